From an optimization exercise on the open Yosys and OpenROAD flow, aimed at small area and few clock cycles; shortcuts taken in it are not production practice. In this exercise RTL edits were held to simulation tests only and were not proved equivalent to the original. The runs stand in the order in which they began. Some may have run side by side, so a run need not build on the results above it, and the first need not be the original design. Not every run is shown, and edits may drop behaviour that the tests do not exercise.

[flow/design.v]
module fe (
    input  wire        clk,
    input  wire        rst,           
    input  wire        op_valid,
    output wire        op_ready,
    input  wire [31:0] op_word,
    input  wire [7:0]  op_tlen,       
    input  wire        txt_valid,
    output wire        txt_ready,
    input  wire [7:0]  txt_data,
    output reg         res_valid,
    output reg  [3:0]  res_status,
    output reg  [15:0] res_data,
    output wire [15:0] flags,
    output wire [7:0]  cursor,
    output wire [7:0]  fend,
    input  wire [7:0]  rx_count,      
    input  wire [7:0]  rx_data,       
    output wire        rx_pop,
    input  wire        rx_tmo,        
    output wire        tx_valid,
    output wire [7:0]  tx_data,
    output wire        tx_log
);
    localparam [3:0] ST_OK        = 4'd0,
                     ST_OVERFLOW  = 4'd1,
                     ST_TIMEOUT   = 4'd3,
                     ST_MISMATCH  = 4'd4,
                     ST_LENEXC    = 4'd5,
                     ST_UNDERRUN  = 4'd6,
                     ST_INCOMPL   = 4'd7,
                     ST_ILLEGAL   = 4'd8,
                     ST_UNUSABLE  = 4'd9;
    localparam [1:0] M_IDLE = 2'd0, M_TX = 2'd1, M_RX = 2'd2;
    localparam [7:0] HDR_A = 8'h5A, HDR_B = 8'hA5;
    localparam [7:0] CMD_WREG = 8'h80, CMD_RREG = 8'h81, CMD_WRAM = 8'h82,
                     CMD_RRAM = 8'h83, CMD_WCURVE = 8'h84;
    localparam [3:0] S_IDLE   = 4'd0,
                     S_TEXT   = 4'd1,
                     S_SEND   = 4'd2,
                     S_HUNT_A = 4'd3,
                     S_HUNT_B = 4'd4,
                     S_LEN    = 4'd5,
                     S_BWAIT  = 4'd6,
                     S_BODY   = 4'd7,
                     S_CHECK  = 4'd8;
    localparam [1:0] CHK_NONE = 2'd0, CHK_REG = 2'd1, CHK_RAM = 2'd2;
    reg [7:0]  fbuf [0:254];
    reg [7:0]  pos;
    reg [7:0]  fend_r;
    reg [1:0]  mode;
    reg        err;
    reg [3:0]  ecode;
    reg        req_valid;
    reg        req_kind;       
    reg [15:0] req_addr;
    reg [7:0]  req_cnt;
    reg [3:0]  state;
    reg [7:0]  idx;            
    reg [7:0]  tleft;          
    reg [7:0]  tkeep;          
    reg        twrite;         
    reg [3:0]  tstatus;        
    reg [7:0]  tpos;           
    reg        slog;           
    reg [7:0]  rxlen;
    reg [1:0]  rchk;
    reg [15:0] rchk_addr;
    reg [7:0]  rchk_cnt;
    wire busy = (state == S_HUNT_A) || (state == S_HUNT_B) || (state == S_LEN) ||
                (state == S_BWAIT) || (state == S_BODY) || (state == S_CHECK);
    assign op_ready  = (state == S_IDLE);
    assign flags     = {6'd0, busy, req_valid & req_kind, req_valid, ecode, err, mode};
    assign cursor    = pos;
    assign fend      = fend_r;
    wire [7:0]  opc = op_word[31:24];
    wire [15:0] opa = op_word[23:8];
    wire [7:0]  opb = op_word[7:0];
    wire is_reset    = (op_word == 32'h01000000);
    wire is_resetcmd = (opc == 8'h02) && (opa == 16'd0);
    wire is_app8     = ((opc == 8'h10) || (opc == 8'h14) || (opc == 8'h15)) && (opa == 16'd0);
    wire is_app16    = ((opc == 8'h11) || (opc == 8'h16)) && (opb == 8'd0);
    wire is_text_op  = (opc == 8'h12) || (opc == 8'h13);
    wire is_apptext  = (op_word == 32'h12000000);
    wire is_apptrunc = (opc == 8'h13) && (opa == 16'd0);
    wire is_send     = (opc == 8'h20) && (op_word[23:1] == 23'd0);
    wire is_avail    = (opc == 8'h21) && (opa == 16'd0);
    wire is_receive  = (op_word == 32'h22000000);
    wire is_ext8     = (op_word == 32'h30000000) || (op_word == 32'h33000000) ||
                       (op_word == 32'h34000000);
    wire is_ext16    = (op_word == 32'h31000000) || (op_word == 32'h32000000) ||
                       (op_word == 32'h35000000);
    wire is_wreg     = (opc == 8'h40) && (opa == 16'd0);
    wire is_rreg     = (opc == 8'h41) && (op_word[23:16] == 8'd0);
    wire is_rregresp = (opc == 8'h42) && (op_word[23:16] == 8'd0);
    wire is_rregmat  = (op_word == 32'h43000000);
    wire is_wram     = (opc == 8'h44) && (opb == 8'd0);
    wire is_rram     = (opc == 8'h45);
    wire is_rramresp = (opc == 8'h46);
    wire is_rrammat  = (op_word == 32'h47000000);
    wire is_wcurve   = (opc == 8'h48) && (opa == 16'd0);
    wire accept = op_valid && op_ready;
    wire [7:0] trun = is_apptrunc ? ((opb < op_tlen) ? opb : op_tlen) : op_tlen;
    wire [7:0] rd_pos   = fbuf[pos];
    wire [7:0] rd_pos1  = fbuf[pos + 8'd1];
    wire [7:0] rd_send  = fbuf[idx];
    assign tx_valid = (state == S_SEND);
    assign tx_data  = rd_send;
    assign tx_log   = (state == S_SEND) && slog;
    assign txt_ready = (state == S_TEXT);
    wire   txt_take  = txt_valid && txt_ready;
    assign rx_pop = (rx_count != 8'd0) &&
                    ((state == S_HUNT_A) || (state == S_HUNT_B) || (state == S_LEN) ||
                     (state == S_BODY));
    wire [8:0] rlen9 = {1'b0, fend_r} - 9'd3;
    wire chk_reg_ok = (rlen9 >= 9'd3) && (fbuf[3] == CMD_RREG) &&
                      (fbuf[4] == rchk_addr[7:0]) && (fbuf[5] == rchk_cnt) &&
                      (rlen9 >= 9'd3 + {1'b0, rchk_cnt});
    wire chk_ram_ok = (rlen9 >= 9'd4) && (fbuf[3] == CMD_RRAM) &&
                      ({fbuf[4], fbuf[5]} == rchk_addr) && (fbuf[6] == rchk_cnt) &&
                      ({1'b0, rlen9} >= 10'd4 + {1'b0, rchk_cnt, 1'b0});
    task automatic complete(input [3:0] st, input [15:0] d);
        begin
            res_valid  <= 1'b1;
            res_status <= st;
            res_data   <= (st == ST_OK) ? d : 16'd0;
        end
    endtask
    task automatic rx_start(input [1:0] chk, input [15:0] a, input [7:0] c);
        begin
            mode      <= M_RX;
            err       <= 1'b0;
            ecode     <= 4'd0;
            pos       <= 8'd0;
            fend_r    <= 8'd0;
            rchk      <= chk;
            rchk_addr <= a;
            rchk_cnt  <= c;
            state     <= S_HUNT_A;
        end
    endtask
    task automatic rx_fail(input [3:0] code);
        begin
            err    <= 1'b1;
            ecode  <= code;
            pos    <= 8'd0;
            fend_r <= 8'd0;
            rchk   <= CHK_NONE;
            state  <= S_IDLE;
            complete(code, 16'd0);
        end
    endtask
    always @(posedge clk) begin
        if (rst) begin
            pos        <= 8'd0;
            fend_r     <= 8'd0;
            mode       <= M_IDLE;
            err        <= 1'b0;
            ecode      <= 4'd0;
            req_valid  <= 1'b0;
            state      <= S_IDLE;
            rchk       <= CHK_NONE;
            res_valid  <= 1'b0;
            res_status <= ST_OK;
            res_data   <= 16'd0;
            slog       <= 1'b0;
        end else begin
            res_valid <= 1'b0;
            case (state)
            S_IDLE: if (accept) begin
                if (is_reset) begin
                    pos <= 8'd0; fend_r <= 8'd0; mode <= M_IDLE; err <= 1'b0; ecode <= 4'd0;
                    complete(ST_OK, 16'd0);
                end else if (is_resetcmd) begin
                    fbuf[0] <= HDR_A; fbuf[1] <= HDR_B; fbuf[2] <= 8'd1; fbuf[3] <= opb;
                    pos <= 8'd4; fend_r <= 8'd0; mode <= M_TX; err <= 1'b0; ecode <= 4'd0;
                    complete(ST_OK, 16'd0);
                end else if (is_app8 || is_app16) begin
                    if (mode == M_RX) complete(ST_ILLEGAL, 16'd0);
                    else if (err) complete(ST_UNUSABLE, 16'd0);
                    else begin
                        mode <= M_TX;
                        if ({1'b0, pos} + (is_app16 ? 9'd2 : 9'd1) > 9'd255) begin
                            err <= 1'b1; ecode <= ST_OVERFLOW;
                            complete(ST_OVERFLOW, 16'd0);
                        end else begin
                            if (is_app16) begin
                                fbuf[pos]        <= opa[15:8];
                                fbuf[pos + 8'd1] <= opa[7:0];
                                pos <= pos + 8'd2;
                                if (pos + 8'd2 >= 8'd3) fbuf[2] <= pos + 8'd2 - 8'd3;
                            end else begin
                                fbuf[pos] <= opb;
                                pos <= pos + 8'd1;
                                if (pos + 8'd1 >= 8'd3) fbuf[2] <= pos + 8'd1 - 8'd3;
                            end
                            complete(ST_OK, 16'd0);
                        end
                    end
                end else if (is_text_op) begin
                    twrite <= 1'b0;
                    tpos   <= pos;
                    if (!(is_apptext || is_apptrunc)) tstatus <= ST_ILLEGAL;
                    else if (mode == M_RX) tstatus <= ST_ILLEGAL;
                    else if (err) tstatus <= ST_UNUSABLE;
                    else begin
                        mode <= M_TX;
                        if ({1'b0, pos} + {1'b0, trun} > 9'd255) begin
                            err <= 1'b1; ecode <= ST_OVERFLOW;
                            tstatus <= ST_OVERFLOW;
                        end else begin
                            tstatus <= ST_OK;
                            twrite  <= 1'b1;
                            tpos    <= pos + trun;
                        end
                    end
                    idx   <= pos;
                    tleft <= op_tlen;
                    tkeep <= trun;
                    state <= S_TEXT;
                end else if (is_send) begin
                    if (mode != M_TX) complete(ST_ILLEGAL, 16'd0);
                    else if (err) complete(ST_UNUSABLE, 16'd0);
                    else if (pos < 8'd4) complete(ST_INCOMPL, 16'd0);
                    else begin
                        fbuf[2] <= pos - 8'd3;
                        slog  <= op_word[0];
                        idx   <= 8'd0;
                        state <= S_SEND;
                    end
                end else if (is_avail) begin
                    complete(ST_OK, {15'd0, rx_count >= opb});
                end else if (is_ext8 || is_ext16) begin
                    if (mode != M_RX) complete(ST_ILLEGAL, 16'd0);
                    else if (err) complete(ST_UNUSABLE, 16'd0);
                    else if ({1'b0, pos} + (is_ext16 ? 9'd2 : 9'd1) > {1'b0, fend_r}) begin
                        err <= 1'b1; ecode <= ST_UNDERRUN;
                        complete(ST_UNDERRUN, 16'd0);
                    end else if (is_ext16) begin
                        pos <= pos + 8'd2;
                        complete(ST_OK, {rd_pos, rd_pos1});
                    end else begin
                        pos <= pos + 8'd1;
                        complete(ST_OK, {8'd0, rd_pos});
                    end
                end else if (is_wreg || is_wcurve) begin
                    fbuf[0] <= HDR_A; fbuf[1] <= HDR_B; fbuf[2] <= 8'd2;
                    fbuf[3] <= is_wreg ? CMD_WREG : CMD_WCURVE; fbuf[4] <= opb;
                    pos <= 8'd5; fend_r <= 8'd0; mode <= M_TX; err <= 1'b0; ecode <= 4'd0;
                    complete(ST_OK, 16'd0);
                end else if (is_rreg) begin
                    fbuf[0] <= HDR_A; fbuf[1] <= HDR_B; fbuf[2] <= 8'd3;
                    fbuf[3] <= CMD_RREG; fbuf[4] <= opb; fbuf[5] <= op_word[15:8];
                    pos <= 8'd6; fend_r <= 8'd0; mode <= M_TX; err <= 1'b0; ecode <= 4'd0;
                    req_valid <= 1'b1; req_kind <= 1'b0;
                    req_addr <= {8'd0, opb}; req_cnt <= op_word[15:8];
                    complete(ST_OK, 16'd0);
                end else if (is_wram) begin
                    fbuf[0] <= HDR_A; fbuf[1] <= HDR_B; fbuf[2] <= 8'd3;
                    fbuf[3] <= CMD_WRAM; fbuf[4] <= opa[15:8]; fbuf[5] <= opa[7:0];
                    pos <= 8'd6; fend_r <= 8'd0; mode <= M_TX; err <= 1'b0; ecode <= 4'd0;
                    complete(ST_OK, 16'd0);
                end else if (is_rram) begin
                    fbuf[0] <= HDR_A; fbuf[1] <= HDR_B; fbuf[2] <= 8'd4;
                    fbuf[3] <= CMD_RRAM; fbuf[4] <= opa[15:8]; fbuf[5] <= opa[7:0];
                    fbuf[6] <= opb;
                    pos <= 8'd7; fend_r <= 8'd0; mode <= M_TX; err <= 1'b0; ecode <= 4'd0;
                    req_valid <= 1'b1; req_kind <= 1'b1;
                    req_addr <= opa; req_cnt <= opb;
                    complete(ST_OK, 16'd0);
                end else if (is_receive) begin
                    rx_start(CHK_NONE, 16'd0, 8'd0);
                end else if (is_rregresp) begin
                    rx_start(CHK_REG, {8'd0, opb}, op_word[15:8]);
                end else if (is_rramresp) begin
                    rx_start(CHK_RAM, opa, opb);
                end else if (is_rregmat) begin
                    if (!req_valid || req_kind) complete(ST_ILLEGAL, 16'd0);
                    else rx_start(CHK_REG, req_addr, req_cnt);
                end else if (is_rrammat) begin
                    if (!req_valid || !req_kind) complete(ST_ILLEGAL, 16'd0);
                    else rx_start(CHK_RAM, req_addr, req_cnt);
                end else begin
                    complete(ST_ILLEGAL, 16'd0);
                end
            end
            S_TEXT: begin
                if (tleft == 8'd0) begin
                    if (twrite) begin
                        pos <= tpos;
                        if (tpos >= 8'd3) fbuf[2] <= tpos - 8'd3;
                    end
                    state <= S_IDLE;
                    complete(tstatus, 16'd0);
                end else if (txt_take) begin
                    if (twrite && tkeep != 8'd0) begin
                        fbuf[idx] <= txt_data;
                        idx   <= idx + 8'd1;
                        tkeep <= tkeep - 8'd1;
                    end
                    tleft <= tleft - 8'd1;
                end
            end
            S_SEND: begin
                idx <= idx + 8'd1;
                if (idx + 8'd1 == pos) begin
                    state <= S_IDLE;
                    complete(ST_OK, 16'd0);
                end
            end
            S_HUNT_A: if (rx_count != 8'd0) begin
                if (rx_data == HDR_A) state <= S_HUNT_B;
            end
            S_HUNT_B: if (rx_count != 8'd0) begin
                if (rx_data == HDR_B) begin
                    fbuf[0] <= HDR_A; fbuf[1] <= HDR_B;
                    state <= S_LEN;
                end else if (rx_data != HDR_A) begin
                    state <= S_HUNT_A;
                end
            end
            S_LEN: begin
                if (rx_count != 8'd0) begin
                    fbuf[2] <= rx_data;
                    if (rx_data > 8'd252) rx_fail(ST_LENEXC);
                    else begin
                        rxlen <= rx_data;
                        state <= S_BWAIT;
                    end
                end else if (rx_tmo) begin
                    rx_fail(ST_TIMEOUT);
                end
            end
            S_BWAIT: begin
                if (rx_count >= rxlen) begin
                    idx <= 8'd0;
                    if (rxlen == 8'd0) begin
                        fend_r <= 8'd3;
                        pos    <= 8'd3;
                        state  <= S_CHECK;
                    end else begin
                        state <= S_BODY;
                    end
                end else if (rx_tmo) begin
                    rx_fail(ST_TIMEOUT);
                end
            end
            S_BODY: begin
                fbuf[idx + 8'd3] <= rx_data;
                idx <= idx + 8'd1;
                if (idx + 8'd1 == rxlen) begin
                    fend_r <= rxlen + 8'd3;
                    pos    <= 8'd3;
                    state  <= S_CHECK;
                end
            end
            S_CHECK: begin
                state <= S_IDLE;
                rchk  <= CHK_NONE;
                if (rchk == CHK_NONE) begin
                    complete(ST_OK, 16'd0);
                end else if (rchk == CHK_REG) begin
                    if (chk_reg_ok) begin
                        pos <= 8'd6;
                        complete(ST_OK, 16'd0);
                    end else begin
                        err <= 1'b1; ecode <= ST_MISMATCH;
                        complete(ST_MISMATCH, 16'd0);
                    end
                end else begin
                    if (chk_ram_ok) begin
                        pos <= 8'd7;
                        complete(ST_OK, 16'd0);
                    end else begin
                        err <= 1'b1; ecode <= ST_MISMATCH;
                        complete(ST_MISMATCH, 16'd0);
                    end
                end
            end
            default: state <= S_IDLE;
            endcase
        end
    end
endmodule
[flow/run.sh]
#!/bin/bash
# synth_recipe.tcl (not shown) runs the flow's synth.tcl, then flattens the netlist and writes it again
# the make line also repeats each setting of config.mk as NAME=value (left out here)
make -C /OpenROAD-flow-scripts/flow DESIGN_CONFIG=/design/flow/config.mk WORK_HOME=/design/flow/orfs CLKGATE_MAP_FILE= SYNTH_SCRIPT=/design/flow/synth_recipe.tcl finish
[flow/config.mk]
export PLATFORM = sky130hd
export DESIGN_NAME = fe
export DESIGN_NICKNAME = fe
export VERILOG_FILES = /design/flow/design.v
export SDC_FILE = /design/flow/constraint.sdc
export NUM_CORES = 4
export LEC_CHECK = 0
export CAP_MARGIN = 20
export CELL_PAD_IN_SITES_DETAIL_PLACEMENT = 2
export CELL_PAD_IN_SITES_GLOBAL_PLACEMENT = 2
export CORE_MARGIN = 2
export CORE_UTILIZATION = 25
export PLACE_DENSITY = 0.35
export SLEW_MARGIN = 20
[flow/constraint.sdc]
create_clock -name core_clock -period 10.0 [get_ports {clk}]
set_input_delay 2.0000 -clock core_clock [delete_from_list [all_inputs] [get_ports {clk}]]
set_output_delay 2.0000 -clock core_clock [all_outputs]
set_load 0.01 [all_outputs]
==> results of run 1 <==
## routing by layer
layer,vias up,part of all wire
met4,52,0.057
li1,51800,-
met3,1551,0.075
met1,75000,0.42
met5,-,0.00051
met2,6933,0.44
## worst max-delay path: stages (launching register included)
cell and delay [ns]:
dfxtp_4 0.92, buf_4 0.47, buf_12 0.41, mux4_2 0.65, mux4_2 0.65, mux4_2 0.65
mux4_2 0.69, clkdlybuf4s50_1 0.56
## registers in the layout, summed over array words and instances (netlist names), 8 cells and up, named ones only
| name | count |
|---|---|
| tpos | 8 |
| idx | 8 |
| req_addr | 16 |
| rchk_addr | 16 |
| tleft | 8 |
| res_data | 16 |
| fbuf | 2048 |
| req_cnt | 8 |
| rxlen | 8 |
| fend_r | 8 |
| pos | 8 |
| tkeep | 8 |
| rchk_cnt | 8 |
## worst min-delay path by stage
stage | from | slack [ns] | cells after the start | endpoint
after global placement | res_status[3]$_SDFFE_PP0P_ | 0.45 | 2 | res_status[3]$_SDFFE_PP0P_
after floorplan | slog$_SDFFE_PP0P_ | 0.44 | 2 | slog$_SDFFE_PP0P_
final | res_status[1]$_SDFFE_PP0P_ | 0.46 | 2 | res_status[1]$_SDFFE_PP0P_
after global routing | res_status[1]$_SDFFE_PP0P_ | 0.52 | 2 | res_status[1]$_SDFFE_PP0P_
after detailed placement | res_status[1]$_SDFFE_PP0P_ | 0.45 | 2 | res_status[1]$_SDFFE_PP0P_
after CTS | res_status[1]$_SDFFE_PP0P_ | 0.46 | 2 | res_status[1]$_SDFFE_PP0P_
## cell families (layout without fill, tap and decap cells)
family / after synthesis / after routing
AOI/OAI and AO/OA: 3436 / 3436
xor gates and xnor gates: 138 / 138
adders and majority gates: 84 / 84
buffers and inverters: 1605 / 1565
DFF: 2208 / 2208
muxes: 2033 / 2033
other: 1 / 141
and+or+nand+nor: 4030 / 4030
## metrics by stage
step           area (um2)  utilization  hold WS [ns]  setup slack, ns  std cells
3_5_place_dp       164000        0.272         0.452            0.978      20900
2_1_floorplan      151000            -         0.445             3.25      13500
4_1_cts            174000        0.289         0.460             1.64      21500
6_report           175000        0.290         0.460             1.65      21700
5_1_grt            175000        0.290         0.516             1.62      21600
3_3_place_gp       164000        0.272         0.452            0.815      20900
## cell usage after synthesis (50+ instances only)
cell,number,area (um2)
a21oi_1,188,941
a221oi_1,173,1520
a22oi_1,93,698
a31oi_1,50,313
buf_1,137,514
buf_2,320,1600
clkbuf_1,1026,3850
dfxtp_1,68,1360
edfxtp_1,2140,64300
ha_1,82,1030
inv_1,77,289
mux2i_1,451,4510
mux4_2,1546,34800
nand2_1,2790,10500
nand2b_1,68,425
nand3_1,213,1070
nand4_1,67,419
nor2_1,376,1410
nor2_2,112,701
nor3_1,101,505
nor4_1,53,332
o21ai_0,2399,12000
o22ai_1,62,388
xnor2_1,95,832
## area by class of cell
cell class              count  area [um2]  share of cell area
diodes                    135         338             0.00193
clock buffers             392        8380              0.0479
clock inverters           195        1810              0.0103
inverters                  84         323             0.00185
multi-input cells        9727       80200               0.459
flip-flops and latches   2208       65700               0.376
well taps                8036       10100              0.0575
repair buffers            894        8120              0.0464
==> impl_metrics.ini, run 1 <==
[logic_synthesis]
synth-compound-area-share = 0.132
yosys.area_share.simple = 0.114
synth.area.mux_share = 0.262
synth-async-reset-ratio = 0
ys_seq_elements = 2208
syn_area_per_cell_um2 = 11.2
synthDistinctLibCells = 106
synth_edf_count = 2140
syn-cell-area_mm2 = 0.151
synthAdderAreaFrac = 0.00704
synth_comb_area_leader = multiplexers
synth-xor-area-share = 0.00844
synth_flop_cell = edfxtp_1
synthCells = 13500
ys_seq_area_frac = 0.433
yosysWarnings = 1

[cts]
cts_setup_buffers = 0
clk-insertion-delay-late_ns = 1.05
postCtsHoldBufs = 0
root_buffer = clkbuf_16
clockBufferDepth = 4
tritoncts = done
post_cts_resized = 0
path_clk_slew_ns = 0.05
cts_buffers = 319
cts.htree.levels = 5
cts_num_sinks = 2208

[grt]
busiest_layer = met2
antenna_found_initial = 207
grt_pass1_vias = 133000
grt_util_met3 = 0.0617
grt_max_degree = 114
met2_usage = 0.529
grt.total_usage = 0.344
grt_pass1_wl_um = 1400000
met1_usage = 0.467
grt-ovfl-total = 0

[place]
io_buffers = 128
gp_congestion = 0.928
place_hpwl_um = 763000

[route]
wl_per_cell_um = 50.0
routed-via-count = 135000
routed_wl_um = 1080000
drc = 0
drt_iter0_drc = 17500
vias_per_cell = 6.25
ant_nets = 0
drt_first_pass_iters = 6

[floorplan]
dieArea_mm2 = 0.612
ios = 135
start_util = 0.251
die_x_um = 782
row_count = 285
die_h_um = 782
coreArea_mm2 = 0.603

[cells_and_area]
layout_common_cells = nand2_1 (2,769), o21ai_0 (2,201), edfxtp_1 (2,140)
final_common_cell = nand2_1
area_growth_pct = 15.5
final_nets = 13400
fillers = 64300
drive_gt1_frac = 0.238

[job]
drv_cap = 0

[timing]
relSlewSlack = 0.0927
slew_violations = 0
worst_pin_slew_ns = 1.36
rsz0062_at_grt = false
setup_viol = 0
finalSetupTns_ns = 0
skew_ns = 0.0634
fmax_mhz = 120
hold_violations = 0
layout_min_cycle_time_ns = 8.35
finalCritPeriodShare = 0.835

[critical_path]
worstSetupEndpointType = output pin
crit_path_start_kind = flip-flop
r2r-start = state[1]$_SDFFE_PP0P_
r2r_slack_ns = 3.03
rr_endpoint = fbuf[149][3]$_DFFE_PP_
reg2reg_depth = 11
arrival_ns = 6.35
critPathCapture = tx_data[4]
cp.required_ns = 8.00
critPathKind = flip-flop to output pin
path_max_fanout = 48

[hold_path]
hp-class = flip-flop to flip-flop

[outcome]
status = complete, no violations
Testbench counts, summed over its fixed seeds: cycles 87,303.
Power of run 1 is not shown: the default activity estimate is doubtful for this run.
==> run 2, diff against run 1 <==
==> flow/design.v (replaced) <==
module fe (
    input  wire        clk,
    input  wire        rst,           
    input  wire        op_valid,
    output wire        op_ready,
    input  wire [31:0] op_word,
    input  wire [7:0]  op_tlen,       
    input  wire        txt_valid,
    output wire        txt_ready,
    input  wire [7:0]  txt_data,
    output reg         res_valid,
    output reg  [3:0]  res_status,
    output reg  [15:0] res_data,
    output wire [15:0] flags,
    output wire [7:0]  cursor,
    output wire [7:0]  fend,
    input  wire [7:0]  rx_count,      
    input  wire [7:0]  rx_data,       
    output wire        rx_pop,
    input  wire        rx_tmo,        
    output wire        tx_valid,
    output wire [7:0]  tx_data,
    output wire        tx_log
);
    localparam [3:0] ST_OK        = 4'd0,
                     ST_OVERFLOW  = 4'd1,
                     ST_TIMEOUT   = 4'd3,
                     ST_MISMATCH  = 4'd4,
                     ST_LENEXC    = 4'd5,
                     ST_UNDERRUN  = 4'd6,
                     ST_INCOMPL   = 4'd7,
                     ST_ILLEGAL   = 4'd8,
                     ST_UNUSABLE  = 4'd9;
    localparam [1:0] M_IDLE = 2'd0, M_TX = 2'd1, M_RX = 2'd2;
    localparam [7:0] HDR_A = 8'h5A, HDR_B = 8'hA5;
    localparam [3:0] S_IDLE   = 4'd0,
                     S_TEXT   = 4'd1,
                     S_SEND   = 4'd2,
                     S_HUNT_A = 4'd3,
                     S_HUNT_B = 4'd4,
                     S_LEN    = 4'd5,
                     S_BWAIT  = 4'd6,
                     S_BODY   = 4'd7,
                     S_CHECK  = 4'd8;
    localparam [1:0] CHK_NONE = 2'd0, CHK_REG = 2'd1, CHK_RAM = 2'd2;
    reg [7:0]  ebank [0:127];   
    reg [7:0]  obank [0:126];   
    reg [7:0]  pos;
    reg [7:0]  fend_r;
    reg [1:0]  mode;
    reg        err;
    reg [3:0]  ecode;
    reg        req_valid;
    reg        req_kind;       
    reg [15:0] req_addr;
    reg [7:0]  req_cnt;
    reg [3:0]  state;
    reg [7:0]  idx;            
    reg [7:0]  tleft;          
    reg [7:0]  tkeep;          
    reg [3:0]  tstatus;        
    reg        slog;           
    reg [1:0]  rchk;
    reg [15:0] rchk_addr;
    reg [7:0]  rchk_cnt;
    wire busy = (state == S_HUNT_A) || (state == S_HUNT_B) || (state == S_LEN) ||
                (state == S_BWAIT) || (state == S_BODY) || (state == S_CHECK);
    assign op_ready  = (state == S_IDLE);
    assign flags     = {6'd0, busy, req_valid & req_kind, req_valid, ecode, err, mode};
    assign cursor    = pos;
    assign fend      = fend_r;
    wire [7:0]  opc = op_word[31:24];
    wire [15:0] opa = op_word[23:8];
    wire [7:0]  opb = op_word[7:0];
    wire is_reset    = (op_word == 32'h01000000);
    wire is_resetcmd = (opc == 8'h02) && (opa == 16'd0);
    wire is_app8     = ((opc == 8'h10) || (opc == 8'h14) || (opc == 8'h15)) && (opa == 16'd0);
    wire is_app16    = ((opc == 8'h11) || (opc == 8'h16)) && (opb == 8'd0);
    wire is_text_op  = (opc == 8'h12) || (opc == 8'h13);
    wire is_apptext  = (op_word == 32'h12000000);
    wire is_apptrunc = (opc == 8'h13) && (opa == 16'd0);
    wire is_send     = (opc == 8'h20) && (op_word[23:1] == 23'd0);
    wire is_avail    = (opc == 8'h21) && (opa == 16'd0);
    wire is_receive  = (op_word == 32'h22000000);
    wire is_ext8     = (op_word == 32'h30000000) || (op_word == 32'h33000000) ||
                       (op_word == 32'h34000000);
    wire is_ext16    = (op_word == 32'h31000000) || (op_word == 32'h32000000) ||
                       (op_word == 32'h35000000);
    wire is_wreg     = (opc == 8'h40) && (opa == 16'd0);
    wire is_rreg     = (opc == 8'h41) && (op_word[23:16] == 8'd0);
    wire is_rregresp = (opc == 8'h42) && (op_word[23:16] == 8'd0);
    wire is_rregmat  = (op_word == 32'h43000000);
    wire is_wram     = (opc == 8'h44) && (opb == 8'd0);
    wire is_rram     = (opc == 8'h45);
    wire is_rramresp = (opc == 8'h46);
    wire is_rrammat  = (op_word == 32'h47000000);
    wire is_wcurve   = (opc == 8'h48) && (opa == 16'd0);
    wire accept = op_valid && op_ready;
    wire idle_acc = (state == S_IDLE) && op_valid;
    wire [7:0] trun = is_apptrunc ? ((opb < op_tlen) ? opb : op_tlen) : op_tlen;
    wire app_mode_bad = (mode == M_RX);
    wire [8:0] app_end = {1'b0, pos} + (is_app16 ? 9'd2 : 9'd1);
    wire app_ok = !app_mode_bad && !err && !app_end[8];
    wire [8:0] txt_end = {1'b0, pos} + {1'b0, trun};
    wire txt_legal = (is_apptext || is_apptrunc) && !app_mode_bad;
    wire txt_ok = txt_legal && !err && !txt_end[8];
    wire [3:0] txt_st = !txt_legal ? ST_ILLEGAL : err ? ST_UNUSABLE :
                        txt_end[8] ? ST_OVERFLOW : ST_OK;
    wire [7:0] a      = (state == S_SEND) ? idx : pos;
    wire [7:0] e_addr = a[7:1] + {6'd0, a[0]};    
    wire [6:0] o_addr = a[7:1];                   
    wire [7:0] e_rd   = ebank[e_addr[6:0]];
    wire [7:0] o_rd   = obank[o_addr];
    wire [7:0] rd_a   = a[0] ? o_rd : e_rd;       
    wire [7:0] rd_a1  = a[0] ? e_rd : o_rd;       
    reg        w1, w2;
    reg  [7:0] wd0, wd1;
    always @(*) begin
        w1 = 1'b0; w2 = 1'b0; wd0 = opb; wd1 = opa[7:0];
        case (state)
        S_IDLE: if (op_valid) begin
            if (is_app8 && app_ok) begin w1 = 1'b1; wd0 = opb; end
            if (is_app16 && app_ok) begin w1 = 1'b1; w2 = 1'b1; wd0 = opa[15:8]; end
        end
        S_TEXT: if (txt_valid && tleft != 8'd0 && tkeep != 8'd0) begin w1 = 1'b1; wd0 = txt_data; end
        S_BODY: begin w1 = 1'b1; wd0 = rx_data; end
        default: ;
        endcase
    end
    wire       e_we = a[0] ? w2 : w1;
    wire       o_we = a[0] ? w1 : w2;
    wire [7:0] e_wd = a[0] ? wd1 : wd0;
    wire [7:0] o_wd = a[0] ? wd0 : wd1;
    wire bld_hdr = idle_acc && (is_resetcmd || is_wreg || is_wcurve || is_rreg || is_wram || is_rram);
    wire bld_4   = idle_acc && (is_wreg || is_wcurve || is_rreg || is_wram || is_rram);
    wire bld_5   = idle_acc && (is_rreg || is_wram || is_rram);
    wire bld_6   = idle_acc && is_rram;
    wire [7:0] bld_b3 = is_resetcmd ? opb :
                        is_wreg ? 8'h80 : is_rreg ? 8'h81 : is_wram ? 8'h82 :
                        is_rram ? 8'h83 : 8'h84;
    wire [7:0] bld_b4 = (is_wram || is_rram) ? opa[15:8] : opb;
    always @(posedge clk) begin
        if (e_we && e_addr[6:0] != 7'd1 && !e_addr[7]) ebank[e_addr[6:0]] <= e_wd;
        if (o_we && o_addr != 7'd127) obank[o_addr] <= o_wd;
        if (bld_hdr) begin
            ebank[0] <= HDR_A;
            obank[0] <= HDR_B;
            obank[1] <= bld_b3;
        end
        if (bld_4) ebank[2] <= bld_b4;
        if (bld_5) obank[2] <= op_word[15:8];
        if (bld_6) ebank[3] <= opb;
    end
    assign tx_valid = (state == S_SEND);
    assign tx_data  = (idx == 8'd2) ? pos - 8'd3 : rd_a;
    assign tx_log   = (state == S_SEND) && slog;
    assign txt_ready = (state == S_TEXT);
    wire   txt_take  = txt_valid && txt_ready;
    assign rx_pop = (rx_count != 8'd0) &&
                    ((state == S_HUNT_A) || (state == S_HUNT_B) || (state == S_LEN) ||
                     (state == S_BODY));
    wire chk_reg_ok = (fend_r >= 8'd6) && (obank[1] == 8'h81) &&
                      (ebank[2] == rchk_addr[7:0]) && (obank[2] == rchk_cnt) &&
                      ({1'b0, fend_r} >= 9'd6 + {1'b0, rchk_cnt});
    wire chk_ram_ok = (fend_r >= 8'd7) && (obank[1] == 8'h83) &&
                      ({ebank[2], obank[2]} == rchk_addr) && (ebank[3] == rchk_cnt) &&
                      ({2'b0, fend_r} >= 10'd7 + {1'b0, rchk_cnt, 1'b0});
    task automatic complete(input [3:0] st, input [15:0] d);
        begin
            res_valid  <= 1'b1;
            res_status <= st;
            res_data   <= (st == ST_OK) ? d : 16'd0;
        end
    endtask
    task automatic rx_start(input [1:0] chk, input [15:0] ad, input [7:0] c);
        begin
            mode      <= M_RX;
            err       <= 1'b0;
            ecode     <= 4'd0;
            pos       <= 8'd0;
            fend_r    <= 8'd0;
            rchk      <= chk;
            rchk_addr <= ad;
            rchk_cnt  <= c;
            state     <= S_HUNT_A;
        end
    endtask
    task automatic rx_fail(input [3:0] code);
        begin
            err    <= 1'b1;
            ecode  <= code;
            pos    <= 8'd0;
            fend_r <= 8'd0;
            state  <= S_IDLE;
            complete(code, 16'd0);
        end
    endtask
    task automatic rx_finish(input reg_ok, input ram_ok);
        begin
            state <= S_IDLE;
            pos   <= 8'd3;
            if (rchk == CHK_NONE) begin
                complete(ST_OK, 16'd0);
            end else if (rchk == CHK_REG ? reg_ok : ram_ok) begin
                pos <= (rchk == CHK_REG) ? 8'd6 : 8'd7;
                complete(ST_OK, 16'd0);
            end else begin
                err <= 1'b1; ecode <= ST_MISMATCH;
                complete(ST_MISMATCH, 16'd0);
            end
        end
    endtask
    always @(posedge clk) begin
        if (rst) begin
            pos        <= 8'd0;
            fend_r     <= 8'd0;
            mode       <= M_IDLE;
            err        <= 1'b0;
            ecode      <= 4'd0;
            req_valid  <= 1'b0;
            state      <= S_IDLE;
            res_valid  <= 1'b0;
            res_status <= ST_OK;
            res_data   <= 16'd0;
            slog       <= 1'b0;
        end else begin
            res_valid <= 1'b0;
            case (state)
            S_IDLE: if (accept) begin
                if (is_reset) begin
                    pos <= 8'd0; fend_r <= 8'd0; mode <= M_IDLE; err <= 1'b0; ecode <= 4'd0;
                    complete(ST_OK, 16'd0);
                end else if (is_resetcmd) begin
                    pos <= 8'd4; fend_r <= 8'd0; mode <= M_TX; err <= 1'b0; ecode <= 4'd0;
                    complete(ST_OK, 16'd0);
                end else if (is_app8 || is_app16) begin
                    if (app_mode_bad) complete(ST_ILLEGAL, 16'd0);
                    else if (err) complete(ST_UNUSABLE, 16'd0);
                    else begin
                        mode <= M_TX;
                        if (app_end[8]) begin
                            err <= 1'b1; ecode <= ST_OVERFLOW;
                            complete(ST_OVERFLOW, 16'd0);
                        end else begin
                            pos <= app_end[7:0];
                            complete(ST_OK, 16'd0);
                        end
                    end
                end else if (is_text_op) begin
                    if (txt_legal && !err) mode <= M_TX;
                    if (txt_legal && !err && txt_end[8]) begin
                        err <= 1'b1; ecode <= ST_OVERFLOW;
                    end
                    tstatus <= txt_st;
                    tleft   <= op_tlen;
                    tkeep   <= txt_ok ? trun : 8'd0;
                    state   <= S_TEXT;
                end else if (is_send) begin
                    if (mode != M_TX) complete(ST_ILLEGAL, 16'd0);
                    else if (err) complete(ST_UNUSABLE, 16'd0);
                    else if (pos < 8'd4) complete(ST_INCOMPL, 16'd0);
                    else begin
                        slog  <= op_word[0];
                        idx   <= 8'd0;
                        state <= S_SEND;
                    end
                end else if (is_avail) begin
                    complete(ST_OK, {15'd0, rx_count >= opb});
                end else if (is_ext8 || is_ext16) begin
                    if (mode != M_RX) complete(ST_ILLEGAL, 16'd0);
                    else if (err) complete(ST_UNUSABLE, 16'd0);
                    else if ({1'b0, pos} + (is_ext16 ? 9'd2 : 9'd1) > {1'b0, fend_r}) begin
                        err <= 1'b1; ecode <= ST_UNDERRUN;
                        complete(ST_UNDERRUN, 16'd0);
                    end else if (is_ext16) begin
                        pos <= pos + 8'd2;
                        complete(ST_OK, {rd_a, rd_a1});
                    end else begin
                        pos <= pos + 8'd1;
                        complete(ST_OK, {8'd0, rd_a});
                    end
                end else if (is_wreg || is_wcurve) begin
                    pos <= 8'd5; fend_r <= 8'd0; mode <= M_TX; err <= 1'b0; ecode <= 4'd0;
                    complete(ST_OK, 16'd0);
                end else if (is_rreg) begin
                    pos <= 8'd6; fend_r <= 8'd0; mode <= M_TX; err <= 1'b0; ecode <= 4'd0;
                    req_valid <= 1'b1; req_kind <= 1'b0;
                    req_addr <= {8'd0, opb}; req_cnt <= op_word[15:8];
                    complete(ST_OK, 16'd0);
                end else if (is_wram) begin
                    pos <= 8'd6; fend_r <= 8'd0; mode <= M_TX; err <= 1'b0; ecode <= 4'd0;
                    complete(ST_OK, 16'd0);
                end else if (is_rram) begin
                    pos <= 8'd7; fend_r <= 8'd0; mode <= M_TX; err <= 1'b0; ecode <= 4'd0;
                    req_valid <= 1'b1; req_kind <= 1'b1;
                    req_addr <= opa; req_cnt <= opb;
                    complete(ST_OK, 16'd0);
                end else if (is_receive) begin
                    rx_start(CHK_NONE, 16'd0, 8'd0);
                end else if (is_rregresp) begin
                    rx_start(CHK_REG, {8'd0, opb}, op_word[15:8]);
                end else if (is_rramresp) begin
                    rx_start(CHK_RAM, opa, opb);
                end else if (is_rregmat) begin
                    if (!req_valid || req_kind) complete(ST_ILLEGAL, 16'd0);
                    else rx_start(CHK_REG, req_addr, req_cnt);
                end else if (is_rrammat) begin
                    if (!req_valid || !req_kind) complete(ST_ILLEGAL, 16'd0);
                    else rx_start(CHK_RAM, req_addr, req_cnt);
                end else begin
                    complete(ST_ILLEGAL, 16'd0);
                end
            end
            S_TEXT: begin
                if (tleft == 8'd0) begin
                    state <= S_IDLE;
                    complete(tstatus, 16'd0);
                end else if (txt_take) begin
                    if (tkeep != 8'd0) begin
                        pos   <= pos + 8'd1;
                        tkeep <= tkeep - 8'd1;
                    end
                    tleft <= tleft - 8'd1;
                end
            end
            S_SEND: begin
                idx <= idx + 8'd1;
                if (idx + 8'd1 == pos) begin
                    state <= S_IDLE;
                    complete(ST_OK, 16'd0);
                end
            end
            S_HUNT_A: if (rx_count != 8'd0) begin
                if (rx_data == HDR_A) state <= S_HUNT_B;
            end
            S_HUNT_B: if (rx_count != 8'd0) begin
                if (rx_data == HDR_B) state <= S_LEN;
                else if (rx_data != HDR_A) state <= S_HUNT_A;
            end
            S_LEN: begin
                if (rx_count != 8'd0) begin
                    if (rx_data > 8'd252) rx_fail(ST_LENEXC);
                    else begin
                        fend_r <= rx_data + 8'd3;
                        pos    <= 8'd3;
                        state  <= S_BWAIT;
                    end
                end else if (rx_tmo) begin
                    rx_fail(ST_TIMEOUT);
                end
            end
            S_BWAIT: begin
                if ({1'b0, rx_count} + 9'd3 >= {1'b0, fend_r}) begin
                    state <= (fend_r == 8'd3) ? S_CHECK : S_BODY;
                end else if (rx_tmo) begin
                    rx_fail(ST_TIMEOUT);
                end
            end
            S_BODY: begin
                pos <= pos + 8'd1;
                if (pos + 8'd1 == fend_r) state <= S_CHECK;
            end
            S_CHECK: rx_finish(chk_reg_ok, chk_ram_ok);
            default: state <= S_IDLE;
            endcase
        end
    end
endmodule
==> impl_metrics.ini, run 2 <==
[outcome]
status = complete, no violations

[critical_path]
arrival_ns = 7.83
crit_path_start_kind = flip-flop
worstSetupEndpointType = output pin
cp.required_ns = 8.00
path_max_fanout = 50
critPathKind = flip-flop to output pin

[hold_path]
hp-class = flip-flop to flip-flop

[grt]
met1_usage = 0.339
grt_pass1_wl_um = 583000
grt.total_usage = 0.233
grt_pass1_vias = 63000
grt_util_met3 = 0.0265
met2_usage = 0.377
grt_max_degree = 129
grt-ovfl-total = 0
busiest_layer = met2
antenna_found_initial = 44

[cts]
root_buffer = clkbuf_16
path_clk_slew_ns = 0.06
cts_buffers = 280
clk-insertion-delay-late_ns = 0.93
clockBufferDepth = 4
cts_num_sinks = 2175
tritoncts = done
cts.htree.levels = 5
postCtsHoldBufs = 0

[logic_synthesis]
ys_seq_area_frac = 0.720
synth-async-reset-ratio = 0
synth_flop_cell = edfxtp_1
synth_commonest_cells = edfxtp_1 (2,109), nand2_1 (533), nor2_1 (506), a22oi_1 (427), clkbuf_1 (284)
synthCells = 6189
ys_seq_elements = 2175
syn-cell-area_mm2 = 0.0897
synth_edf_count = 2109
synthDistinctLibCells = 92
yosysTopAreaCell = edfxtp_1
synth_most_common_cell = edfxtp_1
syn_area_per_cell_um2 = 14.5
yosysWarnings = 1
synth_area_leaders = edfxtp_1 (71%), a22oi_1 (3.6%), nand2_1 (2.2%)
synth_top_area_share = 0.706

[cells_and_area]
drive_gt1_frac = 0.161
reg_top3 = ebank: 1024 flops, obank: 1024 flops
area_growth_pct = 21.7
final_common_cell = edfxtp_1
final_nets = 6853
layout_common_cells = edfxtp_1 (2,109), nand2_1 (532), nor2_1 (478)
utilization = 0.305

[floorplan]
start_util = 0.251
die_h_um = 603
die_x_um = 603
ios = 135
coreArea_mm2 = 0.358
row_count = 220
dieArea_mm2 = 0.364

[place]
io_buffers = 128
gp_congestion = 0.781
place_hpwl_um = 288000

[timing]
layout_min_cycle_time_ns = 9.83
skew_ns = 0.0546
finalCritPeriodShare = 0.983
slew_violations = 0
hold_violations = 0
worst_pin_slew_ns = 1.17
setup_viol = 0
relSlewSlack = 0.211
fmax_mhz = 102
rsz0062_at_grt = false
finalSetupTns_ns = 0

[route]
ant_nets = 0
drt_first_pass_iters = 9
vias_per_cell = 5.12
drc = 0
drt_iter0_drc = 5057
routed_wl_um = 431000
routed-via-count = 60000
wl_per_cell_um = 36.8

[job]
drv_cap = 0
[run 2: cell types whose count changed after synthesis, moves of 285 or more]
cell      previous run  this run
mux2i_1            451       166
a22oi_1             93       427
o21ai_0           2399       161
mux4_2            1546        50
clkbuf_1          1026       284
nand2_1           2790       533
[run 2: cells by family (layout without fill, tap and decap cells)]
family	after synthesis	in the layout	synth area share
adders and majority gates	77	77	0.0109
xor gates and xnor gates	125	125	0.0130
other	1	32	0.0000418
AOI/OAI and AO/OA	1495	1495	0.117
muxes	267	267	0.0376
DFF	2175	2175	0.720
buffers and inverters	488	1196	0.0222
and+or+nand+nor	1561	1561	0.0784
[run 2: metal layers]
metal / wire, um / vias to the layer above
met5: 0 / -
met4: 6130 / 0
met3: 17000 / 340
met2: 201000 / 1374
met1: 207000 / 32700
li1: - / 25500
[run 2: worst max-delay path, stage by stage (launching register included)]
cell and delay (ns):
dfxtp_1 0.56, or4b_4 0.61, buf_4 0.38, mux2_8 0.63, buf_12 0.29, a221oi_1 0.63
a31oi_1 0.52, nor4_2 0.80, nand3_1 0.28, or4_1 0.83, mux2i_1 0.51, o21ai_0 0.18
clkdlybuf4s50_1 0.62
[run 2: stage by stage]
stage	setup slack, ns	area, um2	hold slack [ns]	std cells
2_1_floorplan	0.868	89800	0.445	6210
3_3_place_gp	-0.495	100000	0.445	11200
3_5_place_dp	0.409	100000	0.450	11200
4_1_cts	0.00771	109000	0.458	11700
5_1_grt	0.0200	109000	0.487	11700
6_report	0.170	109000	0.451	11700
[run 2: area by class of cell]
| cell class | instances | area (um2) |
|---|---|---|
| diodes | 10 | 25.0 |
| clock buffers | 365 | 7600 |
| clock inverters | 128 | 1110 |
| fillers | 36900 | 249000 |
| inverters | 74 | 290 |
| multi-input cells | 3547 | 24000 |
| flip-flops and latches | 2175 | 64700 |
| well taps | 4773 | 5970 |
| repair buffers | 629 | 5590 |
[run 2: final timing paths]
check,startpoint,endpoint,slack (ns),cells after the start
setup / recovery,state[1]$_SDFFE_PP0P_,tx_data[1],0.17,12
hold / removal,ecode[3]$_SDFFE_PP0P_,ecode[3]$_SDFFE_PP0P_,0.45,2
setup reg to reg,state[1]$_SDFFE_PP0P_,ebank[94][0]$_DFFE_PP_,3.56,14
hold reg to reg,ecode[3]$_SDFFE_PP0P_,ecode[3]$_SDFFE_PP0P_,0.45,2
[run 2: repair_timing]
item	in CTS	in global routing
resized for setup	9	5
setup buffers	19	4
pin swaps	5	2
endpoints found under the setup margin	6	6
Testbench counts for the RTL of run 2, summed over its fixed seeds: cycles 87,303.
Power of run 2 is not shown: the default activity estimate is doubtful for this run.
==> run 3, diff against run 2 <==
--- a/flow/design.v
+++ b/flow/design.v
@@ -1,3 +1,12 @@
+module fe_rd2 (
+    input  wire d0,
+    input  wire s0n,
+    input  wire d1,
+    input  wire s1n,
+    output wire y
+);
+    assign y = ~((d0 | s0n) & (d1 | s1n));
+endmodule
 module fe (
     input  wire        clk,
     input  wire        rst,           
@@ -55,14 +64,17 @@
     reg [15:0] req_addr;
     reg [7:0]  req_cnt;
     reg [3:0]  state;
-    reg [7:0]  idx;            
-    reg [7:0]  tleft;          
-    reg [7:0]  tkeep;          
-    reg [3:0]  tstatus;        
-    reg        slog;           
-    reg [1:0]  rchk;
-    reg [15:0] rchk_addr;
-    reg [7:0]  rchk_cnt;
+    reg [7:0]  idx;
+    reg [7:0]  sa;
+    reg [7:0]  sb;
+    reg [1:0]  sm;
+    wire [7:0] tleft    = idx;
+    wire [7:0] tkeep    = sa;
+    wire [3:0] tstatus  = {sm[1], 2'b00, sm[0]};    
+    wire       slog     = sm[0];
+    wire [1:0] rchk     = sm;
+    wire [15:0] rchk_addr = {sb, sa};
+    wire [7:0] rchk_cnt = idx;
     wire busy = (state == S_HUNT_A) || (state == S_HUNT_B) || (state == S_LEN) ||
                 (state == S_BWAIT) || (state == S_BODY) || (state == S_CHECK);
     assign op_ready  = (state == S_IDLE);
@@ -106,11 +118,30 @@
     wire txt_ok = txt_legal && !err && !txt_end[8];
     wire [3:0] txt_st = !txt_legal ? ST_ILLEGAL : err ? ST_UNUSABLE :
                         txt_end[8] ? ST_OVERFLOW : ST_OK;
-    wire [7:0] a      = (state == S_SEND) ? idx : pos;
+    wire [1:0] txt_code = {txt_st[3], txt_st[0]};
+    wire [7:0] a      = pos;
     wire [7:0] e_addr = a[7:1] + {6'd0, a[0]};    
     wire [6:0] o_addr = a[7:1];                   
-    wire [7:0] e_rd   = ebank[e_addr[6:0]];
-    wire [7:0] o_rd   = obank[o_addr];
+    wire [127:0] esel, osel;
+    genvar gk, gb;
+    generate for (gk = 0; gk < 128; gk = gk + 1) begin : g_sel
+        assign esel[gk] = (e_addr == gk) && (gk != 1);
+        assign osel[gk] = (o_addr == gk) && (gk != 127);
+    end endgenerate
+    wire [7:0] e_rd, o_rd;
+    generate for (gb = 0; gb < 8; gb = gb + 1) begin : g_rd
+        wire [62:0] ey, oy;
+        for (gk = 0; gk < 63; gk = gk + 1) begin : g_leaf
+            localparam integer E0 = (gk == 0) ? 0 : 2 * gk + 1;
+            localparam integer E1 = (gk == 0) ? 2 : 2 * gk + 2;
+            fe_rd2 ue (.d0(ebank[E0][gb]), .s0n(~esel[E0]), .d1(ebank[E1][gb]), .s1n(~esel[E1]),
+                       .y(ey[gk]));
+            fe_rd2 uo (.d0(obank[2 * gk][gb]), .s0n(~osel[2 * gk]),
+                       .d1(obank[2 * gk + 1][gb]), .s1n(~osel[2 * gk + 1]), .y(oy[gk]));
+        end
+        assign e_rd[gb] = ~(|ey) & (ebank[127][gb] | ~esel[127]);
+        assign o_rd[gb] = ~(|oy) & (obank[126][gb] | ~osel[126]);
+    end endgenerate
     wire [7:0] rd_a   = a[0] ? o_rd : e_rd;       
     wire [7:0] rd_a1  = a[0] ? e_rd : o_rd;       
     reg        w1, w2;
@@ -139,20 +170,41 @@
                         is_wreg ? 8'h80 : is_rreg ? 8'h81 : is_wram ? 8'h82 :
                         is_rram ? 8'h83 : 8'h84;
     wire [7:0] bld_b4 = (is_wram || is_rram) ? opa[15:8] : opb;
-    always @(posedge clk) begin
-        if (e_we && e_addr[6:0] != 7'd1 && !e_addr[7]) ebank[e_addr[6:0]] <= e_wd;
-        if (o_we && o_addr != 7'd127) obank[o_addr] <= o_wd;
-        if (bld_hdr) begin
-            ebank[0] <= HDR_A;
-            obank[0] <= HDR_B;
-            obank[1] <= bld_b3;
+    generate for (gk = 0; gk < 128; gk = gk + 1) begin : g_wr
+        if (gk == 0) begin : g_e0
+            always @(posedge clk) begin
+                if (bld_hdr) begin ebank[0] <= HDR_A; obank[0] <= HDR_B; end
+                else begin
+                    if (e_we && esel[0]) ebank[0] <= e_wd;
+                    if (o_we && osel[0]) obank[0] <= o_wd;
+                end
+            end
+        end else if (gk == 1) begin : g_e1
+            always @(posedge clk)
+                if (bld_hdr) obank[1] <= bld_b3;
+                else if (o_we && osel[1]) obank[1] <= o_wd;
+        end else if (gk == 2) begin : g_e2
+            always @(posedge clk) begin
+                if (bld_4) ebank[2] <= bld_b4;
+                else if (e_we && esel[2]) ebank[2] <= e_wd;
+                if (bld_5) obank[2] <= op_word[15:8];
+                else if (o_we && osel[2]) obank[2] <= o_wd;
+            end
+        end else if (gk == 3) begin : g_e3
+            always @(posedge clk) begin
+                if (bld_6) ebank[3] <= opb;
+                else if (e_we && esel[3]) ebank[3] <= e_wd;
+                if (o_we && osel[3]) obank[3] <= o_wd;
+            end
+        end else begin : g_n
+            always @(posedge clk) begin
+                if (e_we && esel[gk]) ebank[gk] <= e_wd;
+                if (gk != 127 && o_we && osel[gk]) obank[gk] <= o_wd;
+            end
         end
-        if (bld_4) ebank[2] <= bld_b4;
-        if (bld_5) obank[2] <= op_word[15:8];
-        if (bld_6) ebank[3] <= opb;
-    end
+    end endgenerate
     assign tx_valid = (state == S_SEND);
-    assign tx_data  = (idx == 8'd2) ? pos - 8'd3 : rd_a;
+    assign tx_data  = (pos == 8'd2) ? idx - 8'd3 : rd_a;
     assign tx_log   = (state == S_SEND) && slog;
     assign txt_ready = (state == S_TEXT);
     wire   txt_take  = txt_valid && txt_ready;
@@ -179,9 +231,9 @@
             ecode     <= 4'd0;
             pos       <= 8'd0;
             fend_r    <= 8'd0;
-            rchk      <= chk;
-            rchk_addr <= ad;
-            rchk_cnt  <= c;
+            sm        <= chk;
+            {sb, sa}  <= ad;
+            idx       <= c;
             state     <= S_HUNT_A;
         end
     endtask
@@ -222,7 +274,6 @@
             res_valid  <= 1'b0;
             res_status <= ST_OK;
             res_data   <= 16'd0;
-            slog       <= 1'b0;
         end else begin
             res_valid <= 1'b0;
             case (state)
@@ -251,17 +302,18 @@
                     if (txt_legal && !err && txt_end[8]) begin
                         err <= 1'b1; ecode <= ST_OVERFLOW;
                     end
-                    tstatus <= txt_st;
-                    tleft   <= op_tlen;
-                    tkeep   <= txt_ok ? trun : 8'd0;
+                    sm      <= txt_code;
+                    idx     <= op_tlen;
+                    sa      <= txt_ok ? trun : 8'd0;
                     state   <= S_TEXT;
                 end else if (is_send) begin
                     if (mode != M_TX) complete(ST_ILLEGAL, 16'd0);
                     else if (err) complete(ST_UNUSABLE, 16'd0);
                     else if (pos < 8'd4) complete(ST_INCOMPL, 16'd0);
                     else begin
-                        slog  <= op_word[0];
-                        idx   <= 8'd0;
+                        sm    <= {1'b0, op_word[0]};
+                        idx   <= pos;
+                        pos   <= 8'd0;
                         state <= S_SEND;
                     end
                 end else if (is_avail) begin
@@ -317,15 +369,15 @@
                     complete(tstatus, 16'd0);
                 end else if (txt_take) begin
                     if (tkeep != 8'd0) begin
-                        pos   <= pos + 8'd1;
-                        tkeep <= tkeep - 8'd1;
+                        pos <= pos + 8'd1;
+                        sa  <= tkeep - 8'd1;
                     end
-                    tleft <= tleft - 8'd1;
+                    idx <= tleft - 8'd1;
                 end
             end
             S_SEND: begin
-                idx <= idx + 8'd1;
-                if (idx + 8'd1 == pos) begin
+                pos <= pos + 8'd1;
+                if (pos + 8'd1 == idx) begin
                     state <= S_IDLE;
                     complete(ST_OK, 16'd0);
                 end
--- a/flow/config.mk
+++ b/flow/config.mk
@@ -9,6 +9,11 @@
 export CELL_PAD_IN_SITES_DETAIL_PLACEMENT = 2
 export CELL_PAD_IN_SITES_GLOBAL_PLACEMENT = 2
 export CORE_MARGIN = 2
-export CORE_UTILIZATION = 25
-export PLACE_DENSITY = 0.35
+export CORE_UTILIZATION = 50
+export CTS_BUF_LIST = sky130_fd_sc_hd__clkbuf_8 sky130_fd_sc_hd__clkbuf_4
+export CTS_CLUSTER_DIAMETER = 100
+export CTS_CLUSTER_SIZE = 30
+export PLACE_DENSITY = 0.6
 export SLEW_MARGIN = 20
+export SYNTH_HIERARCHICAL = 1
+export SYNTH_MINIMUM_KEEP_SIZE = 0
==> impl_metrics.ini, run 3 <==
[logic_synthesis]
synth_area_leaders = edfxtp_1 (74%), o22ai_1 (7.6%), nand2_1 (2.2%)
synth-async-reset-ratio = 0
synthDistinctLibCells = 81
ys_seq_elements = 2132
syn-cell-area_mm2 = 0.0835
synth_commonest_cells = edfxtp_1 (2,067), o22ai_1 (1,016), nand2_1 (489), nor2_1 (400), nor4_1 (278)
synth_top_area_share = 0.743
synthCells = 5608
synth_most_common_cell = edfxtp_1
yosysWarnings = 11
synth_flop_cell = edfxtp_1
synth_edf_count = 2067
ys_seq_area_frac = 0.759
yosysTopAreaCell = edfxtp_1
syn_area_per_cell_um2 = 14.9

[place]
io_buffers = 128
place_hpwl_um = 270000
gp_congestion = 0.927

[floorplan]
die_h_um = 413
row_count = 150
die_x_um = 413
ios = 135
start_util = 0.502

[outcome]
status = aborted with a tool error
failing_step = 3_5_place_dp
error_message = [ERROR DPL-0033] detailed placement checks failed during check placement.
[run 3: how the worst min path moves through the flow]
stage / end / slack [ns]
after global placement: ebank[0][5]$_SDFFE_PP0P_ / 0.44
after floorplan: ebank[0][0]$_SDFFE_PP0P_ / 0.43
[run 3: Yosys stat by module (local to each module, per instance)]
module / times used / cell area [um2]
fe_rd2: 1008 / 6.26
fe: 1 / 77200
[run 3: logic make-up after synthesis]
kind of cell | share of synthesized area
muxes | 0.00957
xor gates and xnor gates | 0.0117
adders and majority gates | 0.0123
AOI/OAI and AO/OA | 0.110
and+or+nand+nor | 0.0866
buffers and inverters | 0.0117
other | 0.0000449
DFF | 0.759
[run 3: through the flow]
step	std cells	setup WS, ns	instance area [um2]	hold slack (ns)
floorplan	5613	3.03	83600	0.432
global placement	7902	0.982	88100	0.439
Testbench counts for the RTL of run 3, summed over its fixed seeds: cycles 87,303.
==> run 4, diff against run 3 <==
==> flow/config.mk (replaced) <==
export PLATFORM = sky130hd
export DESIGN_NAME = fe
export DESIGN_NICKNAME = fe
export VERILOG_FILES = /design/flow/design.v
export SDC_FILE = /design/flow/constraint.sdc
export NUM_CORES = 4
export LEC_CHECK = 0
export CAP_MARGIN = 20
export CELL_PAD_IN_SITES_DETAIL_PLACEMENT = 1
export CELL_PAD_IN_SITES_GLOBAL_PLACEMENT = 1
export CORE_MARGIN = 2
export CORE_UTILIZATION = 60
export CTS_BUF_LIST = sky130_fd_sc_hd__clkbuf_16 sky130_fd_sc_hd__clkbuf_8
export CTS_CLUSTER_DIAMETER = 60
export CTS_CLUSTER_SIZE = 18
export PLACE_DENSITY = 0.68
export SLEW_MARGIN = 20
export SYNTH_HIERARCHICAL = 1
export SYNTH_MINIMUM_KEEP_SIZE = 0
==> impl_metrics.ini, run 4 <==
[critical_path]
rr_endpoint = res_data[0]$_SDFFE_PP0P_
path_max_fanout = 27
cp.required_ns = 8.00
reg2reg_depth = 14
r2r-start = pos[2]$_SDFFE_PP0P_
r2r_slack_ns = 3.86
worstSetupEndpointType = output pin
critPathKind = flip-flop to output pin
arrival_ns = 7.40
crit_path_start_kind = flip-flop

[logic_synthesis]
synth_commonest_cells = edfxtp_1 (2,067), o22ai_1 (1,016), nand2_1 (489), nor2_1 (400), nor4_1 (278)
synth_edf_count = 2067
syn-cell-area_mm2 = 0.0835
synth-async-reset-ratio = 0
synth_top_area_share = 0.743
syn_area_per_cell_um2 = 14.9
synthCells = 5608
synthDistinctLibCells = 81
ys_seq_elements = 2132
yosysWarnings = 11
synth_area_leaders = edfxtp_1 (74%), o22ai_1 (7.6%), nand2_1 (2.2%)
ys_seq_area_frac = 0.759
yosysTopAreaCell = edfxtp_1
synth_most_common_cell = edfxtp_1
synth_flop_cell = edfxtp_1

[timing]
finalSetupTns_ns = 0
finalCritPeriodShare = 0.940
skew_ns = 0.0542
hold_violations = 0
layout_min_cycle_time_ns = 9.40
fmax_mhz = 106
relSlewSlack = 0.171
worst_pin_slew_ns = 1.23
slew_violations = 0
setup_viol = 0
rsz0062_at_grt = false

[place]
placed_cells = 7456
post_dp_cell_area_mm2 = 0.0873
gp_congestion = 0.968
place_hpwl_um = 190000
io_buffers = 128

[cts]
cts.htree.levels = 4
cts_buffers = 152
path_clk_slew_ns = 0.08
cts_setup_buffers = 0
root_buffer = clkbuf_16
postCtsHoldBufs = 0
cts_num_sinks = 2132
post_cts_resized = 0
clk-insertion-delay-late_ns = 0.82
clockBufferDepth = 3
tritoncts = done

[cells_and_area]
layout_common_cells = edfxtp_1 (2,067), o22ai_1 (1,016), nand2_1 (489)
utilization = 0.667
drive_gt1_frac = 0.0654
layoutNonFillerInstCount = 7679
final_area_mm2 = 0.0919
fillers = 12300
final_nets = 5968
final_common_cell = edfxtp_1
reg_top3 = ebank: 1016 flops, obank: 1016 flops
area_growth_pct = 9.99

[job]
drv_cap = 0

[route]
wl_per_cell_um = 36.6
drc = 0
routed_wl_um = 281000
ant_nets = 0
routed-via-count = 56900
vias_per_cell = 7.41
drt_first_pass_iters = 9
drt_iter0_drc = 8411

[grt]
grt_pass1_wl_um = 402000
grt_max_degree = 102
grt_pass1_vias = 56600
grt-ovfl-total = 0
grt.total_usage = 0.394
antenna_found_initial = 14

[floorplan]
coreArea_mm2 = 0.138
row_count = 136
ios = 135
dieArea_mm2 = 0.142
start_util = 0.606
die_x_um = 377
die_h_um = 377

[hold_path]
min_to = ebank[0][0]$_SDFFE_PP0P_
hp-class = flip-flop to flip-flop
min_path_cells = 2
hold_start = ebank[0][0]$_SDFFE_PP0P_

[outcome]
status = complete, no violations
-- run 4: cell counts after synthesis --
Identical to the previous run, type by type.
-- run 4: layout make-up --
| cell class | count | area, um2 | share of cell area |
|---|---|---|---|
| sequential | 2132 | 63400 | 0.690 |
| multi-input combinational | 3233 | 19400 | 0.211 |
| clock buffer | 160 | 3960 | 0.0431 |
| tap | 1794 | 2240 | 0.0244 |
| timing repair buffer | 228 | 2030 | 0.0221 |
| clock inverter | 60 | 629 | 0.00685 |
| inverter | 71 | 294 | 0.00320 |
| antenna | 1 | 2.50 | 0.0000272 |
-- run 4: cells by family (layout without fill, tap and decap cells) --
kind of cell,after synthesis,after routing,share of synthesized area
flops,2132,2132,0.759
simple gates,1512,1512,0.0866
compound gates,1448,1448,0.110
buf+inv,248,519,0.0117
xor+xnor,110,110,0.0117
fa+ha+maj,81,81,0.0123
mux,76,76,0.00957
other cells,1,7,0.0000449
-- run 4: stage by stage --
stage / hold WS (ns) / setup WS (ns)
2_1_floorplan: 0.432 / 3.03
4_1_cts: 0.471 / 0.798
6_report: 0.471 / 0.602
3_5_place_dp: 0.456 / 1.30
5_1_grt: 0.484 / 0.448
3_3_place_gp: 0.438 / 1.37
-- run 4: Yosys stat by module, one instance, submodules excluded --
| module | copies in the design | cells inside | flip-flops and latches |
|---|---|---|---|
| fe | 1 | 4600 | 2132 |
| fe_rd2 | 1008 | 1 | 0 |
-- run 4: critical path, cell delays in order, from the launching register on --
cell             delay, ns
dfxtp_1               0.33
buf_4                 0.38
inv_1                 0.12
ha_1                  0.50
buf_4                 0.28
nand2b_1              0.18
nor2_1                0.10
buf_4                 0.24
nand2_1               0.27
o22ai_1               0.22
nor4_1                0.75
nand4_1               0.39
nor4_1                1.03
o21ai_0               0.46
mux2i_1               0.49
nor2_1                0.09
a21oi_1               0.17
clkdlybuf4s50_1       0.57
-- run 4: per-layer routing --
metal	share of wire	GRT usage	up-vias	wire length, um
li1	-	-	23200	-
met1	0.37	0.542	28900	105000
met2	0.46	0.609	3998	129000
met3	0.12	0.0890	816	32900
met4	0.050	0.172	10	14200
met5	0.00025	0	-	69
-- run 4: how the worst max path moves through the flow --
stage / start / endpoint / slack, ns
floorplan: op_word[1] / ebank[100][1]$_DFFE_PP_ / 3.03
global placement: op_word[24] / ebank[23][2]$_DFFE_PP_ / 1.37
detailed placement: op_word[24] / ebank[21][7]$_DFFE_PP_ / 1.30
CTS: pos[1]$_SDFFE_PP0P_ / tx_data[7] / 0.80
global route: pos[1]$_SDFFE_PP0P_ / tx_data[7] / 0.45
finish: pos[0]$_SDFFE_PP0P_ / tx_data[7] / 0.60
Power of run 4 is not shown: the default activity estimate is doubtful for this run.
==> run 5, diff against run 4 <==
--- a/flow/config.mk
+++ b/flow/config.mk
@@ -11,8 +11,8 @@
 export CORE_MARGIN = 2
 export CORE_UTILIZATION = 60
 export CTS_BUF_LIST = sky130_fd_sc_hd__clkbuf_16 sky130_fd_sc_hd__clkbuf_8
-export CTS_CLUSTER_DIAMETER = 60
-export CTS_CLUSTER_SIZE = 18
+export CTS_CLUSTER_DIAMETER = 100
+export CTS_CLUSTER_SIZE = 26
 export PLACE_DENSITY = 0.68
 export SLEW_MARGIN = 20
 export SYNTH_HIERARCHICAL = 1
==> impl_metrics.ini, run 5 <==
[timing]
hold_violations = 0
finalCritPeriodShare = 0.928
skew_ns = 0.0574
slew_violations = 0
whs_ns = 0.472
finalSetupTns_ns = 0
fmax_mhz = 108
setup_viol = 0
worst_pin_slew_ns = 1.21
rsz0062_at_grt = false
relSlewSlack = 0.190
layout_min_cycle_time_ns = 9.28

[logic_synthesis]
synth_most_common_cell = edfxtp_1
synth_area_leaders = edfxtp_1 (74%), o22ai_1 (7.6%), nand2_1 (2.2%)
synth_comb_area_leader = compound AO/OA/AOI/OAI gates
synthCells = 5608
ys_seq_elements = 2132
yosys.area_share.simple = 0.0866
ys_seq_area_frac = 0.759
synth-compound-area-share = 0.110
synth-async-reset-ratio = 0
synth.area.mux_share = 0.00957
synth_edf_count = 2067
synth_flop_cell = edfxtp_1
yosysTopAreaCell = edfxtp_1
synthDistinctLibCells = 81
syn-cell-area_mm2 = 0.0835
syn_area_per_cell_um2 = 14.9
synthAdderAreaFrac = 0.0123
synth_top_area_share = 0.743
yosysWarnings = 11
synth-xor-area-share = 0.0117
synth_commonest_cells = edfxtp_1 (2,067), o22ai_1 (1,016), nand2_1 (489), nor2_1 (400), nor4_1 (278)

[floorplan]
die_h_um = 377
ios = 135
row_count = 136
coreArea_mm2 = 0.138
dieArea_mm2 = 0.142
start_util = 0.606
die_x_um = 377

[grt]
grt_max_degree = 102
busiest_layer = met2
grt_pass1_wl_um = 392000
met1_usage = 0.537
grt_pass1_vias = 55400
antenna_found_initial = 12
grt_util_met3 = 0.0764
grt.total_usage = 0.383
met2_usage = 0.594
grt-ovfl-total = 0

[place]
gp_congestion = 0.968
post_dp_cell_area_mm2 = 0.0873
io_buffers = 128
placed_cells = 7456
place_hpwl_um = 190000

[cts]
tritoncts = done
postCtsHoldBufs = 0
path_clk_slew_ns = 0.11
root_buffer = clkbuf_16
cts_setup_buffers = 0
cts_num_sinks = 2132
clockBufferDepth = 3
cts_buffers = 94
post_cts_resized = 0
clk-insertion-delay-late_ns = 0.79
cts.htree.levels = 3

[cells_and_area]
layout_common_cells = edfxtp_1 (2,067), o22ai_1 (1,016), nand2_1 (489)
final_area_mm2 = 0.0900
final_common_cell = edfxtp_1
layoutNonFillerInstCount = 7587
final_nets = 5909
area_growth_pct = 7.71
reg_top3 = ebank: 1016 flops, obank: 1016 flops
drive_gt1_frac = 0.0513

[route]
routed-via-count = 56100
routed_wl_um = 275000
drt_first_pass_iters = 8
ant_nets = 0
wl_per_cell_um = 36.2
drc = 0
drt_iter0_drc = 7991
vias_per_cell = 7.39

[critical_path]
crit_path_start_kind = flip-flop
path_max_fanout = 27
arrival_ns = 7.28
worstSetupEndpointType = output pin
cp_slowest_stage_delay_ns = 0.95
crit_top_cell = buf_4
cp.required_ns = 8.00
r2r_slack_ns = 3.85
slowest_stage = nor4_1
cp_cell_sequence = buf_4 -> inv_1 -> ha_1 -> buf_4 -> nand2b_1 -> nor2_1 -> buf_4 -> nand2_1 -> o22ai_1 -> nor4_1 -> nand4_1 -> nor4_1 -> o21ai_0 -> mux2i_1 -> nor2_1 -> a21oi_1 -> clkdlybuf4s50_1
critPathKind = flip-flop to output pin

[outcome]
status = complete, no violations

[job]
drv_cap = 0

[hold_path]
hp-class = flip-flop to flip-flop
==> run 5: kinds of logic (layout without fill, tap and decap cells) <==
logic type | Yosys count | in the layout
flops | 2132 | 2132
xor+xnor | 110 | 110
fa+ha+maj | 81 | 81
other cells | 1 | 10
simple gates | 1512 | 1512
mux | 76 | 76
compound gates | 1448 | 1448
buf+inv | 248 | 424
==> run 5: worst paths after layout <==
| path | start | end | depth (start not counted) |
|---|---|---|---|
| hold / removal | ebank[0][7]$_SDFFE_PP0P_ | ebank[0][7]$_SDFFE_PP0P_ | 2 |
| hold reg to reg | ebank[0][7]$_SDFFE_PP0P_ | ebank[0][7]$_SDFFE_PP0P_ | 2 |
| setup / recovery | pos[0]$_SDFFE_PP0P_ | tx_data[7] | 17 |
| setup reg to reg | pos[1]$_SDFFE_PP0P_ | res_data[0]$_SDFFE_PP0P_ | 13 |
==> run 5: cell type report <==
class	count	area (um2)
Sequential cell	2132	63400
Fill cell	12400	47900
Multi-Input combinational cell	3233	19400
Clock buffer	95	2380
Tap cell	1794	2240
Timing Repair Buffer	227	2030
Clock inverter	31	294
Inverter	71	292
Antenna cell	4	10.0
==> run 5: critical path: cells and delay by family, from the launching register on <==
family | cells | cell delay (ns)
AOI/OAI and AO/OA | 3 | 0.80
adders and majority gates | 1 | 0.50
buffers and inverters | 5 | 1.60
DFF | 1 | 0.35
muxes | 1 | 0.47
and+or+nand+nor | 7 | 2.77
==> run 5: Yosys stat by module (local to each module, per instance) <==
module  flops+latches  cells
fe_rd2              0      1
fe               2132   4600
==> run 5: stage by stage <==
stage	utilization	setup WS, ns
floorplan	-	3.03
global placement	0.633	1.37
detailed placement	0.633	1.30
CTS	0.652	0.846
global route	0.653	0.574
finish	0.653	0.718
==> run 5: per-layer routing <==
metal  share of wire  wire length [um]  vias to the layer above
li1                -                 -                    23000
met1            0.38            104000                    28600
met2            0.46            126000                     3832
met3            0.11             31400                      692
met4           0.048             13200                        6
met5         0.00011                31                        -
Power of run 5 is not shown: the default activity estimate is doubtful for this run.
==> run 6, diff against run 5 <==
--- a/flow/design.v
+++ b/flow/design.v
@@ -61,8 +61,7 @@
     reg [3:0]  ecode;
     reg        req_valid;
     reg        req_kind;       
-    reg [15:0] req_addr;
-    reg [7:0]  req_cnt;
+    reg [7:0]  req_b4, req_b5, req_b6;
     reg [3:0]  state;
     reg [7:0]  idx;
     reg [7:0]  sa;
@@ -73,8 +72,6 @@
     wire [3:0] tstatus  = {sm[1], 2'b00, sm[0]};    
     wire       slog     = sm[0];
     wire [1:0] rchk     = sm;
-    wire [15:0] rchk_addr = {sb, sa};
-    wire [7:0] rchk_cnt = idx;
     wire busy = (state == S_HUNT_A) || (state == S_HUNT_B) || (state == S_LEN) ||
                 (state == S_BWAIT) || (state == S_BODY) || (state == S_CHECK);
     assign op_ready  = (state == S_IDLE);
@@ -169,7 +166,7 @@
     wire [7:0] bld_b3 = is_resetcmd ? opb :
                         is_wreg ? 8'h80 : is_rreg ? 8'h81 : is_wram ? 8'h82 :
                         is_rram ? 8'h83 : 8'h84;
-    wire [7:0] bld_b4 = (is_wram || is_rram) ? opa[15:8] : opb;
+    wire [7:0] bld_b4 = (is_wram || is_rram || is_rramresp) ? opa[15:8] : opb;
     generate for (gk = 0; gk < 128; gk = gk + 1) begin : g_wr
         if (gk == 0) begin : g_e0
             always @(posedge clk) begin
@@ -211,12 +208,11 @@
     assign rx_pop = (rx_count != 8'd0) &&
                     ((state == S_HUNT_A) || (state == S_HUNT_B) || (state == S_LEN) ||
                      (state == S_BODY));
-    wire chk_reg_ok = (fend_r >= 8'd6) && (obank[1] == 8'h81) &&
-                      (ebank[2] == rchk_addr[7:0]) && (obank[2] == rchk_cnt) &&
-                      ({1'b0, fend_r} >= 9'd6 + {1'b0, rchk_cnt});
-    wire chk_ram_ok = (fend_r >= 8'd7) && (obank[1] == 8'h83) &&
-                      ({ebank[2], obank[2]} == rchk_addr) && (ebank[3] == rchk_cnt) &&
-                      ({2'b0, fend_r} >= 10'd7 + {1'b0, rchk_cnt, 1'b0});
+    wire       chk_ram  = rchk[1];
+    wire [9:0] chk_need = chk_ram ? {1'b0, idx, 1'b0} + 10'd7 : {2'b0, sa} + 10'd6;
+    wire chk_ok = (obank[1] == {6'b100000, chk_ram, 1'b1}) &&
+                  (ebank[2] == sb) && (obank[2] == sa) && (!chk_ram || ebank[3] == idx) &&
+                  ({2'b0, fend_r} >= chk_need);
     task automatic complete(input [3:0] st, input [15:0] d);
         begin
             res_valid  <= 1'b1;
@@ -224,7 +220,7 @@
             res_data   <= (st == ST_OK) ? d : 16'd0;
         end
     endtask
-    task automatic rx_start(input [1:0] chk, input [15:0] ad, input [7:0] c);
+    task automatic rx_start(input [1:0] chk, input [7:0] e4, input [7:0] e5, input [7:0] e6);
         begin
             mode      <= M_RX;
             err       <= 1'b0;
@@ -232,8 +228,9 @@
             pos       <= 8'd0;
             fend_r    <= 8'd0;
             sm        <= chk;
-            {sb, sa}  <= ad;
-            idx       <= c;
+            sb        <= e4;
+            sa        <= e5;
+            idx       <= e6;
             state     <= S_HUNT_A;
         end
     endtask
@@ -247,13 +244,13 @@
             complete(code, 16'd0);
         end
     endtask
-    task automatic rx_finish(input reg_ok, input ram_ok);
+    task automatic rx_finish(input ok);
         begin
             state <= S_IDLE;
             pos   <= 8'd3;
             if (rchk == CHK_NONE) begin
                 complete(ST_OK, 16'd0);
-            end else if (rchk == CHK_REG ? reg_ok : ram_ok) begin
+            end else if (ok) begin
                 pos <= (rchk == CHK_REG) ? 8'd6 : 8'd7;
                 complete(ST_OK, 16'd0);
             end else begin
@@ -337,7 +334,7 @@
                 end else if (is_rreg) begin
                     pos <= 8'd6; fend_r <= 8'd0; mode <= M_TX; err <= 1'b0; ecode <= 4'd0;
                     req_valid <= 1'b1; req_kind <= 1'b0;
-                    req_addr <= {8'd0, opb}; req_cnt <= op_word[15:8];
+                    req_b4 <= bld_b4; req_b5 <= op_word[15:8]; req_b6 <= opb;
                     complete(ST_OK, 16'd0);
                 end else if (is_wram) begin
                     pos <= 8'd6; fend_r <= 8'd0; mode <= M_TX; err <= 1'b0; ecode <= 4'd0;
@@ -345,20 +342,20 @@
                 end else if (is_rram) begin
                     pos <= 8'd7; fend_r <= 8'd0; mode <= M_TX; err <= 1'b0; ecode <= 4'd0;
                     req_valid <= 1'b1; req_kind <= 1'b1;
-                    req_addr <= opa; req_cnt <= opb;
+                    req_b4 <= bld_b4; req_b5 <= op_word[15:8]; req_b6 <= opb;
                     complete(ST_OK, 16'd0);
                 end else if (is_receive) begin
-                    rx_start(CHK_NONE, 16'd0, 8'd0);
+                    rx_start(CHK_NONE, bld_b4, op_word[15:8], opb);
                 end else if (is_rregresp) begin
-                    rx_start(CHK_REG, {8'd0, opb}, op_word[15:8]);
+                    rx_start(CHK_REG, bld_b4, op_word[15:8], opb);
                 end else if (is_rramresp) begin
-                    rx_start(CHK_RAM, opa, opb);
+                    rx_start(CHK_RAM, bld_b4, op_word[15:8], opb);
                 end else if (is_rregmat) begin
                     if (!req_valid || req_kind) complete(ST_ILLEGAL, 16'd0);
-                    else rx_start(CHK_REG, req_addr, req_cnt);
+                    else rx_start(CHK_REG, req_b4, req_b5, req_b6);
                 end else if (is_rrammat) begin
                     if (!req_valid || !req_kind) complete(ST_ILLEGAL, 16'd0);
-                    else rx_start(CHK_RAM, req_addr, req_cnt);
+                    else rx_start(CHK_RAM, req_b4, req_b5, req_b6);
                 end else begin
                     complete(ST_ILLEGAL, 16'd0);
                 end
@@ -412,7 +409,7 @@
                 pos <= pos + 8'd1;
                 if (pos + 8'd1 == fend_r) state <= S_CHECK;
             end
-            S_CHECK: rx_finish(chk_reg_ok, chk_ram_ok);
+            S_CHECK: rx_finish(chk_ok);
             default: state <= S_IDLE;
             endcase
         end
==> impl_metrics.ini, run 6 <==
[logic_synthesis]
synth_commonest_cells = edfxtp_1 (2,067), o22ai_1 (1,016), nand2_1 (461), nor2_1 (371), nor4_1 (279)
synth_edf_count = 2067
syn_area_per_cell_um2 = 15.1
synth_comb_area_leader = compound AO/OA/AOI/OAI gates
synth-compound-area-share = 0.108
synthAdderAreaFrac = 0.0105
ys_seq_elements = 2132
synth_top_area_share = 0.744
synth_flop_cell = edfxtp_1
yosysWarnings = 11
ys_seq_area_frac = 0.760
synth.area.mux_share = 0.0109
synth_area_leaders = edfxtp_1 (74%), o22ai_1 (7.6%), nor4_1 (2.1%)
syn-cell-area_mm2 = 0.0834
synthDistinctLibCells = 96
synthCells = 5517
synth-xor-area-share = 0.0111
yosysTopAreaCell = edfxtp_1
yosys.area_share.simple = 0.0878
synth_most_common_cell = edfxtp_1
synth-async-reset-ratio = 0

[outcome]
status = complete, no violations

[grt]
antenna_found_initial = 18
grt_pass1_wl_um = 405000
grt_pass1_vias = 55300
grt_max_degree = 128
grt-ovfl-total = 0
grt.total_usage = 0.402

[timing]
rsz0062_at_grt = false
layout_min_cycle_time_ns = 9.85
relSlewSlack = 0.140
fmax_mhz = 102
setup_viol = 0
skew_ns = 0.0471
finalCritPeriodShare = 0.985
hold_violations = 0
slew_violations = 0
worst_pin_slew_ns = 1.28

[cells_and_area]
layoutNonFillerInstCount = 7528
drive_gt1_frac = 0.0583
fillers = 12200
final_common_cell = edfxtp_1
multi_input_area_mm2 = 0.0194
layout_common_cells = edfxtp_1 (2,067), o22ai_1 (1,015), nand2_1 (461)
regArea_mm2 = 0.0634
final_nets = 5828
area_growth_pct = 8.29
reg_top3 = ebank: 1016 flops, obank: 1016 flops, res_data: 16 flops

[cts]
post_cts_resized = 0
cts_setup_buffers = 0
root_buffer = clkbuf_16
clockBufferDepth = 3
cts_num_sinks = 2132
cts.htree.levels = 3
path_clk_slew_ns = 0.10
clk-insertion-delay-late_ns = 0.79
postCtsHoldBufs = 0
tritoncts = done
cts_buffers = 94

[place]
placed_cells = 7386
place_hpwl_um = 193000
io_buffers = 128
gp_congestion = 1.00

[floorplan]
dieArea_mm2 = 0.142
ios = 135
start_util = 0.606
die_x_um = 377
row_count = 136
die_h_um = 377
coreArea_mm2 = 0.138

[route]
drc = 0
drt_first_pass_iters = 6
ant_nets = 0
wl_per_cell_um = 38.2
drt_iter0_drc = 8584
vias_per_cell = 7.50
routed_wl_um = 287000
routed-via-count = 56500

[critical_path]
reg2reg_depth = 11
r2r-start = pos[2]$_SDFFE_PP0P_
rr_endpoint = res_data[12]$_SDFFE_PP0P_
arrival_ns = 7.85
path_max_fanout = 15
worstSetupEndpointType = output pin
r2r_slack_ns = 3.46
crit_path_start_kind = flip-flop
cp.required_ns = 8.00
critPathKind = flip-flop to output pin

[hold_path]
min_path_cells = 2
min_to = ecode[3]$_SDFFE_PP0P_
hp-class = flip-flop to flip-flop
hold_start = ecode[3]$_SDFFE_PP0P_

[job]
drv_cap = 0
-- run 6: changes by cell type in the layout (fill, tap and decap cells not counted), sizes merged, moves of 13 or more --
| cell | previous run | this run |
|---|---|---|
| a21oi | 98 | 80 |
| o21ai | 139 | 102 |
| nand3 | 35 | 56 |
| xnor2 | 73 | 55 |
| buf | 99 | 112 |
| nor2 | 400 | 372 |
| a211oi | 30 | 13 |
| nand2 | 489 | 461 |
-- run 6: final cells by class --
class | instances | area share
Sequential cell | 2132 | 0.701
Multi-Input combinational cell | 3152 | 0.215
Clock buffer | 94 | 0.0260
Timing Repair Buffer | 240 | 0.0257
Tap cell | 1794 | 0.0248
Clock inverter | 41 | 0.00374
Inverter | 70 | 0.00294
Antenna cell | 5 | 0.000138
-- run 6: worst max-delay path, stage by stage, from the launching register on --
cell and delay (ns):
dfxtp_1 0.41, buf_4 0.25, ha_1 0.53, and2_1 0.64, nand2_1 0.46, o22ai_1 0.17, nor4_1 0.92, nand4_1 0.65
nor4_1 1.11, o21ai_0 0.54, mux2i_1 0.56, mux2_2 0.27, clkdlybuf4s50_1 0.53
-- run 6: kinds of logic (layout without fill, tap and decap cells) --
family | after synthesis | after routing
AND/OR/NAND/NOR | 1484 | 1484
AO/OA/AOI/OAI | 1405 | 1405
other | 1 | 11
multiplexers | 87 | 87
XOR/XNOR | 101 | 101
adder cells (fa/ha/maj) | 69 | 69
flip-flops | 2132 | 2132
buffers and inverters | 238 | 445
-- run 6: routing by layer --
metal,global-route usage,part of all wire,vias to the layer above
met5,0.00240,0.00051,-
met4,0.190,0.058,18
met3,0.0938,0.12,831
met2,0.609,0.45,4111
met1,0.556,0.37,28700
li1,-,-,22800
-- run 6: per-stage QoR --
stage / setup WS [ns] / setup TNS (ns) / utilization / area [um2] / hold slack (ns)
2_1_floorplan: -0.662 / -1058.92 / - / 83400 / 0.432
3_3_place_gp: 1.53 / 0 / 0.636 / 87600 / 0.431
3_5_place_dp: 1.29 / 0 / 0.636 / 87600 / 0.435
4_1_cts: 0.567 / 0 / 0.656 / 90300 / 0.449
5_1_grt: 0.525 / 0 / 0.656 / 90300 / 0.493
6_report: 0.154 / 0 / 0.656 / 90300 / 0.444
-- run 6: worst max path at each step --
stage / from / endpoint / slack (ns) / cells after the start
global placement: op_word[1] / ebank[64][2]$_DFFE_PP_ / 1.53 / 12
CTS: pos[2]$_SDFFE_PP0P_ / tx_data[4] / 0.57 / 12
global route: pos[2]$_SDFFE_PP0P_ / tx_data[4] / 0.53 / 12
floorplan: op_word[0] / ebank[100][0]$_DFFE_PP_ / -0.66 / 13
finish: pos[2]$_SDFFE_PP0P_ / tx_data[4] / 0.15 / 12
detailed placement: op_word[1] / ebank[67][6]$_DFFE_PP_ / 1.29 / 12
-- run 6: per-module statistics from Yosys (local to each module, per instance) --
module | cell area (um2) | flip-flops and latches | copies in the design
fe | 77100 | 2132 | 1
fe_rd2 | 6.26 | 0 | 1008
Testbench counts for the RTL of run 6, summed over its fixed seeds: cycles 87,303.
Power of run 6 is not shown: the default activity estimate is doubtful for this run.
==> run 7, diff against run 6 <==
--- a/flow/config.mk
+++ b/flow/config.mk
@@ -13,6 +13,7 @@
 export CTS_BUF_LIST = sky130_fd_sc_hd__clkbuf_16 sky130_fd_sc_hd__clkbuf_8
 export CTS_CLUSTER_DIAMETER = 100
 export CTS_CLUSTER_SIZE = 26
+export GPL_TIMING_DRIVEN = 0
 export PLACE_DENSITY = 0.68
 export SLEW_MARGIN = 20
 export SYNTH_HIERARCHICAL = 1
==> impl_metrics.ini, run 7 <==
[place]
dp_slack_ns = -1.47
place_hpwl_um = 210000
io_buffers = 124
gp_congestion = 1.01

[cts]
cts_num_sinks = 2132
clockBufferDepth = 3
cts_buffers = 94
tritoncts = done
path_clk_slew_ns = 0.10
cts.htree.levels = 3
clk-insertion-delay-late_ns = 0.79
root_buffer = clkbuf_16

[cells_and_area]
reg_top3 = ebank: 1016 flops, obank: 1016 flops, res_data: 16 flops
layout_common_cells = edfxtp_1 (2,067), o22ai_1 (1,015), nand2_1 (461)
area_growth_pct = 10.2
drive_gt1_frac = 0.0765
final_common_cell = edfxtp_1
final_nets = 6023

[floorplan]
die_h_um = 377
dieArea_mm2 = 0.142
coreArea_mm2 = 0.138
die_x_um = 377
ios = 135
row_count = 136
start_util = 0.606

[outcome]
failed_checks = setup timing
status = finished with violations

[critical_path]
arrival_ns = 8.15
path_max_fanout = 11
critPathKind = flip-flop to output pin
reg2reg_depth = 16
cp.required_ns = 8.00
worstSetupEndpointType = output pin
crit_path_start_kind = flip-flop
r2r_slack_ns = 3.17

[route]
vias_per_cell = 7.45
drt_first_pass_iters = 6
ant_nets = 0
wl_per_cell_um = 37.7
routed_wl_um = 291000
routed-via-count = 57500
drt_iter0_drc = 8715
drc = 0

[logic_synthesis]
yosysTopAreaCell = edfxtp_1
synth_area_leaders = edfxtp_1 (74%), o22ai_1 (7.6%), nor4_1 (2.1%)
ys_seq_elements = 2132
synth_most_common_cell = edfxtp_1
ys_seq_area_frac = 0.760
synth_commonest_cells = edfxtp_1 (2,067), o22ai_1 (1,016), nand2_1 (461), nor2_1 (371), nor4_1 (279)
synth_flop_cell = edfxtp_1
syn-cell-area_mm2 = 0.0834
synth_top_area_share = 0.744
synthCells = 5517
synthDistinctLibCells = 96
yosysWarnings = 11
synth-async-reset-ratio = 0
syn_area_per_cell_um2 = 15.1
synth_edf_count = 2067

[timing]
finalCritPeriodShare = 1.02
skew_ns = 0.0572
worst_pin_slew_ns = 1.36
rsz0062_at_grt = true
layout_min_cycle_time_ns = 10.15
relSlewSlack = 0.0807
setup_viol = 5
fmax_mhz = 98.5
slew_violations = 0
finalSetupTns_ns = -0.513
hold_violations = 0
final.setup.worst_slack_ns = -0.151

[grt]
antenna_found_initial = 9
grt_max_degree = 85
grt_pass1_vias = 56900
grt.total_usage = 0.407
grt_pass1_wl_um = 410000
grt-ovfl-total = 0

[hold_path]
hp-class = flip-flop to flip-flop
min_path_cells = 2

[job]
drv_cap = 0
-- run 7: cell counts after synthesis --
Identical to the previous run, type by type.
-- run 7: final timing paths --
kind	startpoint	endpoint
min	ecode[3]$_SDFFE_PP0P_	ecode[3]$_SDFFE_PP0P_
max reg2reg	pos[0]$_SDFFE_PP0P_	res_data[8]$_SDFFE_PP0P_
max	pos[0]$_SDFFE_PP0P_	tx_data[6]
min reg2reg	ecode[3]$_SDFFE_PP0P_	ecode[3]$_SDFFE_PP0P_
-- run 7: what timing repair did --
| action | in CTS | in global routing |
|---|---|---|
| gates resized for setup | 27 | 13 |
| pin swaps | 0 | 5 |
| hold endpoints to repair | 0 | 0 |
| setup buffers | 0 | 2 |
| setup endpoints to repair | 8 | 8 |
| hold buffers | 0 | 0 |
-- run 7: area by class of cell --
class	instances	area, um2
multi-input combinational	3152	19600
buffer	167	736
inverter	70	269
fill	12200	45700
timing repair buffer	268	2990
tap	1794	2240
antenna	3	7.51
clock inverter	40	314
clock buffer	95	2380
sequential	2132	63400
-- run 7: routing by layer --
| metal | track usage | wire [um] | vias to the layer above | part of all wire |
|---|---|---|---|---|
| met5 | 0 | 40 | - | 0.00014 |
| met1 | 0.558 | 108000 | 29300 | 0.37 |
| met4 | 0.173 | 15000 | 6 | 0.052 |
| met2 | 0.627 | 132000 | 4208 | 0.45 |
| li1 | - | - | 23200 | - |
| met3 | 0.101 | 35800 | 777 | 0.12 |
-- run 7: critical path, stage by stage, from the launching register on --
cell and delay (ns):
dfxtp_1 0.59, clkbuf_2 0.40, clkbuf_4 0.40, clkinv_2 0.26, clkbuf_2 0.44, ha_4 0.45
clkbuf_2 0.32, nand2_1 0.28, nor2_2 0.19, buf_6 0.22, nand2_1 0.28, o22ai_1 0.15
nor4_1 0.77, nand4_1 0.33, nor4_2 0.54, o21ai_0 0.30, mux2i_2 0.60, mux2_2 0.32
clkdlybuf4s50_1 0.54
-- run 7: metrics by stage --
stage                     hold WS [ns]  utilization  cell area (um2)  instances
after detailed placement         0.423        0.647            89000       7581
after floorplan                  0.432            -            83400       5522
final                            0.435        0.668            91900       7721
after CTS                        0.436        0.667            91800       7715
after global routing             0.470        0.668            91900       7718
after global placement           0.418        0.632            86900       7440
-- run 7: cell families (layout without fill, tap and decap cells) --
kind of cell / after synthesis / in the layout / share of synthesized area
AOI/OAI and AO/OA: 1405 / 1405 / 0.108
xor gates and xnor gates: 101 / 101 / 0.0111
adders and majority gates: 69 / 69 / 0.0105
buffers and inverters: 238 / 640 / 0.0119
DFF: 2132 / 2132 / 0.760
muxes: 87 / 87 / 0.0109
other: 1 / 9 / 0.0000449
and+or+nand+nor: 1484 / 1484 / 0.0878
-- run 7: Yosys stat by module (local to each module, per instance) --
| module | flops+latches | copies in the design |
|---|---|---|
| fe | 2132 | 1 |
| fe_rd2 | 0 | 1008 |
Power of run 7 is not shown: the default activity estimate is doubtful for this run.
==> run 8, diff against run 7 <==
==> flow/flow/run.sh (new file) <==
#!/bin/bash
# The standard layout, with every port buffered by a buf_1 rather than the
# resizer's default pick.
export BUFFER_PORTS_ARGS="-buffer_cell sky130_fd_sc_hd__buf_1"
bash standard.sh > standard_flow.log 2>&1
==> flow/standard.sh (new file) <==
#!/bin/bash
# synth_recipe.tcl (not shown) runs the flow's synth.tcl, then flattens the netlist and writes it again
# the make line also repeats each setting of config.mk as NAME=value (left out here)
make -C /OpenROAD-flow-scripts/flow DESIGN_CONFIG=/design/flow/config.mk WORK_HOME=/design/flow/orfs CLKGATE_MAP_FILE= SYNTH_SCRIPT=/design/flow/synth_recipe.tcl "${@:-finish}"
--- a/flow/config.mk
+++ b/flow/config.mk
@@ -11,9 +11,8 @@
 export CORE_MARGIN = 2
 export CORE_UTILIZATION = 60
 export CTS_BUF_LIST = sky130_fd_sc_hd__clkbuf_16 sky130_fd_sc_hd__clkbuf_8
-export CTS_CLUSTER_DIAMETER = 100
-export CTS_CLUSTER_SIZE = 26
-export GPL_TIMING_DRIVEN = 0
+export CTS_CLUSTER_DIAMETER = 80
+export CTS_CLUSTER_SIZE = 32
 export PLACE_DENSITY = 0.68
 export SLEW_MARGIN = 20
 export SYNTH_HIERARCHICAL = 1
removed: flow/run.sh
==> impl_metrics.ini, run 8 <==
[grt]
busiest_layer = met2
grt.total_usage = 0.397
grt_max_degree = 128
grt_pass1_wl_um = 401000
met2_usage = 0.615
antenna_found_initial = 11
grt-ovfl-total = 0
grt_pass1_vias = 55400
met1_usage = 0.550
grt_util_met3 = 0.0778

[cells_and_area]
final_common_cell = edfxtp_1
layout_common_cells = edfxtp_1 (2,067), o22ai_1 (1,015), nand2_1 (461)
final_nets = 5816
fillers = 12300
area_growth_pct = 8.10
layoutNonFillerInstCount = 7553
drive_gt1_frac = 0.0664
reg_top3 = ebank: 1016 flops, obank: 1016 flops, res_data: 16 flops

[critical_path]
reg2reg_depth = 11
critical_path_buf_inv_count = 2
critical_path.startpoint = pos[4]$_SDFFE_PP0P_
cp.required_ns = 8.00
rr_endpoint = res_data[12]$_SDFFE_PP0P_
r2r_slack_ns = 3.53
critPathKind = flip-flop to output pin
slowest_stage = nor4_1
worstSetupEndpointType = output pin
crit_top_cell = nor4_1
worst-path-stages = 12
crit_path_start_kind = flip-flop
path_max_fanout = 16
r2r-start = pos[4]$_SDFFE_PP0P_
cp_slowest_stage_delay_ns = 1.22
cp_cell_sequence = nor2_1 -> and2_1 -> buf_4 -> nand2_1 -> o22ai_1 -> nor4_1 -> nand4_1 -> nor4_1 -> o21ai_0 -> mux2i_1 -> mux2_2 -> buf_1
arrival_ns = 7.40
critPathCapture = tx_data[4]
path_delay_family = simple AND/OR/NAND/NOR gates

[floorplan]
dieArea_mm2 = 0.142
die_h_um = 377
die_x_um = 377
row_count = 136
coreArea_mm2 = 0.138
start_util = 0.606
ios = 135

[cts]
cts_num_sinks = 2132
cts_buffers = 100
clk-insertion-delay-late_ns = 0.78
tritoncts = done
post_cts_resized = 0
clockBufferDepth = 3
root_buffer = clkbuf_16
cts_setup_buffers = 0
path_clk_slew_ns = 0.09
cts.htree.levels = 3
postCtsHoldBufs = 0

[logic_synthesis]
ys_seq_elements = 2132
synthCells = 5517
syn_area_per_cell_um2 = 15.1
synth_area_leaders = edfxtp_1 (74%), o22ai_1 (7.6%), nor4_1 (2.1%)
syn-cell-area_mm2 = 0.0834
synth_flop_cell = edfxtp_1
synthDistinctLibCells = 96
synth_edf_count = 2067
synth_commonest_cells = edfxtp_1 (2,067), o22ai_1 (1,016), nand2_1 (461), nor2_1 (371), nor4_1 (279)
yosysTopAreaCell = edfxtp_1
synth-async-reset-ratio = 0
ys_seq_area_frac = 0.760
yosysWarnings = 11
synth_top_area_share = 0.744
synth_most_common_cell = edfxtp_1

[place]
placed_cells = 7368
dp_slack_ns = 1.39
place_hpwl_um = 193000
io_buffers = 128
gp_congestion = 0.983

[timing]
layout_min_cycle_time_ns = 9.40
relSlewSlack = 0.150
fmax_mhz = 106
finalCritPeriodShare = 0.940
finalSetupTns_ns = 0
rsz0062_at_grt = false
skew_ns = 0.0433
slew_violations = 0
setup_viol = 0
worst_pin_slew_ns = 1.26
hold_violations = 0
final.setup.worst_slack_ns = 0.604

[outcome]
status = complete, no violations

[route]
wl_per_cell_um = 37.6
routed-via-count = 55800
ant_nets = 0
routed_wl_um = 284000
drt_iter0_drc = 8207
vias_per_cell = 7.38
drc = 0
drt_first_pass_iters = 8

[hold_path]
hp-class = flip-flop to flip-flop

[job]
drv_cap = 0
==> run 8: cell counts after synthesis <==
No cell type changed its count.
==> run 8: metal layers <==
layer  vias up  wire length, um  share of wire
met2      3800           130000           0.46
met1     28300           105000           0.37
met5         -               70        0.00025
li1      22900                -              -
met4        10            15900          0.056
met3       774            33200           0.12
==> run 8: cells by family (layout without fill, tap and decap cells) <==
family	Yosys count	count (layout)	synth area share
mux	87	87	0.0109
compound gates	1405	1405	0.108
other cells	1	9	0.0000449
buf+inv	238	472	0.0119
simple gates	1484	1484	0.0878
flops	2132	2132	0.760
xor+xnor	101	101	0.0111
fa+ha+maj	69	69	0.0105
==> run 8: layout make-up <==
class / instances / area, um2 / share of cell area
diodes: 3 / 7.51 / 0.0000832
clock buffers: 102 / 2540 / 0.0282
clock inverters: 78 / 967 / 0.0107
inverters: 70 / 265 / 0.00294
multi-input cells: 3152 / 19400 / 0.216
flip-flops and latches: 2132 / 63400 / 0.703
well taps: 1794 / 2240 / 0.0249
repair buffers: 222 / 1350 / 0.0149
==> run 8: how the worst min path moves through the flow <==
| stage | end | start | slack (ns) | cells past startpoint |
|---|---|---|---|---|
| floorplan | ebank[0][0]$_SDFFE_PP0P_ | ebank[0][0]$_SDFFE_PP0P_ | 0.43 | 2 |
| global placement | ecode[3]$_SDFFE_PP0P_ | ecode[3]$_SDFFE_PP0P_ | 0.42 | 2 |
| detailed placement | ecode[3]$_SDFFE_PP0P_ | ecode[3]$_SDFFE_PP0P_ | 0.45 | 2 |
| CTS | ecode[3]$_SDFFE_PP0P_ | ecode[3]$_SDFFE_PP0P_ | 0.46 | 2 |
| global route | ecode[3]$_SDFFE_PP0P_ | ecode[3]$_SDFFE_PP0P_ | 0.47 | 2 |
| finish | ecode[3]$_SDFFE_PP0P_ | ecode[3]$_SDFFE_PP0P_ | 0.45 | 2 |
==> run 8: per-stage QoR <==
step,hold slack (ns),util,instance area (um2)
floorplan,0.432,-,83400
global placement,0.422,0.629,86600
detailed placement,0.452,0.629,86600
CTS,0.463,0.655,90200
global route,0.474,0.655,90200
finish,0.455,0.655,90200
==> run 8: worst reg2reg max path, cell delays in order, from the launching register on <==
cell and delay (ns):
dfxtp_1 0.88, nor2_1 0.43, and2_1 0.56, buf_4 0.34, nand2_1 0.30, o22ai_1 0.19, nor4_1 0.61, nand4_1 0.59
nor4_1 1.23, o21ai_0 0.54, mux2i_1 0.56, a22o_1 0.21
==> run 8: Yosys stat by module (local to each module, per instance) <==
| module | copies in the design | flops+latches | cells inside | area (um2) |
|---|---|---|---|---|
| fe_rd2 | 1008 | 0 | 1 | 6.26 |
| fe | 1 | 2132 | 4509 | 77100 |
Power of run 8 is not shown: the default activity estimate is doubtful for this run.
==> run 9, diff against run 8 <==
==> flow/flow/run.sh (replaced) <==
#!/bin/bash
# The standard layout, with every port buffered by a buf_2 rather than the
# resizer's default pick.
export BUFFER_PORTS_ARGS="-buffer_cell sky130_fd_sc_hd__buf_2"
bash standard.sh > standard_flow.log 2>&1
--- a/flow/config.mk
+++ b/flow/config.mk
@@ -11,8 +11,8 @@
 export CORE_MARGIN = 2
 export CORE_UTILIZATION = 60
 export CTS_BUF_LIST = sky130_fd_sc_hd__clkbuf_16 sky130_fd_sc_hd__clkbuf_8
-export CTS_CLUSTER_DIAMETER = 80
-export CTS_CLUSTER_SIZE = 32
+export CTS_CLUSTER_DIAMETER = 100
+export CTS_CLUSTER_SIZE = 29
 export PLACE_DENSITY = 0.68
 export SLEW_MARGIN = 20
 export SYNTH_HIERARCHICAL = 1
==> impl_metrics.ini, run 9 <==
[timing]
setup_viol = 0
hold_violations = 0
fmax_mhz = 111
relSlewSlack = 0.163
finalCritPeriodShare = 0.903
rsz0062_at_grt = false
worst_pin_slew_ns = 1.26
slew_violations = 0
skew_ns = 0.0424
layout_min_cycle_time_ns = 9.03

[cts]
cts_buffers = 86
post_cts_resized = 0
tritoncts = done
clockBufferDepth = 3
path_clk_slew_ns = 0.12
root_buffer = clkbuf_16
cts_setup_buffers = 0
cts_num_sinks = 2132
cts.htree.levels = 3
postCtsHoldBufs = 0
clk-insertion-delay-late_ns = 0.76

[logic_synthesis]
yosysWarnings = 11
synth_area_leaders = edfxtp_1 (74%), o22ai_1 (7.6%), nor4_1 (2.1%)
synthDistinctLibCells = 96
ys_seq_area_frac = 0.760
synth-async-reset-ratio = 0
synth_top_area_share = 0.744
syn_area_per_cell_um2 = 15.1
syn-cell-area_mm2 = 0.0834
synth_edf_count = 2067
yosysTopAreaCell = edfxtp_1
synth_flop_cell = edfxtp_1
synth_most_common_cell = edfxtp_1
ys_seq_elements = 2132
synthCells = 5517
synth_commonest_cells = edfxtp_1 (2,067), o22ai_1 (1,016), nand2_1 (461), nor2_1 (371), nor4_1 (279)

[critical_path]
arrival_ns = 7.03
crit_path_start_kind = flip-flop
reg2reg_depth = 13
critical_path_buf_inv_count = 3
path_delay_family = simple AND/OR/NAND/NOR gates
cp.required_ns = 8.00
path_max_fanout = 25
critPathKind = flip-flop to output pin
slowest_stage = nor4_1
cp_cell_sequence = clkinv_1 -> buf_4 -> ha_1 -> nand2b_1 -> nor2_1 -> nand2_1 -> o22ai_1 -> nor4_1 -> nand4_1 -> nor4_2 -> o21ai_0 -> mux2i_1 -> mux2_2 -> buf_2
worst-path-stages = 14
cp_slowest_stage_delay_ns = 0.95
worstSetupEndpointType = output pin

[place]
gp_congestion = 1.00
place_hpwl_um = 192000
post_dp_cell_area_mm2 = 0.0869
io_buffers = 128
placed_cells = 7378

[cells_and_area]
final_common_cell = edfxtp_1
reg_top3 = ebank: 1016 flops, obank: 1016 flops, res_data: 16 flops
area_growth_pct = 7.14
fillers = 12300
final_nets = 5810
layoutNonFillerInstCount = 7499
final_area_mm2 = 0.0894
layout_common_cells = edfxtp_1 (2,067), o22ai_1 (1,015), nand2_1 (461)
drive_gt1_frac = 0.0783

[floorplan]
die_h_um = 377
coreArea_mm2 = 0.138
start_util = 0.606
dieArea_mm2 = 0.142
die_x_um = 377
row_count = 136
ios = 135

[grt]
grt_max_degree = 128
antenna_found_initial = 12
grt_pass1_vias = 54700
grt-ovfl-total = 0
grt_pass1_wl_um = 397000
grt.total_usage = 0.393

[route]
routed_wl_um = 280000
drt_first_pass_iters = 8
drc = 0
vias_per_cell = 7.43
ant_nets = 0
drt_iter0_drc = 8272
routed-via-count = 55700
wl_per_cell_um = 37.3

[job]
drv_cap = 0

[hold_path]
hp-class = flip-flop to flip-flop
min_path_cells = 2

[outcome]
status = complete, no violations
run 9: Yosys stat by module, one instance, submodules excluded:
module,times used,flip-flops and latches
fe,1,2132
fe_rd2,1008,0
run 9: final timing paths:
| path | start | endpoint | slack (ns) |
|---|---|---|---|
| min | ebank[0][7]$_SDFFE_PP0P_ | ebank[0][7]$_SDFFE_PP0P_ | 0.47 |
| max reg2reg | pos[0]$_SDFFE_PP0P_ | res_data[14]$_SDFFE_PP0P_ | 3.84 |
| min reg2reg | ebank[0][7]$_SDFFE_PP0P_ | ebank[0][7]$_SDFFE_PP0P_ | 0.47 |
| max | pos[0]$_SDFFE_PP0P_ | tx_data[6] | 0.97 |
run 9: final cells by class:
| class | count | area, um2 | area share |
|---|---|---|---|
| Sequential cell | 2132 | 63400 | 0.709 |
| Inverter | 70 | 265 | 0.00297 |
| Clock inverter | 27 | 274 | 0.00307 |
| Multi-Input combinational cell | 3152 | 19500 | 0.218 |
| Antenna cell | 6 | 15.0 | 0.000168 |
| Timing Repair Buffer | 230 | 1560 | 0.0174 |
| Clock buffer | 88 | 2200 | 0.0246 |
| Tap cell | 1794 | 2240 | 0.0251 |
run 9: tightest hold or removal path, stage by stage, from the launching register on:
cell and delay [ns]:
dfxtp_1 0.33, nand2_1 0.05, a21oi_1 0.05
run 9: per-layer routing:
metal | global-route usage | part of all wire | vias up
met1 | 0.552 | 0.38 | 28400
met5 | 0 | 0.00029 | -
met3 | 0.0946 | 0.12 | 701
met4 | 0.167 | 0.050 | 10
li1 | - | - | 22800
met2 | 0.593 | 0.45 | 3864
run 9: through the flow:
stage / setup WS (ns) / setup TNS, ns / hold WS (ns) / utilization
global placement: 1.63 / 0 / 0.444 / 0.631
CTS: 1.16 / 0 / 0.463 / 0.649
floorplan: -0.662 / -1058.92 / 0.432 / -
detailed placement: 1.99 / 0 / 0.449 / 0.631
finish: 0.968 / 0 / 0.466 / 0.649
global route: 0.911 / 0 / 0.488 / 0.649
run 9: cells by family (layout without fill, tap and decap cells):
group,after synthesis,count (layout),share of synthesized area
AO/OA/AOI/OAI,1405,1405,0.108
XOR/XNOR,101,101,0.0111
adder cells (fa/ha/maj),69,69,0.0105
buffers and inverters,238,415,0.0119
flip-flops,2132,2132,0.760
multiplexers,87,87,0.0109
other,1,12,0.0000449
AND/OR/NAND/NOR,1484,1484,0.0878
Power of run 9 is not shown: the default activity estimate is doubtful for this run.
==> run 10, diff against run 9 <==
--- a/flow/config.mk
+++ b/flow/config.mk
@@ -12,7 +12,7 @@
 export CORE_UTILIZATION = 60
 export CTS_BUF_LIST = sky130_fd_sc_hd__clkbuf_16 sky130_fd_sc_hd__clkbuf_8
 export CTS_CLUSTER_DIAMETER = 100
-export CTS_CLUSTER_SIZE = 29
+export CTS_CLUSTER_SIZE = 26
 export PLACE_DENSITY = 0.68
 export SLEW_MARGIN = 20
 export SYNTH_HIERARCHICAL = 1
==> impl_metrics.ini, run 10 <==
[outcome]
status = complete, no violations

[logic_synthesis]
synthDistinctLibCells = 96
ys_seq_area_frac = 0.760
synth_area_leaders = edfxtp_1 (74%), o22ai_1 (7.6%), nor4_1 (2.1%)
synth_commonest_cells = edfxtp_1 (2,067), o22ai_1 (1,016), nand2_1 (461), nor2_1 (371), nor4_1 (279)
yosysTopAreaCell = edfxtp_1
syn-cell-area_mm2 = 0.0834
synth_most_common_cell = edfxtp_1
synth.area.mux_share = 0.0109
yosys.area_share.simple = 0.0878
ys_seq_elements = 2132
synthAdderAreaFrac = 0.0105
synth_edf_count = 2067
yosysWarnings = 11
synth_top_area_share = 0.744
synth-async-reset-ratio = 0
synth_flop_cell = edfxtp_1
synthCells = 5517
synth-xor-area-share = 0.0111
synth_comb_area_leader = compound AO/OA/AOI/OAI gates
synth-compound-area-share = 0.108
syn_area_per_cell_um2 = 15.1

[cts]
cts_num_sinks = 2132
postCtsHoldBufs = 0
post_cts_resized = 0
tritoncts = done
clk-insertion-delay-late_ns = 0.77
cts.htree.levels = 3
cts_buffers = 94
root_buffer = clkbuf_16
cts_setup_buffers = 0
clockBufferDepth = 3
path_clk_slew_ns = 0.11

[grt]
grt_pass1_wl_um = 398000
grt_pass1_vias = 54800
grt_max_degree = 128
grt-ovfl-total = 0
grt.total_usage = 0.394
antenna_found_initial = 10

[route]
routed_wl_um = 281000
drt_iter0_drc = 7956
vias_per_cell = 7.43
drt_first_pass_iters = 5
ant_nets = 0
wl_per_cell_um = 37.4
drc = 0
routed-via-count = 55800

[critical_path]
cp_slowest_stage_delay_ns = 0.99
slowest_stage = nor4_1
critical_path_buf_inv_count = 2
path_max_fanout = 17
critPathKind = flip-flop to output pin
cp_cell_sequence = ha_1 -> ha_1 -> nand3_1 -> nor2b_1 -> a21oi_1 -> o22ai_2 -> buf_4 -> nand2_1 -> o22ai_1 -> nor4_1 -> nand4_1 -> nor4_1 -> o21ai_0 -> mux2i_1 -> mux2_2 -> buf_2
path_delay_family = simple AND/OR/NAND/NOR gates
crit_path_start_kind = flip-flop
arrival_ns = 7.24
cp.required_ns = 8.00
worstSetupEndpointType = output pin

[timing]
skew_ns = 0.0393
whs_ns = 0.464
hold_violations = 0
fmax_mhz = 108
worst_pin_slew_ns = 1.19
slew_violations = 0
setup_viol = 0
layout_min_cycle_time_ns = 9.24
finalCritPeriodShare = 0.924
rsz0062_at_grt = false
relSlewSlack = 0.201

[hold_path]
hp-class = flip-flop to flip-flop

[floorplan]
coreArea_mm2 = 0.138
dieArea_mm2 = 0.142
row_count = 136
start_util = 0.606
die_x_um = 377
die_h_um = 377
ios = 135

[place]
gp_congestion = 1.00
place_hpwl_um = 192000
io_buffers = 128

[cells_and_area]
reg_top3 = ebank: 1016 flops, obank: 1016 flops, res_data: 16 flops
layout_common_cells = edfxtp_1 (2,067), o22ai_1 (1,015), nand2_1 (461)
final_common_cell = edfxtp_1
area_growth_pct = 7.33
final_nets = 5818
drive_gt1_frac = 0.0790

[job]
drv_cap = 0
==> run 10: path summary, 6_finish.rpt <==
kind,start,endpoint,slack [ns],cells after the start
setup / recovery,pos[0]$_SDFFE_PP0P_,tx_data[5],0.76,16
hold / removal,ebank[0][7]$_SDFFE_PP0P_,ebank[0][7]$_SDFFE_PP0P_,0.46,2
setup reg to reg,pos[0]$_SDFFE_PP0P_,res_data[13]$_SDFFE_PP0P_,3.65,15
hold reg to reg,ebank[0][7]$_SDFFE_PP0P_,ebank[0][7]$_SDFFE_PP0P_,0.46,2
==> run 10: final cells by class <==
cell class | instances | area, um2
Fill cell | 12200 | 48100
Antenna cell | 7 | 17.5
Clock inverter | 29 | 244
Sequential cell | 2132 | 63400
Clock buffer | 96 | 2400
Multi-Input combinational cell | 3152 | 19400
Inverter | 70 | 265
Timing Repair Buffer | 230 | 1560
Tap cell | 1794 | 2240
==> run 10: metrics by stage <==
stage | util | instances | setup WS (ns) | instance area [um2] | setup TNS [ns]
2_1_floorplan | - | 5522 | -0.662 | 83400 | -1058.92
6_report | 0.650 | 7510 | 0.762 | 89500 | 0
3_3_place_gp | 0.631 | 7376 | 1.63 | 86800 | 0
3_5_place_dp | 0.631 | 7378 | 1.99 | 86900 | 0
5_1_grt | 0.650 | 7504 | 0.691 | 89500 | 0
4_1_cts | 0.650 | 7503 | 1.17 | 89500 | 0
==> run 10: modules after synthesis, one instance, submodules excluded <==
| module | cell area, um2 | cells |
|---|---|---|
| fe | 77100 | 4509 |
| fe_rd2 | 6.26 | 1 |
==> run 10: routing by layer <==
layer / vias to the layer above / track usage / share of wire
li1: 22800 / - / -
met1: 28400 / 0.557 / 0.38
met2: 3910 / 0.594 / 0.45
met3: 708 / 0.0876 / 0.12
met4: 12 / 0.174 / 0.050
met5: - / 0 / 0.00029
==> run 10: cell families (layout without fill, tap and decap cells) <==
logic type | after synthesis | count (layout)
XOR/XNOR | 101 | 101
adder cells (fa/ha/maj) | 69 | 69
flip-flops | 2132 | 2132
AO/OA/AOI/OAI | 1405 | 1405
buffers and inverters | 238 | 425
other | 1 | 13
multiplexers | 87 | 87
AND/OR/NAND/NOR | 1484 | 1484
==> run 10: worst reg2reg max path, cell delays in order (launching register included) <==
cell and delay, ns:
dfxtp_2 0.41, ha_1 0.30, ha_1 0.27, nand3_1 0.42, nor2b_1 0.31, a21oi_1 0.24, o22ai_2 0.16, buf_4 0.26
nand2_1 0.34, o22ai_1 0.16, nor4_1 0.99, nand4_1 0.56, nor4_1 0.85, o21ai_0 0.33, mux2i_1 0.48, a22o_1 0.20
Power of run 10 is not shown: the default activity estimate is doubtful for this run.
==> run 11, diff against run 10 <==
--- a/flow/config.mk
+++ b/flow/config.mk
@@ -5,7 +5,7 @@
 export SDC_FILE = /design/flow/constraint.sdc
 export NUM_CORES = 4
 export LEC_CHECK = 0
-export CAP_MARGIN = 20
+export CAP_MARGIN = 5
 export CELL_PAD_IN_SITES_DETAIL_PLACEMENT = 1
 export CELL_PAD_IN_SITES_GLOBAL_PLACEMENT = 1
 export CORE_MARGIN = 2
@@ -14,6 +14,6 @@
 export CTS_CLUSTER_DIAMETER = 100
 export CTS_CLUSTER_SIZE = 26
 export PLACE_DENSITY = 0.68
-export SLEW_MARGIN = 20
+export SLEW_MARGIN = 5
 export SYNTH_HIERARCHICAL = 1
 export SYNTH_MINIMUM_KEEP_SIZE = 0
==> impl_metrics.ini, run 11 <==
[cells_and_area]
utilization = 0.650
area_growth_pct = 7.25
final_area_mm2 = 0.0895
reg_top3 = ebank: 1016 flops, obank: 1016 flops, res_data: 16 flops
final_nets = 5816
layout_common_cells = edfxtp_1 (2,067), o22ai_1 (1,015), nand2_1 (461)
drive_gt1_frac = 0.0780
final_common_cell = edfxtp_1

[timing]
slew_violations = 0
setup_viol = 0
finalCritPeriodShare = 0.939
worst_pin_slew_ns = 1.40
rsz0062_at_grt = false
skew_ns = 0.0435
final.setup.worst_slack_ns = 0.611
relSlewSlack = 0.0568
layout_min_cycle_time_ns = 9.39
hold_violations = 0
fmax_mhz = 107

[cts]
cts_buffers = 94
cts.htree.levels = 3
post_cts_resized = 0
tritoncts = done
path_clk_slew_ns = 0.10
postCtsHoldBufs = 0
clk-insertion-delay-late_ns = 0.78
cts_setup_buffers = 0
cts_num_sinks = 2132
clockBufferDepth = 3
root_buffer = clkbuf_16

[place]
post_dp_cell_area_mm2 = 0.0868
dp_slack_ns = 1.64
gp_congestion = 1.00
io_buffers = 128
place_hpwl_um = 192000

[hold_path]
hp-class = flip-flop to flip-flop

[logic_synthesis]
syn-cell-area_mm2 = 0.0834
ys_seq_area_frac = 0.760
yosysWarnings = 11
synth_commonest_cells = edfxtp_1 (2,067), o22ai_1 (1,016), nand2_1 (461), nor2_1 (371), nor4_1 (279)
synthDistinctLibCells = 96
synth_flop_cell = edfxtp_1
yosysTopAreaCell = edfxtp_1
synth_top_area_share = 0.744
synth_most_common_cell = edfxtp_1
synthCells = 5517
ys_seq_elements = 2132
synth_edf_count = 2067
synth_area_leaders = edfxtp_1 (74%), o22ai_1 (7.6%), nor4_1 (2.1%)
syn_area_per_cell_um2 = 15.1
synth-async-reset-ratio = 0

[route]
routed_wl_um = 281000
drc = 0
ant_nets = 0
routed-via-count = 55800
vias_per_cell = 7.43
drt_first_pass_iters = 6
wl_per_cell_um = 37.4
drt_iter0_drc = 7895

[floorplan]
die_x_um = 377
die_h_um = 377
dieArea_mm2 = 0.142
coreArea_mm2 = 0.138
row_count = 136
ios = 135
start_util = 0.606

[critical_path]
crit_path_start_kind = flip-flop
critPathCapture = tx_data[7]
cp.required_ns = 8.00
critPathKind = flip-flop to output pin
r2r_slack_ns = 3.52
reg2reg_depth = 15
critical_path.startpoint = pos[0]$_SDFFE_PP0P_
path_max_fanout = 17
rr_endpoint = res_data[15]$_SDFFE_PP0P_
arrival_ns = 7.39
worstSetupEndpointType = output pin
r2r-start = pos[0]$_SDFFE_PP0P_

[job]
drv_cap = 0

[grt]
grt_max_degree = 128
grt-ovfl-total = 0
antenna_found_initial = 11
grt_pass1_wl_um = 400000
grt.total_usage = 0.395
grt_pass1_vias = 55000

[outcome]
status = complete, no violations
run 11: cell counts after synthesis:
Identical to the previous run, type by type.
run 11: modules after synthesis (local to each module, per instance):
module  flops+latches  cells
fe_rd2              0      1
fe               2132   4509
run 11: how the worst min path moves through the flow:
stage	from	endpoint	slack (ns)	depth (start not counted)
after floorplan	ebank[0][0]$_SDFFE_PP0P_	ebank[0][0]$_SDFFE_PP0P_	0.43	2
after global routing	ebank[0][7]$_SDFFE_PP0P_	ebank[0][7]$_SDFFE_PP0P_	0.49	2
after detailed placement	ebank[0][7]$_SDFFE_PP0P_	ebank[0][7]$_SDFFE_PP0P_	0.45	2
after global placement	ebank[0][7]$_SDFFE_PP0P_	ebank[0][7]$_SDFFE_PP0P_	0.44	2
final	ebank[0][7]$_SDFFE_PP0P_	ebank[0][7]$_SDFFE_PP0P_	0.47	2
after CTS	ebank[0][7]$_SDFFE_PP0P_	ebank[0][7]$_SDFFE_PP0P_	0.47	2
run 11: metrics by stage:
step / std cells / hold slack (ns) / setup TNS, ns
final: 7503 / 0.471 / 0
after global routing: 7499 / 0.487 / 0
after CTS: 7499 / 0.469 / 0
after detailed placement: 7376 / 0.454 / 0
after global placement: 7376 / 0.444 / 0
after floorplan: 5522 / 0.432 / -1058.92
run 11: logic make-up (layout without fill, tap and decap cells):
family                     count (synthesis)  in the layout  synth area share
and+or+nand+nor                         1484           1484            0.0878
DFF                                     2132           2132             0.760
muxes                                     87             87            0.0109
adders and majority gates                 69             69            0.0105
AOI/OAI and AO/OA                       1405           1405             0.108
buffers and inverters                    238            421            0.0119
xor gates and xnor gates                 101            101            0.0111
other                                      1             10         0.0000449
run 11: layout make-up:
| class | instances | area (um2) |
|---|---|---|
| sequential | 2132 | 63400 |
| fill | 12300 | 48200 |
| multi-input combinational | 3152 | 19400 |
| clock buffer | 96 | 2390 |
| tap | 1794 | 2240 |
| timing repair buffer | 228 | 1530 |
| inverter | 70 | 265 |
| clock inverter | 27 | 249 |
| antenna | 4 | 10.0 |
run 11: critical path, stage by stage, from the launching register on:
cell	delay (ns)
dfxtp_2	0.42
ha_1	0.31
ha_1	0.28
nand3_1	0.41
nor2b_1	0.30
a21oi_1	0.23
o22ai_2	0.16
buf_4	0.27
nand2_1	0.29
o22ai_1	0.22
nor4_1	0.89
nand4_1	0.50
nor4_1	1.02
o21ai_0	0.42
mux2i_1	0.48
mux2_2	0.26
buf_2	0.13
run 11: per-layer routing:
| layer | track usage | routed length, um | vias up |
|---|---|---|---|
| met2 | 0.590 | 125000 | 3888 |
| met3 | 0.0920 | 34600 | 751 |
| li1 | - | - | 22800 |
| met5 | 0 | 163 | - |
| met1 | 0.559 | 106000 | 28300 |
| met4 | 0.179 | 14600 | 24 |
Power of run 11 is not shown: the default activity estimate is doubtful for this run.

==> separate check: timing with driven ports <==
Ports are ideal in the flow. The routed layouts listed here were re-timed in OpenROAD.
Step 1 sets driving cells, clkbuf_16 on the clock port and buf_2 on the other inputs (assumed; they add their load-dependent delay and slew).
Step 2 adds t to the input delays and takes it off the output delays; t is the mean of the earliest and latest rising clock arrival at the registers after step 1. Input paths then give back, and output paths get back, about the clock's delay inside the block.
a / b / c = ideal / step 1 / step 2; a / b = the first two.
run	t, ns	setup slack, ns	clock arrival spread, ns	worst data-port slew with drivers (ns)
run 1	1.144	1.652 / 1.523 / 0.899	0.064 / 0.063	0.06
run 2	1.001	0.170 / 0.070 / 1.071	0.059 / 0.058	0.05
run 4	0.878	0.602 / 0.519 / 1.033	0.054 / 0.054	0.05
run 5	0.847	0.718 / 0.635 / 1.098	0.061 / 0.061	0.05
run 6	0.842	0.154 / 0.077 / 0.919	0.050 / 0.050	0.06
run 7	0.837	-0.151 / -0.230 / 0.234	0.058 / 0.057	0.07
run 8	0.843	0.604 / 0.521 / 1.215	0.046 / 0.046	0.07
run 9	0.823	0.968 / 0.886 / 1.708	0.043 / 0.043	0.11
run 10	0.827	0.762 / 0.684 / 1.511	0.042 / 0.042	0.07
run 11	0.842	0.611 / 0.531 / 1.373	0.044 / 0.044	0.09
The setup slack of run 1, which loses most, moves by -0.129 ns with the drivers and by -0.753 ns with both steps.
